From an optimization exercise on the open Yosys and OpenROAD flow, aimed at small area, a short achievable clock period and few clock cycles per item; shortcuts taken in it are not production practice. Function was checked by simulation only, so behaviour that the tests miss may differ from the original. The runs stand in the order in which they began. Some may have run side by side, so a run need not build on the results above it, and the first need not be the original design. Not every run is shown, and edits may drop behaviour that the tests do not exercise. Power figures rest on the tool's default switching activity, not on a simulated workload.

## flow/design.v

```verilog
module aq_cache_dir (
    input  wire        clk,
    input  wire        rst,
    input  wire        req_valid,
    output wire        req_ready,
    input  wire [31:0] req_pa,
    input  wire        req_write,
    output reg         resp_valid,
    input  wire        resp_ready,
    output reg         resp_bypass,      
    output reg         resp_hit,
    output reg  [1:0]  resp_way,         
    output reg         resp_fill,        
    output reg         resp_evict,       
    output reg  [25:0] resp_evict_blk,   
    output reg  [7:0]  resp_latency      
);
    localparam SETS = 32;
    localparam WAYS = 4;
    reg [20:0]  tag_q [0:SETS*WAYS-1];
    reg [127:0] valid_q;
    reg [127:0] dirty_q;
    reg [255:0] age_q;
    wire [20:0] tag   = req_pa[31:11];
    wire [4:0]  index = req_pa[10:6];
    wire        bypass = (req_pa >= 32'h1000) && (req_pa < 32'h3000);
    wire accept = req_valid && req_ready;
    assign req_ready = !resp_valid || resp_ready;
    reg [20:0] set_tag   [0:WAYS-1];
    reg        set_valid [0:WAYS-1];
    reg        set_dirty [0:WAYS-1];
    reg [1:0]  set_age   [0:WAYS-1];
    reg        hit;
    reg [1:0]  hit_way;
    reg [1:0]  victim;
    integer    w;
    always @(*) begin
        hit     = 1'b0;
        hit_way = 2'd0;
        victim  = 2'd0;
        for (w = 0; w < WAYS; w = w + 1) begin
            set_tag[w]   = tag_q[{index, w[1:0]}];
            set_valid[w] = valid_q[{index, w[1:0]}];
            set_dirty[w] = dirty_q[{index, w[1:0]}];
            set_age[w]   = age_q[{index, w[1:0], 1'b0} +: 2];
            if (set_valid[w] && set_tag[w] == tag) begin
                hit     = 1'b1;
                hit_way = w[1:0];
            end
            if (set_age[w] == 2'd3)
                victim = w[1:0];
        end
    end
    wire        victim_dirty = set_valid[victim] && set_dirty[victim];
    wire [20:0] victim_tag   = set_tag[victim];
    wire       do_touch  = !bypass && (hit || !req_write);
    wire [1:0] touch_way = hit ? hit_way : victim;
    wire [1:0] touch_age = set_age[touch_way];
    always @(posedge clk) begin
        if (!rst && accept && do_touch && !hit)
            tag_q[{index, victim}] <= tag;
    end
    always @(posedge clk) begin
        if (rst) begin
            valid_q <= 128'd0;
            dirty_q <= 128'd0;
            age_q   <= {SETS{8'h1B}};    
        end else if (accept && do_touch) begin
            for (w = 0; w < WAYS; w = w + 1) begin
                if (w[1:0] == touch_way)
                    age_q[{index, w[1:0], 1'b0} +: 2] <= 2'd0;
                else if (set_age[w] < touch_age)
                    age_q[{index, w[1:0], 1'b0} +: 2] <= set_age[w] + 2'd1;
            end
            if (hit) begin
                if (req_write)
                    dirty_q[{index, hit_way}] <= 1'b1;
            end else begin
                valid_q[{index, victim}] <= 1'b1;
                dirty_q[{index, victim}] <= 1'b0;
            end
        end
    end
    always @(posedge clk) begin
        if (rst) begin
            resp_valid     <= 1'b0;
            resp_bypass    <= 1'b0;
            resp_hit       <= 1'b0;
            resp_way       <= 2'd0;
            resp_fill      <= 1'b0;
            resp_evict     <= 1'b0;
            resp_evict_blk <= 26'd0;
            resp_latency   <= 8'd0;
        end else if (accept) begin
            resp_valid     <= 1'b1;
            resp_bypass    <= bypass;
            resp_hit       <= !bypass && hit;
            resp_way       <= touch_way;
            resp_fill      <= !bypass && !hit && !req_write;
            resp_evict     <= !bypass && !hit && !req_write && victim_dirty;
            resp_evict_blk <= {victim_tag, index};
            if (bypass)
                resp_latency <= 8'd100;
            else if (hit)
                resp_latency <= 8'd10;
            else if (!req_write && victim_dirty)
                resp_latency <= 8'd200;
            else
                resp_latency <= 8'd100;
        end else if (resp_ready) begin
            resp_valid <= 1'b0;
        end
    end
endmodule
```

## flow/run.sh

```bash
#!/bin/bash
# synth_recipe.tcl (not shown) runs the flow's synth.tcl, then flattens the netlist and writes it again
# the make line also repeats each setting of config.mk as NAME=value (left out here)
make -C /OpenROAD-flow-scripts/flow DESIGN_CONFIG=/design/flow/config.mk WORK_HOME=/design/flow/orfs CLKGATE_MAP_FILE= SYNTH_SCRIPT=/design/flow/synth_recipe.tcl finish
```

## flow/config.mk

```make
export PLATFORM = sky130hd
export DESIGN_NAME = aq_cache_dir
export DESIGN_NICKNAME = aq_cache_dir
export VERILOG_FILES = /design/flow/design.v
export SDC_FILE = /design/flow/constraint.sdc
export NUM_CORES = 4
export LEC_CHECK = 0
export CAP_MARGIN = 20
export CORE_MARGIN = 2
export CORE_UTILIZATION = 30
export SLEW_MARGIN = 20
```

## flow/constraint.sdc

```tcl
create_clock -name core_clock -period 10.0 [get_ports {clk}]
set_input_delay 2.0000 -clock core_clock [delete_from_list [all_inputs] [get_ports {clk}]]
set_output_delay 2.0000 -clock core_clock [all_outputs]
set_load 0.01 [all_outputs]
```

==> results.py, run 1 <==
metrics = {
    "critical_path": {
        "rr_endpoint": "tag_q[11][5]",
        "reg2reg_depth": 14,
        "cp_data_arrival_time_ns": 9.38,
        "worstReg2RegStart": "tag_q[57][19]",
        "rrSetupSlack_ns": 3.35,
        "crit_start": "req_pa[8]",
        "cp-endpoint": "age_q[125]",
        "cp-start-kind": "primary input",
        "required_ns": 10.75,
        "setup.worst_path.class": "in -> reg",
        "critPathCaptureType": "flip-flop",
        "crit_fanout": 40,
    },
    "placement": {
        "port-buffer-count": 70,
        "hpwl_microns": 254000,
        "dp_slack_ns": 0.723,
        "dp_cells": 13400,
        "routabilityCongestion": 0.895,
    },
    "drt": {
        "dr.pass1.iters": 6,
        "routedWlPerCell_microns": 29.1,
        "ant_nets": 0,
        "vias": 78200,
        "drt_iter0_markers": 11000,
        "viasPerCell": 5.57,
        "wl_microns": 409000,
        "drc": 0,
    },
    "floorplan": {
        "core_area_sq_um": 435000,
        "fp.dieH_microns": 665,
        "rows": 242,
        "initial_utilization": 0.301,
        "die_area_sq_um": 442000,
        "ios": 79,
        "die_x_microns": 665,
    },
    "sta": {
        "slew_headroom": 0.175,
        "setup-tns-final_ns": 0,
        "tightestPinTransition_ns": 1.24,
        "setup_ws_ns": 1.37,
        "fin_skew_ns": 0.0723,
        "rsz0062_at_grt": "false",
        "min_period_ns": 8.63,
        "fin_crit_sh": 0.863,
        "fmax_ghz": 0.116,
        "hold_violations": 0,
        "setup_viol": 0,
        "slew_viol_final": 0,
    },
    "global_route": {
        "grtUsageTotal": 0.178,
        "first_global_vias": 76400,
        "antenna_found_initial": 21,
        "grt_overflow": 0,
        "grt_max_degree": 149,
        "grt_pass1_wl_microns": 574000,
    },
    "yosys": {
        "yosys_warnings": 5,
        "ys.flop_type": "edfxtp_1",
        "syn_area_sq_um": 131000,
        "async_reset_ff_frac": 0,
        "synth-edff-count": 2688,
        "ys_seq_area_frac": 0.700,
        "synthDistinctLibCells": 91,
        "synth-seq-cells": 3237,
        "syn_inst": 7793,
        "synth.top_cell.area_share": 0.616,
        "synth_top_area_cell": "edfxtp_1",
        "syn_avg_cell_area_sq_um": 16.8,
        "synth_area_leaders": "edfxtp_1, mux4_2, dfxtp_1",
    },
    "clocking": {
        "cts_sinks": 3237,
        "ctsResizeCount": 0,
        "clk_pin_slew_ns": 0.06,
        "cts_tree": "done",
        "clock_latency_ns": 0.90,
        "cts_hold_buf": 0,
        "cts_setup_buffers": 0,
        "root_buffer": "clkbuf_16",
        "htreeDepth": 5,
        "clock_path_buffers": 4,
        "numCtsBuffers": 328,
    },
    "finish": {
        "fin_cells": 14000,
        "layout.nets": 8078,
        "drive_gt1_frac": 0.209,
        "area_growth_pct": 14.9,
    },
    "power": {
        "total_power_uw": 29000,
        "power_density_nw_per_um2": 193,
        "p_leak_uw": 0.0479,
        "peakVddDrop_mv": 0.144,
    },
    "flow_run": {
        "drv_cap": 0,
    },
    "min_path": {
        "hp-class": "reg -> reg",
    },
    "status": {
        "status": "complete, no violations",
    },
}
## per-layer routing
metal  global-route usage  wire, microns
met1                0.247         167000
met2                0.278         186000
met5                    0             39
met4               0.0597          15300
met3               0.0366          40000
## state kept, by name, indices dropped and copies added (netlist names), 2 cells and up
signal,count
tag_q,2688
age_q,256
dirty_q,128
valid_q,128
resp_evict_blk,26
resp_latency,5
resp_way,2
## cell usage after synthesis, types with 15 or more instances
cell type,n
edfxtp_1,2688
mux4_2,630
dfxtp_1,549
mux2i_1,543
nand2_1,476
nor2_1,378
clkbuf_1,309
a21oi_1,234
o21ai_0,231
a22oi_1,218
o211ai_1,169
buf_2,96
nand3_1,78
xnor2_1,73
a32o_1,70
o22ai_1,70
o2bb2ai_1,68
buf_4,57
buf_6,57
nor4_1,50
buf_1,49
a221o_1,48
a31oi_1,46
nor3_1,40
and3_1,37
inv_1,36
and2_1,35
o2111ai_1,34
nand4_1,32
nor2b_1,27
a32oi_1,23
xor2_1,22
a21o_1,21
ha_1,18
o31ai_1,18
a22o_1,17
o311ai_0,16
o311ai_1,15
## metrics by stage
stage,hold slack [ns],cell area (sq um),utilization
after floorplan,0.420,131000,-
after global placement,0.434,140000,0.322
after detailed placement,0.446,140000,0.322
after CTS,0.459,151000,0.346
after global routing,0.478,151000,0.346
final,0.459,151000,0.346
## layout by cell type (no fill, tap or decap), types with 68 or more instances in the layout
cell	synthesis	routed
nand3_1	78	78
o21ai_0	231	231
o22ai_1	70	70
nor2_2	0	129
buf_4	57	380
a32o_1	70	70
nand2_1	476	470
o211ai_1	169	169
nor2_1	378	244
mux2i_1	543	543
dfxtp_1	549	549
a21oi_1	234	232
edfxtp_1	2688	2688
o2bb2ai_1	68	68
clkbuf_16	0	333
a22oi_1	218	218
xnor2_1	73	72
mux4_2	630	630
## cell type report
type / count / area [sq um]
Clock inverter: 186 / 1800
Inverter: 41 / 179
Timing Repair Buffer: 467 / 4130
Clock buffer: 406 / 8730
Tap cell: 5734 / 7170
Multi-Input combinational cell: 3948 / 36800
Antenna cell: 10 / 25.0
Sequential cell: 3237 / 91700
Fill cell: 40800 / 284000
## power breakdown
| part | leakage (uW) | internal (uW) | total (uW) | switching, uW |
|---|---|---|---|---|
| combinational | 0.0141 | 628 | 2140 | 1510 |
| sequential | 0.0286 | 14600 | 14600 | 28.9 |
| clock | 0.00515 | 7020 | 12200 | 5200 |
## worst max-delay path, cell delays in order
cell and delay (ns):
buf_8 0.42, nand2b_1 0.83, buf_4 0.45, o22ai_1 0.14, o21ai_0 0.40, nand4_1 0.31
xnor2_1 0.28, nand3_1 0.12, nor4_2 0.71, nand3_1 0.41, nand4_1 0.33, nor2_1 0.07
a21oi_1 0.21, nor3_1 0.10, o41ai_1 0.33, buf_4 0.21, ha_1 0.18, inv_1 0.10
a21o_1 0.19, o22ai_1 0.54, buf_4 0.31, nor3_1 0.08, buf_4 0.20, a32o_1 0.21
## worst min path at each step
stage                         end                from  cells after the start
2_1_floorplan          age_q[224]          age_q[224]                      2
5_1_grt               valid_q[27]         valid_q[27]                      1
4_1_cts        resp_evict_blk[22]  resp_evict_blk[22]                      2
3_5_place_dp          valid_q[58]         valid_q[58]                      1
6_report       resp_evict_blk[22]  resp_evict_blk[22]                      2
3_3_place_gp            age_q[89]           age_q[89]                      1
## logic make-up (layout without fill, tap and decap cells)
kind of cell | after synthesis | after routing | synth area share
xor gates and xnor gates | 95 | 95 | 0.00635
muxes | 1178 | 1178 | 0.150
DFF | 3237 | 3237 | 0.700
and+or+nand+nor | 1228 | 1228 | 0.0422
other | 1 | 12 | 0.0000286
AOI/OAI and AO/OA | 1427 | 1427 | 0.0767
buffers and inverters | 609 | 1100 | 0.0233
adders and majority gates | 18 | 18 | 0.00172
Testbench counts, summed over its fixed seeds: cycles 24,008, items 24,000.
==> run 2, diff against run 1 <==
==> flow/design.v (replaced) <==
module aq_cache_dir (
    input  wire        clk,
    input  wire        rst,
    input  wire        req_valid,
    output wire        req_ready,
    input  wire [31:0] req_pa,
    input  wire        req_write,
    output wire        resp_valid,
    input  wire        resp_ready,
    output wire        resp_bypass,      
    output wire        resp_hit,
    output wire [1:0]  resp_way,         
    output wire        resp_fill,        
    output wire        resp_evict,       
    output wire [25:0] resp_evict_blk,   
    output wire [7:0]  resp_latency      
);
    localparam SETS = 32;
    localparam WAYS = 4;
    localparam [5:0] ST_RESET = 6'b000100;    
    function [5:0] others(input [1:0] m);
        case (m)
            2'd0:    others = {2'd3, 2'd2, 2'd1};
            2'd1:    others = {2'd3, 2'd2, 2'd0};
            2'd2:    others = {2'd3, 2'd1, 2'd0};
            default: others = {2'd2, 2'd1, 2'd0};
        endcase
    endfunction
    function [7:0] dec_list(input [4:0] c);
        reg [5:0] r;
        reg [1:0] m0, x, y;
        begin
            r = others(c[4:3]);
            case (c[2:1])
                2'd0:    begin m0 = r[1:0]; x = r[3:2]; y = r[5:4]; end
                2'd1:    begin m0 = r[3:2]; x = r[1:0]; y = r[5:4]; end
                default: begin m0 = r[5:4]; x = r[1:0]; y = r[3:2]; end
            endcase
            dec_list = c[0] ? {m0, x, y, c[4:3]} : {m0, y, x, c[4:3]};
        end
    endfunction
    function [4:0] enc_list(input [7:0] l);
        reg [5:0] r;
        reg [1:0] rank;
        begin
            r = others(l[1:0]);
            if (l[7:6] == r[1:0])      rank = 2'd0;
            else if (l[7:6] == r[3:2]) rank = 2'd1;
            else                       rank = 2'd2;
            enc_list = {l[1:0], rank, l[5:4] < l[3:2]};
        end
    endfunction
    function [4:0] touch(input [4:0] c, input [1:0] w);
        reg [7:0] l;
        begin
            l = dec_list(c);
            if (w == l[7:6])      touch = c;
            else if (w == l[5:4]) touch = enc_list({l[5:4], l[7:6], l[3:2], l[1:0]});
            else if (w == l[3:2]) touch = enc_list({l[3:2], l[7:6], l[5:4], l[1:0]});
            else                  touch = enc_list({l[1:0], l[7:6], l[5:4], l[3:2]});
        end
    endfunction
    reg [20:0] tag_q   [0:SETS*WAYS-1];
    reg [3:0]  dirty_q [0:SETS-1];
    reg [5:0]  st_q    [0:SETS-1];
    reg        a_v;
    reg [20:0] a_tag;
    reg [4:0]  a_idx;
    reg        a_wr, a_byp;
    reg        b_v;
    reg [20:0] b_tag;
    reg [4:0]  b_idx;
    reg        b_wr, b_byp;
    reg [20:0] b_tags [0:WAYS-1];
    reg [3:0]  b_dirty;
    reg [5:0]  b_st;
    reg        r0_v, r1_v;
    reg        r0_byp, r0_hit, r0_fill, r0_ev;
    reg [1:0]  r0_way;
    reg [25:0] r0_blk;
    reg        r1_byp, r1_hit, r1_fill, r1_ev;
    reg [1:0]  r1_way;
    reg [25:0] r1_blk;
    reg        rdy_q;
    wire b_fire = b_v && !r1_v;              
    wire b_take = !b_v || !r1_v;             
    wire a_move = a_v && b_take;
    wire accept = req_valid && rdy_q && !rst;
    wire pop    = r0_v && resp_ready;
    assign req_ready = rdy_q;
    wire        F    = b_st[5];
    wire [4:0]  code = b_st[4:0];
    wire [7:0]  lst  = dec_list(code);
    wire [1:0]  m3   = lst[1:0];
    wire [3:0] valid;
    wire [3:0] eq;
    genvar gw;
    generate
        for (gw = 0; gw < WAYS; gw = gw + 1) begin : g_way
            assign valid[gw] = F || (gw < m3);
            assign eq[gw]    = valid[gw] && (b_tags[gw] == b_tag);
        end
    endgenerate
    wire       hit   = |eq;
    wire [1:0] hw    = {eq[3] | eq[2], eq[3] | eq[1]};
    wire       fill  = !hit && !b_wr && !b_byp;
    wire [20:0] vtag = b_tags[m3];
    wire       evict = fill && F && b_dirty[m3];
    wire [4:0] ct0 = touch(code, 2'd0);
    wire [4:0] ct1 = touch(code, 2'd1);
    wire [4:0] ct2 = touch(code, 2'd2);
    wire [4:0] ct3 = touch(code, 2'd3);
    wire [4:0] code_hit = ({5{eq[0]}} & ct0) | ({5{eq[1]}} & ct1) |
                          ({5{eq[2]}} & ct2) | ({5{eq[3]}} & ct3);
    wire [5:0] st_new = hit  ? {F, code_hit} :
                        fill ? {F | (m3 == 2'd3), enc_list({m3, lst[7:6], lst[5:4], lst[3:2]})} :
                               b_st;
    wire [3:0] m3_oh = 4'b0001 << m3;
    wire [3:0] dirty_new = (b_dirty | (eq & {4{b_wr}})) & ~(m3_oh & {4{fill}});
    wire [20:0] tag_wd   = fill ? b_tag : vtag;
    integer s, w;
    always @(posedge clk) begin
        for (s = 0; s < SETS; s = s + 1) begin
            if (b_fire && b_idx == s) begin
                dirty_q[s] <= dirty_new;
                tag_q[s*WAYS + m3] <= tag_wd;
            end
        end
    end
    always @(posedge clk) begin
        for (s = 0; s < SETS; s = s + 1) begin
            if (rst)
                st_q[s] <= ST_RESET;
            else if (b_fire && b_idx == s)
                st_q[s] <= st_new;
        end
    end
    wire [4:0] rd_idx = b_take ? a_idx : b_idx;
    reg  [20:0] rd_tag [0:WAYS-1];
    reg  [3:0]  rd_dirty;
    reg  [5:0]  rd_st;
    always @(*) begin
        for (w = 0; w < WAYS; w = w + 1)
            rd_tag[w] = 21'd0;
        rd_dirty = 4'd0;
        rd_st    = 6'd0;
        for (s = 0; s < SETS; s = s + 1) begin
            if (rd_idx == s) begin
                for (w = 0; w < WAYS; w = w + 1)
                    rd_tag[w] = rd_tag[w] | tag_q[s*WAYS + w];
                rd_dirty = rd_dirty | dirty_q[s];
                rd_st    = rd_st | st_q[s];
            end
        end
    end
    wire fwd = b_fire && a_v && (a_idx == b_idx);
    always @(posedge clk) begin
        if (rdy_q) begin    
            a_tag <= req_pa[31:11];
            a_idx <= req_pa[10:6];
            a_wr  <= req_write;
            a_byp <= (req_pa[31:14] == 18'd0) && (req_pa[13:12] == 2'd1 || req_pa[13:12] == 2'd2);
        end
        if (b_take) begin
            b_tag <= a_tag;
            b_idx <= a_idx;
            b_wr  <= a_wr;
            b_byp <= a_byp;
        end
        for (w = 0; w < WAYS; w = w + 1)
            b_tags[w] <= fwd ? ((fill && m3 == w) ? b_tag : b_tags[w]) : rd_tag[w];
        b_dirty <= fwd ? dirty_new : rd_dirty;
        b_st    <= fwd ? st_new    : rd_st;
    end
    always @(posedge clk) begin
        if (rst) begin
            a_v <= 1'b0;
            b_v <= 1'b0;
        end else begin
            a_v <= accept || (a_v && !b_take);
            if (b_take)
                b_v <= a_v;
        end
    end
    wire       n_byp  = b_byp;
    wire       n_hit  = hit;
    wire [1:0] n_way  = hit ? hw : m3;
    wire       n_fill = fill;
    wire       n_ev   = evict;
    wire [25:0] n_blk = {vtag, b_idx};
    always @(posedge clk) begin
        if (!r0_v || pop) begin
            if (r1_v) begin
                r0_byp <= r1_byp; r0_hit <= r1_hit; r0_way <= r1_way;
                r0_fill <= r1_fill; r0_ev <= r1_ev; r0_blk <= r1_blk;
            end else begin
                r0_byp <= n_byp; r0_hit <= n_hit; r0_way <= n_way;
                r0_fill <= n_fill; r0_ev <= n_ev; r0_blk <= n_blk;
            end
        end
        if (!r1_v) begin
            r1_byp <= n_byp; r1_hit <= n_hit; r1_way <= n_way;
            r1_fill <= n_fill; r1_ev <= n_ev; r1_blk <= n_blk;
        end
    end
    wire r0_v_n = r1_v || (r0_v && !pop) || b_fire;
    wire r1_v_n = r0_v && !pop && (r1_v || b_fire);
    wire a_v_n  = accept || (a_v && !b_take);
    wire b_v_n  = b_take ? a_v : b_v;
    always @(posedge clk) begin
        if (rst) begin
            r0_v  <= 1'b0;
            r1_v  <= 1'b0;
            rdy_q <= 1'b1;
        end else begin
            r0_v  <= r0_v_n;
            r1_v  <= r1_v_n;
            rdy_q <= !a_v_n || !b_v_n || !r1_v_n;
        end
    end
    assign resp_valid     = r0_v;
    assign resp_bypass    = r0_byp;
    assign resp_hit       = r0_hit;
    assign resp_way       = r0_way;
    assign resp_fill      = r0_fill;
    assign resp_evict     = r0_ev;
    assign resp_evict_blk = r0_blk;
    assign resp_latency   = {r0_ev, !r0_hit, !r0_hit && !r0_ev, 1'b0,
                             r0_hit || r0_ev, !r0_hit && !r0_ev, r0_hit, 1'b0};
endmodule
==> results.py, run 2 <==
metrics = {
    "status": {
        "status": "complete, no violations",
    },
    "min_path": {
        "hp-class": "reg -> reg",
        "holdPathEnd": "b_byp",
        "worstHoldStart": "a_byp",
        "hold_depth": 0,
    },
    "yosys": {
        "synth_area_leaders": "edfxtp_1, a22oi_1, dfxtp_1",
        "ys.flop_type": "edfxtp_1",
        "ys_top_cells_by_count": "edfxtp_1, a22oi_1, nor2_1",
        "async_reset_ff_frac": 0,
        "ys_seq_area_frac": 0.791,
        "synthDistinctLibCells": 78,
        "syn_area_sq_um": 119000,
        "synth.top_cell.area_share": 0.750,
        "yosys_warnings": 5,
        "syn_avg_cell_area_sq_um": 16.8,
        "syn_inst": 7127,
        "synth-seq-cells": 3227,
        "synth_top_area_cell": "edfxtp_1",
        "synth_most_common_cell": "edfxtp_1",
        "synth-edff-count": 2983,
    },
    "flow_run": {
        "drv_cap": 0,
    },
    "critical_path": {
        "required_ns": 10.66,
        "slowest_stage": "dfxtp_1",
        "path_buf_inv": 3,
        "worstPathCellList": "nand4bb_1 -> and2_2 -> buf_4 -> nor3_2 -> buf_4 -> buf_4 -> a221oi_1 -> nand4_1 -> nor4_1 -> a21oi_1",
        "cp_data_arrival_time_ns": 6.53,
        "reg2reg_depth": 10,
        "worstSetupPathDepth": 10,
        "crit_fanout": 32,
        "critPathCaptureType": "flip-flop",
        "setup.worst_path.class": "reg -> reg",
        "cp-start-kind": "flip-flop",
        "path_delay_family": "simple AND/OR/NAND/NOR gates",
        "rr_endpoint": "b_tags[0][13]",
        "crit_top_cell": "buf_4",
        "cpPeakStageDelay_ns": 1.04,
        "rrSetupSlack_ns": 4.13,
        "worstReg2RegStart": "b_idx[1]",
    },
    "drt": {
        "drc": 0,
        "drt_iter0_markers": 14100,
        "viasPerCell": 5.89,
        "ant_nets": 0,
        "wl_microns": 434000,
        "routedWlPerCell_microns": 33.7,
        "dr.pass1.iters": 9,
        "vias": 75800,
    },
    "clocking": {
        "clk_pin_slew_ns": 0.06,
        "htreeDepth": 5,
        "ctsResizeCount": 0,
        "cts_hold_buf": 0,
        "root_buffer": "clkbuf_16",
        "cts_tree": "done",
        "numCtsBuffers": 332,
        "clock_path_buffers": 4,
        "cts_sinks": 3227,
        "clock_latency_ns": 0.98,
        "cts_setup_buffers": 0,
    },
    "sta": {
        "hold_slack_ns": 0.417,
        "fmax_ghz": 0.170,
        "min_period_ns": 5.87,
        "setup_viol": 0,
        "fin_skew_ns": 0.0526,
        "fin_crit_sh": 0.587,
        "slew_headroom": 0.0918,
        "rsz0062_at_grt": "false",
        "setup-tns-final_ns": 0,
        "tightestPinTransition_ns": 1.35,
        "hold_violations": 0,
        "slew_viol_final": 0,
    },
    "finish": {
        "layout.nets": 7419,
        "top_register": "tag_q",
        "largestRegisters": "tag_q x2688, st_q x192, dirty_q x128",
        "mostFrequentLayoutCell": "edfxtp_1",
        "area_growth_pct": 16.1,
        "layout_common_cells": "edfxtp_1, a22oi_1, clkbuf_16",
        "drive_gt1_frac": 0.146,
        "final_cell_area_sq_um": 139000,
        "largest_reg_flops": 2688,
    },
    "floorplan": {
        "ios": 79,
        "core_area_sq_um": 396000,
        "die_area_sq_um": 403000,
        "die_x_microns": 635,
        "fp.dieH_microns": 635,
        "initial_utilization": 0.302,
        "rows": 231,
    },
    "power": {
        "power_switching_uw": 6400,
        "p_clk_frac": 0.413,
        "power_density_nw_per_um2": 207,
        "swShare": 0.223,
        "internal-power_uw": 22300,
        "pwr-share-comb": 0.054,
        "peakVddDrop_mv": 0.206,
        "p_leak_uw": 0.0429,
        "seq_power_share": 0.533,
    },
    "global_route": {
        "grt_max_degree": 107,
        "antenna_found_initial": 20,
        "first_global_vias": 71600,
        "grtUsageTotal": 0.206,
        "grt_overflow": 0,
        "grt_pass1_wl_microns": 584000,
    },
    "placement": {
        "routabilityCongestion": 0.952,
        "port-buffer-count": 70,
        "place_area_sq_um": 128000,
        "hpwl_microns": 237000,
    },
}
==> run 2: changes by cell type after synthesis, sizes merged, moves of 79 or more <==
cell	change
edfxtp	+295
dfxtp	-305
o21ai	-228
a21oi	-79
a22oi	+852
a221oi	+98
mux2i	-534
a22o	+128
a211oi	+148
o211ai	-168
nand4	+88
mux4	-608
nand2	-135
==> run 2: worst max-delay path by stage <==
stage | start | to
detailed placement | r1_v | b_tags[0][17]
finish | b_idx[1] | b_tags[0][13]
global route | b_v | b_tags[0][13]
global placement | b_idx[1] | b_tags[0][13]
CTS | r1_v | b_tags[0][17]
floorplan | b_tag[19] | tag_q[0][2]
==> run 2: power groups by stage <==
stage / Clock (uW) / Sequential [uW] / Combinational, uW
2_1_floorplan: 0 / 15600 / 720
3_3_place_gp: 0 / 15600 / 1430
3_5_place_dp: 0 / 15600 / 1480
4_1_cts: 11900 / 15300 / 1480
5_1_grt: 12400 / 15300 / 1580
6_report: 11900 / 15300 / 1540
==> run 2: through the flow <==
stage / util / instances / power (uW) / worst slack [ns]
floorplan: - / 7128 / 16300 / 5.49
global route: 0.350 / 12900 / 29300 / 4.18
detailed placement: 0.324 / 12300 / 17100 / 4.43
global placement: 0.324 / 12300 / 17000 / 4.41
finish: 0.350 / 12900 / 28700 / 4.13
CTS: 0.350 / 12900 / 28700 / 4.36
==> run 2: cell type report <==
type	count	area, sq um
Timing Repair Buffer	418	3550
Tap cell	5242	6560
Clock buffer	425	8860
Inverter	16	60.1
Antenna cell	5	12.5
Clock inverter	156	1360
Fill cell	36900	257000
Multi-Input combinational cell	3385	23700
Sequential cell	3227	94500
==> run 2: cells by family after synthesis <==
kind of cell,after synthesis,share of synthesized area
AND/OR/NAND/NOR,1310,0.0530
buffers and inverters,516,0.0182
XOR/XNOR,94,0.00715
adder cells (fa/ha/maj),3,0.000293
other,1,0.0000314
multiplexers,61,0.00773
flip-flops,3227,0.791
AO/OA/AOI/OAI,1915,0.122
==> run 2: layer usage <==
layer | global-route usage | up-vias | part of all wire
li1 | - | 29700 | -
met1 | 0.272 | 38800 | 0.36
met2 | 0.315 | 6197 | 0.44
met3 | 0.0538 | 1130 | 0.14
met4 | 0.102 | 16 | 0.056
met5 | 0 | - | 0.00037
Testbench counts for the RTL of run 2, summed over its fixed seeds: cycles 24,024, items 24,000.
==> run 3, diff against run 2 <==
--- a/flow/design.v
+++ b/flow/design.v
@@ -64,8 +64,4 @@
     reg [3:0]  dirty_q [0:SETS-1];
     reg [5:0]  st_q    [0:SETS-1];
-    reg        a_v;
-    reg [20:0] a_tag;
-    reg [4:0]  a_idx;
-    reg        a_wr, a_byp;
     reg        b_v;
     reg [20:0] b_tag;
@@ -75,15 +71,10 @@
     reg [3:0]  b_dirty;
     reg [5:0]  b_st;
-    reg        r0_v, r1_v;
-    reg        r0_byp, r0_hit, r0_fill, r0_ev;
-    reg [1:0]  r0_way;
-    reg [25:0] r0_blk;
-    reg        r1_byp, r1_hit, r1_fill, r1_ev;
-    reg [1:0]  r1_way;
-    reg [25:0] r1_blk;
+    localparam RW = 36;
+    reg          r0_v, r1_v;
+    reg [RW-1:0] r0, r1;
     reg        rdy_q;
     wire b_fire = b_v && !r1_v;              
     wire b_take = !b_v || !r1_v;             
-    wire a_move = a_v && b_take;
     wire accept = req_valid && rdy_q && !rst;
     wire pop    = r0_v && resp_ready;
@@ -136,5 +127,5 @@
         end
     end
-    wire [4:0] rd_idx = b_take ? a_idx : b_idx;
+    wire [4:0] rd_idx = req_pa[10:6];
     reg  [20:0] rd_tag [0:WAYS-1];
     reg  [3:0]  rd_dirty;
@@ -154,77 +145,52 @@
         end
     end
-    wire fwd = b_fire && a_v && (a_idx == b_idx);
+    wire fwd = b_fire && (rd_idx == b_idx);
     always @(posedge clk) begin
-        if (rdy_q) begin    
-            a_tag <= req_pa[31:11];
-            a_idx <= req_pa[10:6];
-            a_wr  <= req_write;
-            a_byp <= (req_pa[31:14] == 18'd0) && (req_pa[13:12] == 2'd1 || req_pa[13:12] == 2'd2);
-        end
         if (b_take) begin
-            b_tag <= a_tag;
-            b_idx <= a_idx;
-            b_wr  <= a_wr;
-            b_byp <= a_byp;
-        end
-        for (w = 0; w < WAYS; w = w + 1)
-            b_tags[w] <= fwd ? ((fill && m3 == w) ? b_tag : b_tags[w]) : rd_tag[w];
-        b_dirty <= fwd ? dirty_new : rd_dirty;
-        b_st    <= fwd ? st_new    : rd_st;
-    end
-    always @(posedge clk) begin
-        if (rst) begin
-            a_v <= 1'b0;
-            b_v <= 1'b0;
-        end else begin
-            a_v <= accept || (a_v && !b_take);
-            if (b_take)
-                b_v <= a_v;
+            b_tag <= req_pa[31:11];
+            b_idx <= req_pa[10:6];
+            b_wr  <= req_write;
+            b_byp <= (req_pa[31:14] == 18'd0) && (req_pa[13:12] == 2'd1 || req_pa[13:12] == 2'd2);
+            for (w = 0; w < WAYS; w = w + 1)
+                b_tags[w] <= fwd ? ((fill && m3 == w) ? b_tag : b_tags[w]) : rd_tag[w];
+            b_dirty <= fwd ? dirty_new : rd_dirty;
+            b_st    <= fwd ? st_new    : rd_st;
         end
     end
-    wire       n_byp  = b_byp;
-    wire       n_hit  = hit;
-    wire [1:0] n_way  = hit ? hw : m3;
-    wire       n_fill = fill;
-    wire       n_ev   = evict;
-    wire [25:0] n_blk = {vtag, b_idx};
+    wire [RW-1:0] n_resp = {b_byp, hit, hit ? hw : m3, fill, evict, vtag, b_idx,
+                            !hit, !hit && !evict, hit || evict};
     always @(posedge clk) begin
-        if (!r0_v || pop) begin
-            if (r1_v) begin
-                r0_byp <= r1_byp; r0_hit <= r1_hit; r0_way <= r1_way;
-                r0_fill <= r1_fill; r0_ev <= r1_ev; r0_blk <= r1_blk;
-            end else begin
-                r0_byp <= n_byp; r0_hit <= n_hit; r0_way <= n_way;
-                r0_fill <= n_fill; r0_ev <= n_ev; r0_blk <= n_blk;
-            end
-        end
-        if (!r1_v) begin
-            r1_byp <= n_byp; r1_hit <= n_hit; r1_way <= n_way;
-            r1_fill <= n_fill; r1_ev <= n_ev; r1_blk <= n_blk;
-        end
+        if (!r0_v || pop)
+            r0 <= r1_v ? r1 : n_resp;
+        if (!r1_v)
+            r1 <= n_resp;
     end
     wire r0_v_n = r1_v || (r0_v && !pop) || b_fire;
     wire r1_v_n = r0_v && !pop && (r1_v || b_fire);
-    wire a_v_n  = accept || (a_v && !b_take);
-    wire b_v_n  = b_take ? a_v : b_v;
+    wire b_v_n  = b_take ? accept : b_v;
     always @(posedge clk) begin
         if (rst) begin
+            b_v   <= 1'b0;
             r0_v  <= 1'b0;
             r1_v  <= 1'b0;
             rdy_q <= 1'b1;
         end else begin
+            b_v   <= b_v_n;
             r0_v  <= r0_v_n;
             r1_v  <= r1_v_n;
-            rdy_q <= !a_v_n || !b_v_n || !r1_v_n;
+            rdy_q <= !b_v_n || !r1_v_n;
         end
     end
+    wire       o_byp, o_hit, o_fill, o_ev, o_l6, o_l5, o_l3;
+    wire [1:0] o_way;
+    wire [25:0] o_blk;
+    assign {o_byp, o_hit, o_way, o_fill, o_ev, o_blk, o_l6, o_l5, o_l3} = r0;
     assign resp_valid     = r0_v;
-    assign resp_bypass    = r0_byp;
-    assign resp_hit       = r0_hit;
-    assign resp_way       = r0_way;
-    assign resp_fill      = r0_fill;
-    assign resp_evict     = r0_ev;
-    assign resp_evict_blk = r0_blk;
-    assign resp_latency   = {r0_ev, !r0_hit, !r0_hit && !r0_ev, 1'b0,
-                             r0_hit || r0_ev, !r0_hit && !r0_ev, r0_hit, 1'b0};
+    assign resp_bypass    = o_byp;
+    assign resp_hit       = o_hit;
+    assign resp_way       = o_way;
+    assign resp_fill      = o_fill;
+    assign resp_evict     = o_ev;
+    assign resp_evict_blk = o_blk;
+    assign resp_latency   = {o_ev, o_l6, o_l5, 1'b0, o_l3, o_l5, o_hit, 1'b0};
 endmodule
--- a/flow/config.mk
+++ b/flow/config.mk
@@ -8,4 +8,4 @@
 export CAP_MARGIN = 20
 export CORE_MARGIN = 2
-export CORE_UTILIZATION = 30
+export CORE_UTILIZATION = 55
 export SLEW_MARGIN = 20
==> results.py, run 3 <==
metrics = {
    "finish": {
        "final_util": 0.628,
        "layout_common_cells": "edfxtp_1, a22oi_1, clkbuf_16",
        "drive_gt1_frac": 0.141,
        "layout.nets": 7131,
        "area_growth_pct": 13.5,
        "mostFrequentLayoutCell": "edfxtp_1",
        "largest_reg_flops": 2688,
        "top_register": "tag_q",
        "largestRegisters": "tag_q x2688, st_q x192, dirty_q x128",
    },
    "flow_run": {
        "drv_cap": 0,
    },
    "min_path": {
        "worstHoldStart": "r1[7]",
        "hold_depth": 2,
        "holdPathEnd": "r1[7]",
        "hp-class": "reg -> reg",
    },
    "yosys": {
        "ys_top_cells_by_count": "edfxtp_1, a22oi_1, clkbuf_1",
        "syn_area_sq_um": 117000,
        "synthDistinctLibCells": 67,
        "syn_avg_cell_area_sq_um": 17.1,
        "synth.top_cell.area_share": 0.762,
        "synth_area_leaders": "edfxtp_1, a22oi_1, dfxtp_1",
        "ys_seq_area_frac": 0.801,
        "synth-edff-count": 2973,
        "synth_top_area_cell": "edfxtp_1",
        "synth_most_common_cell": "edfxtp_1",
        "syn_inst": 6859,
        "yosys_warnings": 5,
        "synth-seq-cells": 3204,
        "async_reset_ff_frac": 0,
        "ys.flop_type": "edfxtp_1",
    },
    "global_route": {
        "grt_busiest_layer": "met2",
        "antenna_found_initial": 20,
        "grtUsageTotal": 0.337,
        "met1_usage": 0.482,
        "met3_usage": 0.0801,
        "grt_use_met2": 0.506,
        "grt_pass1_wl_microns": 513000,
        "first_global_vias": 66200,
        "grt_max_degree": 119,
        "grt_overflow": 0,
    },
    "floorplan": {
        "rows": 169,
        "die_x_microns": 466,
        "die_area_sq_um": 217000,
        "fp.dieH_microns": 466,
        "initial_utilization": 0.553,
        "ios": 79,
        "core_area_sq_um": 212000,
    },
    "clocking": {
        "clock_path_buffers": 4,
        "clk_pin_slew_ns": 0.06,
        "cts_setup_buffers": 0,
        "ctsResizeCount": 0,
        "cts_sinks": 3204,
        "cts_hold_buf": 0,
        "clock_latency_ns": 0.95,
        "htreeDepth": 5,
        "numCtsBuffers": 334,
        "cts_tree": "done",
        "root_buffer": "clkbuf_16",
    },
    "power": {
        "p_leak_uw": 0.0417,
        "pwr-share-comb": 0.056,
        "power_switching_uw": 6360,
        "seq_power_share": 0.538,
        "p_clk_frac": 0.406,
        "internal-power_uw": 22200,
        "peakVddDrop_mv": 0.207,
        "power_density_nw_per_um2": 214,
        "swShare": 0.223,
    },
    "sta": {
        "fmax_ghz": 0.183,
        "fin_skew_ns": 0.0527,
        "fin_crit_sh": 0.546,
        "tightestPinTransition_ns": 1.22,
        "hold_slack_ns": 0.449,
        "setup_viol": 0,
        "setup-tns-final_ns": 0,
        "slew_headroom": 0.173,
        "hold_violations": 0,
        "rsz0062_at_grt": "false",
        "setup_ws_ns": 4.54,
        "slew_viol_final": 0,
        "min_period_ns": 5.46,
    },
    "drt": {
        "routedWlPerCell_microns": 36.5,
        "dr.pass1.iters": 8,
        "vias": 70500,
        "viasPerCell": 6.94,
        "drc": 0,
        "drt_iter0_markers": 10600,
        "wl_microns": 371000,
        "ant_nets": 0,
    },
    "placement": {
        "hpwl_microns": 208000,
        "port-buffer-count": 70,
        "routabilityCongestion": 0.965,
        "dp_slack_ns": 3.64,
    },
    "critical_path": {
        "critPathCaptureType": "flip-flop",
        "crit_fanout": 28,
        "slowest_stage": "nor4_1",
        "worstReg2RegStart": "b_tag[8]",
        "worstPathCellList": "clkdlybuf4s50_1 -> nand2b_1 -> nor2_4 -> buf_4 -> a22oi_1 -> nand4_1 -> nor4_1 -> a31oi_1",
        "rrSetupSlack_ns": 5.05,
        "reg2reg_depth": 8,
        "cp_data_arrival_time_ns": 6.09,
        "required_ns": 10.62,
        "cpPeakStageDelay_ns": 0.96,
        "rr_endpoint": "tag_q[48][14]",
        "setup.worst_path.class": "in -> reg",
        "cp-start-kind": "primary input",
    },
    "status": {
        "status": "complete, no violations",
    },
}
run 3: cell families after synthesis:
group	after synthesis	share of synthesized area
adder cells (fa/ha/maj)	2	0.000213
AO/OA/AOI/OAI	2011	0.123
XOR/XNOR	90	0.00672
multiplexers	72	0.00903
AND/OR/NAND/NOR	983	0.0430
flip-flops	3204	0.801
other	1	0.0000320
buffers and inverters	496	0.0169
run 3: how the worst max path moves through the flow:
stage                           from             to  slack [ns]  cells after the start
final                      req_pa[6]  b_tags[3][11]        4.54                      8
after global routing       req_pa[6]  b_tags[3][11]        4.44                      8
after global placement     req_pa[6]   b_tags[3][7]        3.63                      8
after floorplan           req_pa[10]   b_tags[0][0]        5.35                      8
after CTS                  req_pa[6]  b_tags[3][11]        4.62                      8
after detailed placement   req_pa[6]  b_tags[3][11]        3.64                      8
run 3: critical path: cells and delay by family:
kind	cells	cell delay (ns)
and+or+nand+nor	4	2.45
buffers and inverters	2	1.09
AOI/OAI and AO/OA	2	0.47
run 3: cell type report:
cell class / count / area (sq um)
antenna: 6 / 15.0
clock buffer: 432 / 8990
clock inverter: 138 / 1000
fill: 15000 / 78800
inverter: 9 / 35.0
multi-input combinational: 3160 / 22300
sequential: 3204 / 93900
tap: 2821 / 3530
timing repair buffer: 383 / 3330
run 3: stage by stage:
stage | area [sq um] | std cells | total power, uW
2_1_floorplan | 117000 | 6860 | 16300
3_3_place_gp | 123000 | 9568 | 17100
3_5_place_dp | 123000 | 9573 | 17200
5_1_grt | 133000 | 10100 | 29200
4_1_cts | 133000 | 10100 | 28600
6_report | 133000 | 10200 | 28500
run 3: routing by layer:
metal | wire [microns] | part of all wire
met4 | 15800 | 0.042
met5 | 70 | 0.00019
met3 | 44000 | 0.12
met1 | 145000 | 0.39
met2 | 167000 | 0.45
run 3: power by group through the flow:
stage / Combinational, uW / Sequential [uW] / Clock (uW)
floorplan: 739 / 15500 / 0
finish: 1600 / 15300 / 11600
global route: 1660 / 15300 / 12200
detailed placement: 1560 / 15600 / 0
CTS: 1560 / 15300 / 11700
global placement: 1520 / 15600 / 0
Testbench counts for the RTL of run 3, summed over its fixed seeds: cycles 24,016, items 24,000.
==> run 4, diff against run 3 <==
==> flow/flow/run.sh (new file) <==
#!/bin/bash
# Standard layout (standard.sh, standard synthesis unchanged), with the
# setup repair margin raised so that repair_timing works on every path slower
# than the period this design can reach. The clock and constraints are the standard flow's.
set -euo pipefail
bash standard.sh SETUP_SLACK_MARGIN=6.6 finish > standard_flow.log 2>&1
==> flow/standard.sh (new file) <==
#!/bin/bash
# synth_recipe.tcl (not shown) runs the flow's synth.tcl, then flattens the netlist and writes it again
# the make line also repeats each setting of config.mk as NAME=value (left out here)
make -C /OpenROAD-flow-scripts/flow DESIGN_CONFIG=/design/flow/config.mk WORK_HOME=/design/flow/orfs CLKGATE_MAP_FILE= SYNTH_SCRIPT=/design/flow/synth_recipe.tcl "${@:-finish}"
removed: flow/run.sh
==> results.py, run 4 <==
metrics = {
    "drt": {
        "vias": 78100,
        "top_layer_used": "met5",
        "viasPerCell": 7.26,
        "m1WireLength_microns": 163000,
        "dr.pass1.iters": 9,
        "routedWlPerCell_microns": 43.3,
        "drt_iter0_markers": 15200,
        "wl_met3_microns": 77300,
        "wl_microns": 466000,
        "met2WireLength_microns": 196000,
        "drc": 0,
        "ant_nets": 0,
    },
    "floorplan": {
        "core_area_sq_um": 212000,
        "fp.dieH_microns": 466,
        "die_area_sq_um": 217000,
        "ios": 79,
        "initial_utilization": 0.553,
        "rows": 169,
        "die_x_microns": 466,
    },
    "status": {
        "status": "complete, no violations",
    },
    "clocking": {
        "numCtsBuffers": 333,
        "clock_path_buffers": 4,
        "htreeDepth": 5,
        "cts_tree": "done",
        "root_buffer": "clkbuf_16",
        "clk_pin_slew_ns": 0.06,
        "cts_hold_buf": 0,
        "cts_sinks": 3204,
        "clock_latency_ns": 0.97,
    },
    "critical_path": {
        "critPathCaptureType": "flip-flop",
        "rrSetupSlack_ns": 6.48,
        "slowest_stage": "nor4_4",
        "worstReg2RegStart": "b_st[3]",
        "cp-start-kind": "primary input",
        "reg2reg_depth": 5,
        "setup.worst_path.class": "in -> reg",
        "cpPeakStageDelay_ns": 0.68,
        "cp_data_arrival_time_ns": 4.43,
        "crit_fanout": 63,
        "worstPathCellList": "buf_12 -> nand3b_1 -> buf_6 -> nor2_4 -> buf_12 -> a22oi_2 -> nand4_1 -> nor4_4 -> a31oi_1",
        "required_ns": 10.66,
        "crit_top_cell": "buf_12",
        "rr_endpoint": "tag_q[28][18]",
    },
    "finish": {
        "drive_gt1_frac": 0.256,
        "layout.nets": 7719,
        "layout_common_cells": "edfxtp_1, a22oi_1, buf_4",
        "fin_cells": 10800,
        "largestRegisters": "tag_q x2688, st_q x192, dirty_q x128",
        "area_growth_pct": 24.2,
        "top_register": "tag_q",
        "mostFrequentLayoutCell": "edfxtp_1",
        "largest_reg_flops": 2688,
    },
    "global_route": {
        "grt_overflow": 0,
        "grt_pass1_wl_microns": 571000,
        "grtUsageTotal": 0.386,
        "antenna_found_initial": 40,
        "grt_max_degree": 137,
        "first_global_vias": 68900,
    },
    "yosys": {
        "synthDistinctLibCells": 67,
        "synth-seq-cells": 3204,
        "async_reset_ff_frac": 0,
        "synth_area_leaders": "edfxtp_1, a22oi_1, dfxtp_1",
        "synth_top_area_cell": "edfxtp_1",
        "ys_seq_area_frac": 0.801,
        "synth_most_common_cell": "edfxtp_1",
        "syn_inst": 6859,
        "syn_avg_cell_area_sq_um": 17.1,
        "ys_top_cells_by_count": "edfxtp_1, a22oi_1, clkbuf_1",
        "syn_area_sq_um": 117000,
        "synth.top_cell.area_share": 0.762,
        "synth-edff-count": 2973,
        "yosys_warnings": 5,
        "ys.flop_type": "edfxtp_1",
    },
    "placement": {
        "port-buffer-count": 70,
        "dp_cells": 9583,
        "routabilityCongestion": 0.948,
        "hpwl_microns": 204000,
    },
    "power": {
        "total_power_uw": 29500,
        "peakVddDrop_mv": 0.206,
        "p_leak_uw": 0.0471,
        "power_density_nw_per_um2": 203,
    },
    "sta": {
        "fin_crit_sh": 0.378,
        "rsz0062_at_grt": "true",
        "slew_headroom": 0.281,
        "hold_violations": 0,
        "slew_viol_final": 0,
        "setup-tns-final_ns": 0,
        "min_period_ns": 3.78,
        "tightestPinTransition_ns": 1.08,
        "fin_skew_ns": 0.0489,
        "fmax_ghz": 0.265,
        "setup_viol": 0,
    },
    "min_path": {
        "hold_depth": 2,
        "worstHoldStart": "r1[33]",
        "holdPathEnd": "r1[33]",
        "hp-class": "reg -> reg",
    },
    "flow_run": {
        "drv_cap": 0,
    },
}
run 4: cell counts after synthesis:
No cell type changed its count.
run 4: layer usage:
metal  global-route usage  vias up
met4                0.178       42
met5              0.00505        -
met1                0.549    39700
li1                     -    30200
met2                0.552     6999
met3                0.113     1226
run 4: timing repair:
item / 4_1_cts / 5_1_grt
gates resized for setup: 763 / 361
cloned: 96 / 85
endpoints found under the setup margin: 5123 / 1814
pin swaps: 196 / 327
setup buffers: 205 / 197
run 4: worst max path at each step:
| stage | start | to | cells after the start |
|---|---|---|---|
| floorplan | req_pa[8] | b_dirty[1] | 8 |
| global placement | req_pa[9] | b_tags[2][1] | 10 |
| detailed placement | req_pa[7] | b_tags[2][5] | 9 |
| CTS | req_pa[8] | b_tags[3][5] | 10 |
| global route | req_pa[6] | b_tags[1][10] | 11 |
| finish | req_pa[10] | b_tags[2][19] | 9 |
run 4: critical path: cells and delay by family:
family | cells | cell delay [ns]
and+or+nand+nor | 4 | 1.16
AOI/OAI and AO/OA | 2 | 0.54
buffers and inverters | 3 | 0.40
run 4: through the flow:
step / worst slack [ns] / util / hold WS (ns) / cell area (sq um)
after floorplan: 6.14 / - / 0.418 / 118000
after global placement: 3.74 / 0.581 / 0.437 / 123000
after detailed placement: 3.83 / 0.581 / 0.448 / 123000
after CTS: 6.41 / 0.662 / 0.457 / 140000
after global routing: 6.35 / 0.687 / 0.490 / 146000
final: 6.22 / 0.687 / 0.461 / 146000
run 4: kinds of logic after synthesis:
family,synth area share
DFF,0.801
AOI/OAI and AO/OA,0.123
and+or+nand+nor,0.0430
buffers and inverters,0.0169
xor gates and xnor gates,0.00672
muxes,0.00903
adders and majority gates,0.000213
other,0.0000320
run 4: area by class of cell:
class,count,area [sq um]
diodes,24,60.1
clock buffers,424,8870
repair buffers,924,12300
multi-input cells,3208,25700
flip-flops and latches,3204,93900
clock inverters,142,1140
well taps,2821,3530
inverters,9,40.0
fillers,13600,66300
run 4: report_power, final:
part           internal [uW]  leakage, uW  switching [uW]
logic                    714       0.0132            1690
clock network           6680      0.00492            5090
registers              15200       0.0290             152
total                  22600       0.0471            6940
==> run 5, diff against run 4 <==
--- a/flow/config.mk
+++ b/flow/config.mk
@@ -9,3 +9,6 @@
 export CORE_MARGIN = 2
 export CORE_UTILIZATION = 55
+export CTS_BUF_LIST = sky130_fd_sc_hd__clkbuf_16
+export CTS_CLUSTER_DIAMETER = 60
+export CTS_CLUSTER_SIZE = 30
 export SLEW_MARGIN = 20
==> results.py, run 5 <==
metrics = {
    "clocking": {
        "clk_pin_slew_ns": 0.11,
        "clock_path_buffers": 3,
        "cts_sinks": 3204,
        "numCtsBuffers": 176,
        "root_buffer": "clkbuf_16",
        "htreeDepth": 4,
        "clock_latency_ns": 0.92,
        "cts_hold_buf": 0,
        "cts_tree": "done",
    },
    "critical_path": {
        "worstReg2RegStart": "b_st[4]",
        "critPathCaptureType": "flip-flop",
        "path_delay_family": "simple AND/OR/NAND/NOR gates",
        "reg2reg_depth": 5,
        "cp-start-kind": "primary input",
        "worstPathCellList": "buf_12 -> buf_4 -> nand3b_1 -> buf_6 -> nor2_4 -> clkbuf_16 -> a22oi_2 -> nand4_1 -> nor4_4 -> a31oi_1",
        "rrSetupSlack_ns": 6.50,
        "crit_fanout": 63,
        "required_ns": 10.62,
        "worstSetupPathDepth": 10,
        "crit_start": "req_pa[10]",
        "slowest_stage": "nor4_4",
        "setup.worst_path.class": "in -> reg",
        "cp-endpoint": "b_tags[2][19]",
        "cp_data_arrival_time_ns": 4.61,
        "cpPeakStageDelay_ns": 0.63,
        "path_buf_inv": 4,
        "rr_endpoint": "tag_q[78][14]",
    },
    "finish": {
        "register_area_sq_um": 93900,
        "layout_common_cells": "edfxtp_1, a22oi_1, buf_4",
        "mostFrequentLayoutCell": "edfxtp_1",
        "drive_gt1_frac": 0.249,
        "largest_reg_flops": 2688,
        "fill_cells": 14000,
        "top_register": "tag_q",
        "layout.nets": 7541,
        "largestRegisters": "tag_q x2688, st_q x192, dirty_q x128",
        "multi_input_area_sq_um": 25900,
        "area_growth_pct": 21.3,
    },
    "yosys": {
        "syn_avg_cell_area_sq_um": 17.1,
        "synthAdderAreaFrac": 0.000213,
        "ys_top_cells_by_count": "edfxtp_1, a22oi_1, clkbuf_1",
        "ys.flop_type": "edfxtp_1",
        "synth-xor-area-share": 0.00672,
        "synthSimpleGateAreaFrac": 0.0430,
        "synth_compound_area_frac": 0.123,
        "synth_most_common_cell": "edfxtp_1",
        "synth_top_area_cell": "edfxtp_1",
        "muxShareOfSynthArea": 0.00903,
        "synth-seq-cells": 3204,
        "synthDistinctLibCells": 67,
        "async_reset_ff_frac": 0,
        "ys_seq_area_frac": 0.801,
        "syn_area_sq_um": 117000,
        "synth.top_cell.area_share": 0.762,
        "yosys_warnings": 5,
        "synth_comb_area_leader": "compound AO/OA/AOI/OAI gates",
        "syn_inst": 6859,
        "synth-edff-count": 2973,
        "synth_area_leaders": "edfxtp_1, a22oi_1, dfxtp_1",
    },
    "sta": {
        "slew_headroom": 0.318,
        "fin_skew_ns": 0.0485,
        "fmax_ghz": 0.251,
        "hold_violations": 0,
        "setup_viol": 0,
        "fin_crit_sh": 0.399,
        "setup-tns-final_ns": 0,
        "min_period_ns": 3.99,
        "slew_viol_final": 0,
        "rsz0062_at_grt": "true",
        "tightestPinTransition_ns": 1.02,
    },
    "flow_run": {
        "drv_cap": 0,
    },
    "drt": {
        "met2WireLength_microns": 194000,
        "m1WireLength_microns": 160000,
        "dr.pass1.iters": 9,
        "drc": 0,
        "drt_iter0_markers": 16000,
        "wl_microns": 462000,
        "ant_nets": 0,
        "vias": 77100,
        "wl_met3_microns": 77500,
        "top_layer_used": "met5",
        "routedWlPerCell_microns": 44.0,
        "viasPerCell": 7.35,
    },
    "min_path": {
        "hold_depth": 2,
        "hp-class": "reg -> reg",
    },
    "placement": {
        "hpwl_microns": 204000,
        "routabilityCongestion": 0.948,
        "port-buffer-count": 70,
    },
    "power": {
        "peakVddDrop_mv": 0.227,
        "total_power_uw": 26400,
        "power_density_nw_per_um2": 186,
        "p_leak_uw": 0.0454,
    },
    "status": {
        "status": "complete, no violations",
    },
    "global_route": {
        "grt_pass1_wl_microns": 584000,
        "grtUsageTotal": 0.399,
        "grt_overflow": 0,
        "antenna_found_initial": 37,
        "grt_max_degree": 137,
        "first_global_vias": 68200,
    },
    "floorplan": {
        "fp.dieH_microns": 466,
        "ios": 79,
        "die_x_microns": 466,
        "initial_utilization": 0.553,
        "rows": 169,
        "core_area_sq_um": 212000,
        "die_area_sq_um": 217000,
    },
}
[run 5: report_power, final]
part	internal, uW	switching (uW)	total (uW)
combinational	695	1690	2380
sequential	15100	153	15300
clock	3710	5030	8740
[run 5: timing repair]
item                                    in CTS  in global routing
setup buffers                              259                120
gates cloned                               128                 55
hold endpoints to repair                     0                  0
pin swaps                                  233                283
gates resized for setup                    870                274
endpoints found under the setup margin    5117               2484
[run 5: layer usage]
layer,track usage,up-vias
li1,-,29800
met1,0.554,39300
met2,0.563,6930
met3,0.139,1128
met4,0.196,26
met5,0,-
[run 5: worst register-to-register path, delay by kind of cell (launching register included)]
kind / cells / cell delay [ns]
DFF: 1 / 0.42
buffers and inverters: 2 / 0.49
and+or+nand+nor: 3 / 2.21
[run 5: logic make-up after synthesis]
group	after synthesis
adders and majority gates	2
xor gates and xnor gates	90
buffers and inverters	496
DFF	3204
AOI/OAI and AO/OA	2011
muxes	72
and+or+nand+nor	983
other	1
[run 5: worst min-delay path by stage]
stage / startpoint / to / slack [ns]
floorplan: r1[7] / r1[7] / 0.42
global placement: r1[1] / r1[1] / 0.44
detailed placement: r1[33] / r1[33] / 0.45
CTS: r1[33] / r1[33] / 0.46
global route: r1[0] / r1[0] / 0.50
finish: r1[29] / r1[29] / 0.47
[run 5: area by class of cell]
cell class,instances,share of cell area
clock inverter,149,0.0141
inverter,9,0.000281
antenna,22,0.000387
clock buffer,179,0.0315
tap,2821,0.0248
timing repair buffer,897,0.0870
multi-input combinational,3214,0.182
sequential,3204,0.660
[run 5: stage by stage]
stage	worst slack, ns	instances	hold WS, ns	area [sq um]	util
2_1_floorplan	6.14	6860	0.418	118000	-
3_3_place_gp	3.74	9581	0.437	123000	0.581
3_5_place_dp	3.83	9583	0.448	123000	0.581
4_1_cts	6.41	10300	0.462	139000	0.655
5_1_grt	6.20	10500	0.497	142000	0.671
6_report	6.01	10500	0.465	142000	0.671
==> run 6, diff against run 5 <==
--- a/flow/design.v
+++ b/flow/design.v
@@ -64,4 +64,9 @@
     reg [3:0]  dirty_q [0:SETS-1];
     reg [5:0]  st_q    [0:SETS-1];
+    reg        a_v;
+    reg [20:0] a_tag;
+    reg [4:0]  a_idx;
+    reg [SETS-1:0] a_sel;                  
+    reg        a_wr, a_byp;
     reg        b_v;
     reg [20:0] b_tag;
@@ -127,5 +132,4 @@
         end
     end
-    wire [4:0] rd_idx = req_pa[10:6];
     reg  [20:0] rd_tag [0:WAYS-1];
     reg  [3:0]  rd_dirty;
@@ -137,5 +141,5 @@
         rd_st    = 6'd0;
         for (s = 0; s < SETS; s = s + 1) begin
-            if (rd_idx == s) begin
+            if (a_sel[s]) begin
                 for (w = 0; w < WAYS; w = w + 1)
                     rd_tag[w] = rd_tag[w] | tag_q[s*WAYS + w];
@@ -145,11 +149,18 @@
         end
     end
-    wire fwd = b_fire && (rd_idx == b_idx);
-    always @(posedge clk) begin
+    wire fwd = b_fire && (a_idx == b_idx);
+    always @(posedge clk) begin
+        if (rdy_q) begin    
+            a_tag <= req_pa[31:11];
+            a_idx <= req_pa[10:6];
+            a_sel <= {{(SETS-1){1'b0}}, 1'b1} << req_pa[10:6];
+            a_wr  <= req_write;
+            a_byp <= (req_pa[31:14] == 18'd0) && (req_pa[13:12] == 2'd1 || req_pa[13:12] == 2'd2);
+        end
         if (b_take) begin
-            b_tag <= req_pa[31:11];
-            b_idx <= req_pa[10:6];
-            b_wr  <= req_write;
-            b_byp <= (req_pa[31:14] == 18'd0) && (req_pa[13:12] == 2'd1 || req_pa[13:12] == 2'd2);
+            b_tag <= a_tag;
+            b_idx <= a_idx;
+            b_wr  <= a_wr;
+            b_byp <= a_byp;
             for (w = 0; w < WAYS; w = w + 1)
                 b_tags[w] <= fwd ? ((fill && m3 == w) ? b_tag : b_tags[w]) : rd_tag[w];
@@ -168,7 +179,9 @@
     wire r0_v_n = r1_v || (r0_v && !pop) || b_fire;
     wire r1_v_n = r0_v && !pop && (r1_v || b_fire);
-    wire b_v_n  = b_take ? accept : b_v;
+    wire a_v_n  = accept || (a_v && !b_take);
+    wire b_v_n  = b_take ? a_v : b_v;
     always @(posedge clk) begin
         if (rst) begin
+            a_v   <= 1'b0;
             b_v   <= 1'b0;
             r0_v  <= 1'b0;
@@ -176,8 +189,9 @@
             rdy_q <= 1'b1;
         end else begin
+            a_v   <= a_v_n;
             b_v   <= b_v_n;
             r0_v  <= r0_v_n;
             r1_v  <= r1_v_n;
-            rdy_q <= !b_v_n || !r1_v_n;
+            rdy_q <= !a_v_n || !b_v_n || !r1_v_n;
         end
     end
--- a/flow/flow/run.sh
+++ b/flow/flow/run.sh
@@ -4,3 +4,3 @@
 # than the period this design can reach. The clock and constraints are the standard flow's.
 set -euo pipefail
-bash standard.sh SETUP_SLACK_MARGIN=6.6 finish > standard_flow.log 2>&1
+bash standard.sh SETUP_SLACK_MARGIN=6.5 finish > standard_flow.log 2>&1
--- a/flow/config.mk
+++ b/flow/config.mk
@@ -9,6 +9,4 @@
 export CORE_MARGIN = 2
 export CORE_UTILIZATION = 55
-export CTS_BUF_LIST = sky130_fd_sc_hd__clkbuf_16
-export CTS_CLUSTER_DIAMETER = 60
-export CTS_CLUSTER_SIZE = 30
 export SLEW_MARGIN = 20
+export TNS_END_PERCENT = 0
==> results.py, run 6 <==
metrics = {
    "status": {
        "status": "complete, no violations",
    },
    "drt": {
        "dr.pass1.iters": 7,
        "viasPerCell": 7.50,
        "routedWlPerCell_microns": 43.6,
        "drt_iter0_markers": 14900,
        "wl_microns": 447000,
        "drc": 0,
        "vias": 76900,
        "ant_nets": 0,
    },
    "sta": {
        "fin_skew_ns": 0.0535,
        "setup_viol": 0,
        "hold_slack_ns": 0.427,
        "slew_headroom": 0.116,
        "hold_violations": 0,
        "slew_viol_final": 0,
        "setup-tns-final_ns": 0,
        "fin_crit_sh": 0.395,
        "fmax_ghz": 0.253,
        "tightestPinTransition_ns": 1.32,
        "min_period_ns": 3.95,
        "rsz0062_at_grt": "true",
    },
    "yosys": {
        "synth_top_area_cell": "edfxtp_1",
        "synth-seq-cells": 3265,
        "syn_inst": 6844,
        "synth_area_leaders": "edfxtp_1, a22oi_1, dfxtp_1",
        "async_reset_ff_frac": 0,
        "synth.top_cell.area_share": 0.761,
        "synth-edff-count": 3033,
        "syn_area_sq_um": 120000,
        "ys_top_cells_by_count": "edfxtp_1, a22oi_1, a221oi_1, a22o_1, nor2_1",
        "ys_seq_area_frac": 0.800,
        "syn_avg_cell_area_sq_um": 17.5,
        "yosys_warnings": 5,
        "ys.flop_type": "edfxtp_1",
        "synth_most_common_cell": "edfxtp_1",
        "synthDistinctLibCells": 79,
    },
    "floorplan": {
        "initial_utilization": 0.552,
        "die_x_microns": 470,
        "ios": 79,
        "core_area_sq_um": 217000,
        "die_area_sq_um": 221000,
        "rows": 171,
        "fp.dieH_microns": 470,
    },
    "finish": {
        "largest_reg_flops": 2688,
        "layout_common_cells": "edfxtp_1, a22oi_1, a22o_1, a221oi_1, clkbuf_16",
        "drive_gt1_frac": 0.152,
        "mostFrequentLayoutCell": "edfxtp_1",
        "largestRegisters": "tag_q x2688, st_q x192, dirty_q x128",
        "area_growth_pct": 15.0,
        "fill_cells": 15200,
        "layout.nets": 7181,
        "final_cell_area_sq_um": 138000,
        "top_register": "tag_q",
    },
    "critical_path": {
        "cpPeakStageDelay_ns": 0.53,
        "crit_fanout": 96,
        "cp-start-kind": "flip-flop",
        "path_buf_inv": 3,
        "setup.worst_path.class": "reg -> reg",
        "slowest_stage": "edfxtp_1",
        "cp_data_arrival_time_ns": 4.49,
        "path_delay_family": "buffers and inverters",
        "required_ns": 10.54,
        "critPathCaptureType": "flip-flop",
        "worstPathCellList": "buf_4 -> xor2_1 -> nor4_1 -> nand4_1 -> a2bb2oi_1 -> nand4_4 -> bufbuf_16 -> mux2_4 -> buf_12",
    },
    "placement": {
        "hpwl_microns": 225000,
        "routabilityCongestion": 0.952,
        "place_area_sq_um": 126000,
        "port-buffer-count": 70,
    },
    "global_route": {
        "grt_max_degree": 108,
        "grtUsageTotal": 0.396,
        "grt_overflow": 0,
        "grt_pass1_wl_microns": 597000,
        "antenna_found_initial": 25,
        "first_global_vias": 70200,
    },
    "power": {
        "power_density_nw_per_um2": 212,
        "peakVddDrop_mv": 0.197,
        "p_leak_uw": 0.0433,
    },
    "clocking": {
        "htreeDepth": 5,
        "root_buffer": "clkbuf_16",
        "clock_path_buffers": 4,
        "cts_tree": "done",
        "clock_latency_ns": 0.97,
        "numCtsBuffers": 338,
        "clk_pin_slew_ns": 0.06,
        "cts_sinks": 3265,
        "cts_hold_buf": 0,
    },
    "flow_run": {
        "drv_cap": 0,
    },
    "min_path": {
        "hp-class": "reg -> reg",
    },
}
## run 6: cell types whose count changed after synthesis, sizes merged, moves of 53 or more
cell / previous run / this run
a221oi: 86 / 373
a22o: 85 / 373
a22oi: 1336 / 760
a31oi: 147 / 29
edfxtp: 2973 / 3033
nand2: 143 / 42
nor2: 297 / 350
nor4: 118 / 32
## run 6: cells by family (layout without fill, tap and decap cells)
group | after synthesis | in the layout | share of synthesized area
AO/OA/AOI/OAI | 1999 | 1999 | 0.128
XOR/XNOR | 93 | 93 | 0.00681
adder cells (fa/ha/maj) | 2 | 2 | 0.000209
buffers and inverters | 510 | 1023 | 0.0171
flip-flops | 3265 | 3265 | 0.800
multiplexers | 78 | 89 | 0.00935
other | 1 | 15 | 0.0000313
AND/OR/NAND/NOR | 896 | 907 | 0.0384
## run 6: layout make-up
type                       instances  area, sq um  share of cell area
timing repair buffer             427         4150              0.0302
inverter                          18         75.1            0.000546
antenna                           13         32.5            0.000237
multi-input combinational       3092        23700               0.172
clock inverter                   146         1200             0.00876
tap                             2854         3570              0.0260
sequential                      3265        95700               0.696
clock buffer                     432         9100              0.0662
## run 6: path summary, 6_finish.rpt
kind,from,endpoint,slack [ns],cells past startpoint
worst max register to register,b_tag[18],tag_q[120][9],6.05,9
worst min register to register,a_tag[5],b_tag[5],0.43,0
worst max-delay path,b_tag[18],tag_q[120][9],6.05,9
worst min-delay path,a_tag[5],b_tag[5],0.43,0
## run 6: where the power goes
group | switching (uW) | internal (uW)
registers | 101 | 15400
logic | 1230 | 379
clock network | 5140 | 6910
## run 6: metal layers
metal	vias to the layer above	wire length, microns	GRT usage
li1	29300	-	-
met5	-	225	0.00519
met1	39700	161000	0.551
met3	1238	62600	0.0995
met2	6631	200000	0.598
met4	12	23800	0.174
## run 6: repair_timing
item	4_1_cts	5_1_grt
gates resized for setup	112	10
setup buffers	17	16
pin swaps	14	2
endpoints found under the setup margin	4349	4209
gates cloned	25	0
## run 6: stage by stage
| step | total power [uW] | instances | setup slack [ns] | util |
|---|---|---|---|---|
| 6_report | 29200 | 10200 | 6.05 | 0.635 |
| 5_1_grt | 29700 | 10200 | 6.12 | 0.634 |
| 4_1_cts | 29100 | 10200 | 6.16 | 0.633 |
| 3_5_place_dp | 17300 | 9598 | 5.08 | 0.582 |
| 3_3_place_gp | 17200 | 9585 | 5.16 | 0.580 |
| 2_1_floorplan | 16500 | 6845 | 6.62 | - |
Testbench counts for the RTL of run 6, summed over its fixed seeds: cycles 24,024, items 24,000.
==> run 7, diff against run 6 <==
--- a/flow/design.v
+++ b/flow/design.v
@@ -114,12 +114,22 @@
     wire [3:0] m3_oh = 4'b0001 << m3;
     wire [3:0] dirty_new = (b_dirty | (eq & {4{b_wr}})) & ~(m3_oh & {4{fill}});
-    wire [20:0] tag_wd   = fill ? b_tag : vtag;
+    reg        w_v;
+    reg [4:0]  w_idx;
+    reg [1:0]  w_way;
+    reg [20:0] w_tag;
+    always @(posedge clk) begin
+        w_v   <= b_fire && fill;
+        w_idx <= b_idx;
+        w_way <= m3;
+        w_tag <= b_tag;
+    end
     integer s, w;
     always @(posedge clk) begin
         for (s = 0; s < SETS; s = s + 1) begin
-            if (b_fire && b_idx == s) begin
+            if (b_fire && b_idx == s)
                 dirty_q[s] <= dirty_new;
-                tag_q[s*WAYS + m3] <= tag_wd;
-            end
+            for (w = 0; w < WAYS; w = w + 1)
+                if (w_v && w_idx == s && w_way == w)
+                    tag_q[s*WAYS + w] <= w_tag;
         end
     end
@@ -149,5 +159,6 @@
         end
     end
-    wire fwd = b_fire && (a_idx == b_idx);
+    wire fwd  = b_fire && (a_idx == b_idx);
+    wire wfwd = w_v && (a_idx == w_idx);
     always @(posedge clk) begin
         if (rdy_q) begin    
@@ -164,5 +175,6 @@
             b_byp <= a_byp;
             for (w = 0; w < WAYS; w = w + 1)
-                b_tags[w] <= fwd ? ((fill && m3 == w) ? b_tag : b_tags[w]) : rd_tag[w];
+                b_tags[w] <= fwd ? ((fill && m3 == w) ? b_tag : b_tags[w]) :
+                             (wfwd && w_way == w) ? w_tag : rd_tag[w];
             b_dirty <= fwd ? dirty_new : rd_dirty;
             b_st    <= fwd ? st_new    : rd_st;
==> flow/flow/run.sh (replaced) <==
#!/bin/bash
# Standard layout (standard.sh, standard synthesis unchanged), with
#  - the setup repair margin raised so that repair_timing works on every path
#    slower than the period this design can reach, and
#  - the port buffers (one per input and output, as standard) made buf_4.
# The clock and constraints are the standard flow's.
set -euo pipefail
bash standard.sh SETUP_SLACK_MARGIN=6.6 "BUFFER_PORTS_ARGS=-buffer_cell sky130_fd_sc_hd__buf_4" finish > standard_flow.log 2>&1
--- a/flow/config.mk
+++ b/flow/config.mk
@@ -9,4 +9,7 @@
 export CORE_MARGIN = 2
 export CORE_UTILIZATION = 55
+export CTS_BUF_LIST = sky130_fd_sc_hd__clkbuf_16
+export CTS_CLUSTER_DIAMETER = 80
+export CTS_CLUSTER_SIZE = 20
 export SLEW_MARGIN = 20
-export TNS_END_PERCENT = 0
+export TNS_END_PERCENT = 5
==> results.py, run 7 <==
metrics = {
    "placement": {
        "place_area_sq_um": 127000,
        "port-buffer-count": 70,
        "hpwl_microns": 223000,
        "routabilityCongestion": 0.906,
    },
    "clocking": {
        "root_buffer": "clkbuf_16",
        "cts_tree": "done",
        "cts_hold_buf": 0,
        "clock_path_buffers": 3,
        "clock_latency_ns": 0.87,
        "htreeDepth": 4,
        "cts_sinks": 3294,
        "numCtsBuffers": 184,
        "clk_pin_slew_ns": 0.08,
    },
    "critical_path": {
        "crit_start": "w_idx[0]",
        "required_ns": 10.48,
        "crit_top_cell": "nor2b_1",
        "cp_data_arrival_time_ns": 4.15,
        "cp-start-kind": "flip-flop",
        "crit_fanout": 21,
        "critPathCaptureType": "flip-flop",
        "worstReg2RegStart": "w_idx[0]",
        "cp-endpoint": "tag_q[54][12]",
        "setup.worst_path.class": "reg -> reg",
        "rrSetupSlack_ns": 6.33,
        "reg2reg_depth": 4,
        "rr_endpoint": "tag_q[54][12]",
        "slowest_stage": "nor2_4",
        "worstPathCellList": "nor2b_1 -> nor2b_1 -> nand3_1 -> nor2_4",
        "cpPeakStageDelay_ns": 1.11,
    },
    "floorplan": {
        "die_x_microns": 472,
        "core_area_sq_um": 218000,
        "initial_utilization": 0.555,
        "rows": 171,
        "die_area_sq_um": 223000,
        "fp.dieH_microns": 472,
        "ios": 79,
    },
    "finish": {
        "final_cell_area_sq_um": 133000,
        "area_growth_pct": 10.1,
        "layout_common_cells": "edfxtp_1, a22oi_1, a22o_1, a221oi_1, buf_4",
        "mostFrequentLayoutCell": "edfxtp_1",
        "layout.nets": 7171,
        "largest_reg_flops": 2688,
        "top_register": "tag_q",
        "largestRegisters": "tag_q x2688, st_q x192, dirty_q x128",
        "drive_gt1_frac": 0.130,
    },
    "yosys": {
        "synth_comb_area_leader": "compound AO/OA/AOI/OAI gates",
        "ys.flop_type": "edfxtp_1",
        "synth_compound_area_frac": 0.126,
        "async_reset_ff_frac": 0,
        "ys_top_cells_by_count": "edfxtp_1, a22oi_1, a221oi_1, a22o_1, clkbuf_1",
        "synth_area_leaders": "edfxtp_1, a22oi_1, dfxtp_1",
        "syn_avg_cell_area_sq_um": 17.1,
        "ys_seq_area_frac": 0.798,
        "synth-xor-area-share": 0.00725,
        "syn_area_sq_um": 121000,
        "synth_most_common_cell": "edfxtp_1",
        "synthDistinctLibCells": 79,
        "synthSimpleGateAreaFrac": 0.0418,
        "synthAdderAreaFrac": 0.000207,
        "yosys_warnings": 6,
        "synth_top_area_cell": "edfxtp_1",
        "syn_inst": 7037,
        "synth-seq-cells": 3294,
        "synth-edff-count": 3033,
        "synth.top_cell.area_share": 0.755,
        "muxShareOfSynthArea": 0.00958,
    },
    "sta": {
        "fin_crit_sh": 0.367,
        "setup-tns-final_ns": 0,
        "hold_violations": 0,
        "setup_viol": 0,
        "tightestPinTransition_ns": 1.22,
        "slew_headroom": 0.182,
        "fmax_ghz": 0.273,
        "min_period_ns": 3.67,
        "rsz0062_at_grt": "true",
        "hold_slack_ns": 0.427,
        "slew_viol_final": 0,
        "fin_skew_ns": 0.0355,
    },
    "drt": {
        "drc": 0,
        "routedWlPerCell_microns": 43.2,
        "vias": 74800,
        "ant_nets": 0,
        "dr.pass1.iters": 6,
        "drt_iter0_markers": 13900,
        "viasPerCell": 7.43,
        "wl_microns": 434000,
    },
    "global_route": {
        "grtUsageTotal": 0.382,
        "grt_overflow": 0,
        "grt_max_degree": 122,
        "first_global_vias": 69100,
        "antenna_found_initial": 8,
        "grt_pass1_wl_microns": 581000,
    },
    "power": {
        "p_leak_uw": 0.0412,
        "power_density_nw_per_um2": 183,
        "peakVddDrop_mv": 0.170,
    },
    "flow_run": {
        "drv_cap": 0,
    },
    "status": {
        "status": "complete, no violations",
    },
    "min_path": {
        "hp-class": "reg -> reg",
    },
}
[run 7: cell count changes after synthesis, moves of 19 or more]
| cell | delta |
|---|---|
| nor2_1 | -90 |
| mux2_2 | -20 |
| a22oi_1 | -28 |
| o21ai_0 | +158 |
| dfxtp_1 | +29 |
| a41oi_1 | -25 |
| o21ai_1 | -20 |
| a2111oi_0 | -23 |
| a21oi_1 | -30 |
| nor3_1 | +38 |
| a211oi_1 | -19 |
| xnor2_1 | +19 |
| nand3_1 | +20 |
| nand2_1 | +159 |
[run 7: cell families (layout without fill, tap and decap cells)]
family	count (synthesis)	in the layout
other	1	9
DFF	3294	3294
AOI/OAI and AO/OA	2023	2026
xor gates and xnor gates	99	99
buffers and inverters	524	683
adders and majority gates	2	2
muxes	78	78
and+or+nand+nor	1016	1017
[run 7: metrics by stage]
| step | std cells | setup WS (ns) | util | total power (uW) |
|---|---|---|---|---|
| floorplan | 7038 | 6.47 | - | 16100 |
| global placement | 9737 | 5.27 | 0.581 | 16800 |
| detailed placement | 9749 | 5.26 | 0.582 | 16800 |
| CTS | 10000 | 6.32 | 0.608 | 24200 |
| global route | 10100 | 6.36 | 0.611 | 24800 |
| finish | 10100 | 6.33 | 0.611 | 24300 |
[run 7: area by class of cell]
type	instances	area [sq um]
flip-flops and latches	3294	96400
fillers	15800	84700
multi-input cells	3224	23800
clock buffers	186	4650
repair buffers	409	3950
well taps	2854	3570
clock inverters	69	413
inverters	19	78.8
diodes	7	17.5
[run 7: how the worst min path moves through the flow]
stage | from | end | depth (start not counted)
2_1_floorplan | b_tag[15] | w_tag[15] | 0
3_3_place_gp | a_tag[3] | b_tag[3] | 0
3_5_place_dp | a_tag[3] | b_tag[3] | 0
4_1_cts | a_tag[3] | b_tag[3] | 0
5_1_grt | a_tag[15] | b_tag[15] | 0
6_report | a_tag[12] | b_tag[12] | 0
[run 7: per-layer routing]
layer,up-vias,track usage,wire (microns)
met5,-,0,0
met4,0,0.162,22700
met3,1011,0.0836,56700
met2,5894,0.589,197000
met1,38800,0.531,158000
li1,29100,-,-
[run 7: critical path, delay by kind of cell, from the launching register on]
| kind | cells | cell delay (ns) |
|---|---|---|
| and+or+nand+nor | 4 | 2.39 |
| DFF | 1 | 0.82 |
[run 7: timing repair]
action / 4_1_cts / 5_1_grt
setup endpoints to repair: 545 / 556
pin swaps: 5 / 10
setup buffers: 22 / 20
cloned: 3 / 4
resized for setup: 54 / 68
[run 7: report_power, final]
group | switching (uW) | total [uW] | internal (uW)
logic | 845 | 1200 | 351
clock network | 4350 | 7760 | 3410
registers | 204 | 15400 | 15200
total | 5400 | 24300 | 18900
Testbench counts for the RTL of run 7, summed over its fixed seeds: cycles 24,024, items 24,000.
==> run 8, diff against run 7 <==
--- a/flow/design.v
+++ b/flow/design.v
@@ -67,5 +67,4 @@
     reg [20:0] a_tag;
     reg [4:0]  a_idx;
-    reg [SETS-1:0] a_sel;                  
     reg        a_wr, a_byp;
     reg        b_v;
@@ -85,4 +84,8 @@
     wire pop    = r0_v && resp_ready;
     assign req_ready = rdy_q;
+    wire r0_v_n = r1_v || (r0_v && !pop) || b_fire;
+    wire r1_v_n = r0_v && !pop && (r1_v || b_fire);
+    wire a_v_n  = accept || (a_v && !b_take);
+    wire b_v_n  = b_take ? a_v : b_v;
     wire        F    = b_st[5];
     wire [4:0]  code = b_st[4:0];
@@ -109,6 +112,7 @@
     wire [4:0] code_hit = ({5{eq[0]}} & ct0) | ({5{eq[1]}} & ct1) |
                           ({5{eq[2]}} & ct2) | ({5{eq[3]}} & ct3);
+    wire [4:0] code_fill = enc_list({m3, lst[7:6], lst[5:4], lst[3:2]});
     wire [5:0] st_new = hit  ? {F, code_hit} :
-                        fill ? {F | (m3 == 2'd3), enc_list({m3, lst[7:6], lst[5:4], lst[3:2]})} :
+                        fill ? {F | (m3 == 2'd3), code_fill} :
                                b_st;
     wire [3:0] m3_oh = 4'b0001 << m3;
@@ -151,5 +155,5 @@
         rd_st    = 6'd0;
         for (s = 0; s < SETS; s = s + 1) begin
-            if (a_sel[s]) begin
+            if (rd_sel[s]) begin
                 for (w = 0; w < WAYS; w = w + 1)
                     rd_tag[w] = rd_tag[w] | tag_q[s*WAYS + w];
@@ -159,11 +163,22 @@
         end
     end
-    wire fwd  = b_fire && (a_idx == b_idx);
-    wire wfwd = w_v && (a_idx == w_idx);
+    wire [4:0] a_idx_n  = rdy_q  ? req_pa[10:6] : a_idx;
+    wire [4:0] b_idx_n  = b_take ? a_idx : b_idx;
+    wire       stall_n  = b_v_n && r1_v_n;
+    wire       fire_n   = b_v_n && !r1_v_n;
+    wire [4:0] rd_idx_n = stall_n ? b_idx_n : a_idx_n;
+    wire       fwd_n    = fire_n && (a_idx_n == b_idx_n);
+    reg  [SETS-1:0] rd_sel;
+    reg             fwd_q;
+    reg  [3:0]      wsel_q;
+    always @(posedge clk) begin
+        rd_sel <= {{(SETS-1){1'b0}}, 1'b1} << rd_idx_n;
+        fwd_q  <= fwd_n;
+        wsel_q <= {4{b_fire && fill && rd_idx_n == b_idx}} & m3_oh;
+    end
     always @(posedge clk) begin
         if (rdy_q) begin    
             a_tag <= req_pa[31:11];
             a_idx <= req_pa[10:6];
-            a_sel <= {{(SETS-1){1'b0}}, 1'b1} << req_pa[10:6];
             a_wr  <= req_write;
             a_byp <= (req_pa[31:14] == 18'd0) && (req_pa[13:12] == 2'd1 || req_pa[13:12] == 2'd2);
@@ -174,10 +189,11 @@
             b_wr  <= a_wr;
             b_byp <= a_byp;
-            for (w = 0; w < WAYS; w = w + 1)
-                b_tags[w] <= fwd ? ((fill && m3 == w) ? b_tag : b_tags[w]) :
-                             (wfwd && w_way == w) ? w_tag : rd_tag[w];
-            b_dirty <= fwd ? dirty_new : rd_dirty;
-            b_st    <= fwd ? st_new    : rd_st;
-        end
+        end
+        for (w = 0; w < WAYS; w = w + 1)
+            b_tags[w] <= (fwd_q && fill && m3 == w) ? b_tag :
+                         wsel_q[w] ? w_tag : rd_tag[w];
+        b_dirty <= (rd_dirty | ({4{fwd_q && b_wr}} & eq)) & ~({4{fwd_q && fill}} & m3_oh);
+        b_st    <= (fwd_q && hit)  ? {rd_st[5], code_hit} :
+                   (fwd_q && fill) ? {rd_st[5] | (m3 == 2'd3), code_fill} : rd_st;
     end
     wire [RW-1:0] n_resp = {b_byp, hit, hit ? hw : m3, fill, evict, vtag, b_idx,
@@ -189,8 +205,4 @@
             r1 <= n_resp;
     end
-    wire r0_v_n = r1_v || (r0_v && !pop) || b_fire;
-    wire r1_v_n = r0_v && !pop && (r1_v || b_fire);
-    wire a_v_n  = accept || (a_v && !b_take);
-    wire b_v_n  = b_take ? a_v : b_v;
     always @(posedge clk) begin
         if (rst) begin
==> results.py, run 8 <==
metrics = {
    "yosys": {
        "ys_top_cells_by_count": "edfxtp_1, a221oi_1, a22o_1",
        "synth_top_area_cell": "edfxtp_1",
        "async_reset_ff_frac": 0,
        "muxShareOfSynthArea": 0.0165,
        "synthSimpleGateAreaFrac": 0.0414,
        "synthAdderAreaFrac": 0.000292,
        "syn_area_sq_um": 120000,
        "ys.flop_type": "edfxtp_1",
        "synth_area_leaders": "edfxtp_1, dfxtp_1, a221oi_1",
        "synth.top_cell.area_share": 0.724,
        "synthDistinctLibCells": 73,
        "synth_most_common_cell": "edfxtp_1",
        "yosys_warnings": 6,
        "synth-edff-count": 2897,
        "synth-xor-area-share": 0.00721,
        "syn_inst": 7000,
        "syn_avg_cell_area_sq_um": 17.2,
        "synth-seq-cells": 3299,
        "synth_comb_area_leader": "compound AO/OA/AOI/OAI gates",
        "ys_seq_area_frac": 0.791,
        "synth_compound_area_frac": 0.125,
    },
    "clocking": {
        "cts_tree": "done",
        "clk_pin_slew_ns": 0.09,
        "clock_path_buffers": 3,
        "cts_sinks": 3299,
        "root_buffer": "clkbuf_16",
        "htreeDepth": 4,
        "clock_latency_ns": 0.88,
        "numCtsBuffers": 185,
    },
    "sta": {
        "fmax_ghz": 0.282,
        "min_period_ns": 3.55,
        "setup-tns-final_ns": 0,
        "slew_headroom": 0.0592,
        "tightestPinTransition_ns": 1.41,
        "rsz0062_at_grt": "true",
        "setup_viol": 0,
        "fin_skew_ns": 0.0418,
        "hold_violations": 0,
        "fin_crit_sh": 0.355,
        "slew_viol_final": 0,
    },
    "floorplan": {
        "core_area_sq_um": 217000,
        "initial_utilization": 0.553,
        "ios": 79,
        "rows": 171,
        "die_area_sq_um": 222000,
        "fp.dieH_microns": 471,
        "die_x_microns": 471,
    },
    "status": {
        "status": "complete, but fails checks",
        "violations": "antenna violations",
    },
    "global_route": {
        "grt_pass1_wl_microns": 566000,
        "first_global_vias": 68200,
        "antenna_found_initial": 21,
        "grtUsageTotal": 0.372,
        "grt_overflow": 0,
        "grt_max_degree": 123,
    },
    "placement": {
        "routabilityCongestion": 0.959,
        "dp_cells": 9697,
        "port-buffer-count": 70,
        "hpwl_microns": 226000,
        "place_area_sq_um": 126000,
    },
    "critical_path": {
        "cp_data_arrival_time_ns": 4.32,
        "critPathCaptureType": "flip-flop",
        "required_ns": 10.76,
        "reg2reg_depth": 7,
        "setup.worst_path.class": "reg -> reg",
        "crit_fanout": 25,
        "cp-start-kind": "flip-flop",
    },
    "drt": {
        "routedWlPerCell_microns": 42.2,
        "drt_iter0_markers": 13900,
        "vias": 73600,
        "viasPerCell": 7.36,
        "drc": 0,
        "wl_microns": 421000,
        "ant_nets": 1,
        "dr.pass1.iters": 6,
    },
    "finish": {
        "mostFrequentLayoutCell": "edfxtp_1",
        "drive_gt1_frac": 0.136,
        "largestRegisters": "tag_q x2688, st_q x192, dirty_q x128",
        "top_register": "tag_q",
        "layout.nets": 7091,
        "final_cell_area_sq_um": 132000,
        "largest_reg_flops": 2688,
        "layout_common_cells": "edfxtp_1, a221oi_1, a22o_1",
        "fin_cells": 9991,
        "area_growth_pct": 9.58,
    },
    "flow_run": {
        "drv_cap": 0,
    },
    "power": {
        "peakVddDrop_mv": 0.207,
        "p_leak_uw": 0.0409,
        "power_density_nw_per_um2": 184,
    },
    "min_path": {
        "hp-class": "reg -> reg",
        "hold_depth": 0,
    },
}
-- run 8: cells by family (layout without fill, tap and decap cells) --
family	after synthesis	in the layout
xor+xnor	99	99
other cells	1	10
flops	3299	3299
buf+inv	547	672
mux	150	150
fa+ha+maj	3	3
simple gates	1012	1013
compound gates	1889	1891
-- run 8: power by group --
group | switching (uW) | internal, uW
clock network | 4360 | 3450
logic | 794 | 354
registers | 210 | 15100
-- run 8: worst paths after layout --
check | start | to | slack, ns
hold reg to reg | a_tag[7] | b_tag[7] | 0.43
setup reg to reg | rd_sel[4] | b_tags[3][19] | 6.45
setup / recovery | rd_sel[4] | b_tags[3][19] | 6.45
hold / removal | a_tag[7] | b_tag[7] | 0.43
-- run 8: metal layers --
layer / global-route usage / part of all wire / up-vias
li1: - / - / 28900
met1: 0.517 / 0.37 / 38100
met2: 0.579 / 0.46 / 5615
met3: 0.0832 / 0.13 / 882
met4: 0.139 / 0.044 / 12
met5: 0 / 0.00022 / -
-- run 8: through the flow --
step	utilization	total power, uW	hold WS [ns]	setup slack, ns
detailed placement	0.580	16700	0.405	5.59
floorplan	-	16100	0.329	6.52
global placement	0.578	16700	0.403	5.65
finish	0.606	24200	0.427	6.45
global route	0.606	24700	0.434	6.50
CTS	0.604	24200	0.428	6.38
-- run 8: cell type report --
cell class,count,area [sq um]
diodes,8,20.0
clock buffers,190,4750
clock inverters,74,404
fillers,15800,85500
inverters,41,154
multi-input cells,3158,24200
flip-flops and latches,3299,95300
well taps,2854,3570
repair buffers,367,3360
-- run 8: worst max-delay path: stages (launching register included) --
cell and delay (ns):
dfxtp_4 0.58, buf_4 0.41, buf_4 0.41, a221oi_1 0.43, nand4_1 0.22, nor3_2 0.91, a21oi_1 0.12, mux2_2 0.31
-- run 8: repair_timing --
action	4_1_cts	5_1_grt
gates resized for setup	20	37
setup buffers	2	8
gates cloned	3	1
pin swaps	2	6
setup endpoints to repair	459	459
hold buffers	0	0
Testbench counts for the RTL of run 8, summed over its fixed seeds: cycles 24,024, items 24,000.
==> run 9, diff against run 8 <==
--- a/flow/config.mk
+++ b/flow/config.mk
@@ -6,10 +6,10 @@
 export NUM_CORES = 4
 export LEC_CHECK = 0
-export CAP_MARGIN = 20
+export CAP_MARGIN = 10
 export CORE_MARGIN = 2
-export CORE_UTILIZATION = 55
+export CORE_UTILIZATION = 65
 export CTS_BUF_LIST = sky130_fd_sc_hd__clkbuf_16
 export CTS_CLUSTER_DIAMETER = 80
 export CTS_CLUSTER_SIZE = 20
-export SLEW_MARGIN = 20
+export SLEW_MARGIN = 10
 export TNS_END_PERCENT = 5
==> results.py, run 9 <==
metrics = {
    "yosys": {
        "synth_most_common_cell": "edfxtp_1",
        "synth-edff-count": 2897,
        "syn_inst": 7000,
        "yosys_warnings": 6,
        "async_reset_ff_frac": 0,
        "syn_avg_cell_area_sq_um": 17.2,
        "ys_seq_area_frac": 0.791,
        "synth.top_cell.area_share": 0.724,
        "synth_area_leaders": "edfxtp_1, dfxtp_1, a221oi_1",
        "syn_area_sq_um": 120000,
        "synthDistinctLibCells": 73,
        "ys.flop_type": "edfxtp_1",
        "ys_top_cells_by_count": "edfxtp_1, a221oi_1, a22o_1",
        "synth-seq-cells": 3299,
        "synth_top_area_cell": "edfxtp_1",
    },
    "placement": {
        "hpwl_microns": 212000,
        "port-buffer-count": 70,
        "routabilityCongestion": 0.930,
        "place_area_sq_um": 125000,
        "dp_slack_ns": 5.90,
        "dp_cells": 9294,
    },
    "critical_path": {
        "crit_fanout": 38,
        "reg2reg_depth": 8,
        "worstPathCellList": "buf_4 -> buf_4 -> a22o_1 -> a221oi_1 -> nand4_1 -> nor3_1 -> a21oi_1 -> mux2_4",
        "crit_top_cell": "buf_4",
        "path_buf_inv": 2,
        "setup.worst_path.class": "reg -> reg",
        "cp-start-kind": "flip-flop",
        "rr_endpoint": "b_tags[2][1]",
        "cp-endpoint": "b_tags[2][1]",
        "worstReg2RegStart": "rd_sel[24]",
        "rrSetupSlack_ns": 6.28,
        "cp_data_arrival_time_ns": 4.49,
        "cpPeakStageDelay_ns": 1.07,
        "required_ns": 10.76,
        "slowest_stage": "nor3_1",
        "critPathCaptureType": "flip-flop",
        "path_delay_family": "simple AND/OR/NAND/NOR gates",
        "worstSetupPathDepth": 8,
        "crit_start": "rd_sel[24]",
    },
    "floorplan": {
        "die_area_sq_um": 188000,
        "die_x_microns": 434,
        "ios": 79,
        "rows": 157,
        "core_area_sq_um": 183000,
        "fp.dieH_microns": 434,
        "initial_utilization": 0.655,
    },
    "global_route": {
        "grt_max_degree": 130,
        "first_global_vias": 68400,
        "grt_pass1_wl_microns": 544000,
        "grt_overflow": 0,
        "antenna_found_initial": 11,
        "grtUsageTotal": 0.425,
    },
    "clocking": {
        "htreeDepth": 4,
        "numCtsBuffers": 185,
        "cts_tree": "done",
        "clock_path_buffers": 3,
        "cts_sinks": 3299,
        "root_buffer": "clkbuf_16",
        "clk_pin_slew_ns": 0.09,
        "cts_hold_buf": 0,
        "clock_latency_ns": 0.90,
    },
    "sta": {
        "rsz0062_at_grt": "true",
        "setup-tns-final_ns": 0,
        "fin_crit_sh": 0.372,
        "fmax_ghz": 0.269,
        "slew_viol_final": 0,
        "tightestPinTransition_ns": 1.33,
        "hold_violations": 0,
        "min_period_ns": 3.72,
        "setup_ws_ns": 6.28,
        "fin_skew_ns": 0.0356,
        "setup_viol": 0,
        "slew_headroom": 0.114,
    },
    "finish": {
        "drive_gt1_frac": 0.134,
        "final_util": 0.711,
        "final_cell_area_sq_um": 130000,
        "mostFrequentLayoutCell": "edfxtp_1",
        "multi_input_area_sq_um": 24000,
        "area_growth_pct": 8.50,
        "top_register": "tag_q",
        "largestRegisters": "tag_q x2688, st_q x192, dirty_q x128",
        "layout.nets": 7069,
        "largest_reg_flops": 2688,
        "layout_common_cells": "edfxtp_1, a221oi_1, a22o_1",
        "fin_cells": 9555,
        "register_area_sq_um": 95300,
        "fill_cells": 11700,
    },
    "power": {
        "swShare": 0.219,
        "p_leak_uw": 0.0406,
        "seq_power_share": 0.632,
        "power_switching_uw": 5300,
        "internal-power_uw": 18900,
        "p_clk_frac": 0.318,
        "peakVddDrop_mv": 0.197,
        "pwr-share-comb": 0.050,
        "power_density_nw_per_um2": 185,
    },
    "drt": {
        "dr.pass1.iters": 9,
        "drc": 0,
        "routedWlPerCell_microns": 42.1,
        "vias": 73200,
        "wl_microns": 402000,
        "viasPerCell": 7.66,
        "drt_iter0_markers": 13600,
        "ant_nets": 0,
    },
    "min_path": {
        "hp-class": "reg -> reg",
    },
    "status": {
        "status": "complete, no violations",
    },
    "flow_run": {
        "drv_cap": 0,
    },
}
## run 9: changes by cell type in the layout (fill, tap and decap cells not counted), sizes merged
cell	delta
and4	-1
a31oi	+1
inv	-19
diode	-2
buf	-22
clkinvlp	-2
bufinv	-1
## run 9: worst min path at each step
| stage | startpoint | end | cells after the start |
|---|---|---|---|
| after CTS | a_tag[8] | b_tag[8] | 0 |
| after detailed placement | a_tag[11] | b_tag[11] | 0 |
| after floorplan | b_idx[0] | w_idx[0] | 0 |
| after global placement | a_byp | b_byp | 0 |
| after global routing | a_tag[7] | b_tag[7] | 0 |
| final | a_tag[9] | b_tag[9] | 0 |
## run 9: final cells by class
| cell class | instances | area share |
|---|---|---|
| antenna | 6 | 0.000115 |
| clock inverter | 52 | 0.00232 |
| tap | 2464 | 0.0236 |
| sequential | 3299 | 0.731 |
| multi-input combinational | 3158 | 0.184 |
| inverter | 41 | 0.00118 |
| clock buffer | 190 | 0.0365 |
| timing repair buffer | 345 | 0.0216 |
## run 9: layer usage
layer	global-route usage	wire length, microns	part of all wire	up-vias
li1	-	-	-	28900
met5	0	52	0.00013	-
met2	0.649	182000	0.45	6086
met4	0.210	23400	0.058	8
met1	0.569	136000	0.34	37200
met3	0.119	61000	0.15	1071
## run 9: kinds of logic after synthesis
kind of cell    Yosys count  share of synthesized area
other cells               1                  0.0000312
xor+xnor                 99                    0.00721
mux                     150                     0.0165
buf+inv                 547                     0.0190
fa+ha+maj                 3                   0.000291
simple gates           1012                     0.0414
flops                  3299                      0.791
compound gates         1889                      0.125
## run 9: worst register-to-register path: stages (launching register included)
cell      delay, ns
dfxtp_4        0.47
buf_4          0.42
buf_4          0.45
a22o_1         0.36
a221oi_1       0.21
nand4_1        0.18
nor3_1         1.07
a21oi_1        0.13
mux2_4         0.32
## run 9: through the flow
| step | hold slack [ns] | power (uW) |
|---|---|---|
| 2_1_floorplan | 0.329 | 16100 |
| 3_3_place_gp | 0.404 | 16700 |
| 3_5_place_dp | 0.405 | 16700 |
| 4_1_cts | 0.424 | 24100 |
| 5_1_grt | 0.430 | 24600 |
| 6_report | 0.423 | 24200 |
## run 9: timing repair
item                       4_1_cts  5_1_grt
pin swaps                        3        3
setup buffers                    5        4
gates cloned                     4        0
gates resized for setup         26       16
setup endpoints to repair      458      355
## run 9: power groups by stage
stage	Clock [uW]	Combinational, uW	Sequential [uW]
floorplan	0	527	15600
global placement	0	1120	15600
detailed placement	0	1130	15600
CTS	7650	1160	15300
global route	8090	1240	15300
finish	7680	1210	15300
==> run 10, diff against run 9 <==
--- a/flow/flow/run.sh
+++ b/flow/flow/run.sh
@@ -6,3 +6,3 @@
 # The clock and constraints are the standard flow's.
 set -euo pipefail
-bash standard.sh SETUP_SLACK_MARGIN=6.6 "BUFFER_PORTS_ARGS=-buffer_cell sky130_fd_sc_hd__buf_4" finish > standard_flow.log 2>&1
+bash standard.sh SETUP_SLACK_MARGIN=6.8 "BUFFER_PORTS_ARGS=-buffer_cell sky130_fd_sc_hd__buf_4" finish > standard_flow.log 2>&1
--- a/flow/config.mk
+++ b/flow/config.mk
@@ -6,10 +6,10 @@
 export NUM_CORES = 4
 export LEC_CHECK = 0
-export CAP_MARGIN = 10
+export CAP_MARGIN = 20
 export CORE_MARGIN = 2
-export CORE_UTILIZATION = 65
+export CORE_UTILIZATION = 55
 export CTS_BUF_LIST = sky130_fd_sc_hd__clkbuf_16
 export CTS_CLUSTER_DIAMETER = 80
 export CTS_CLUSTER_SIZE = 20
-export SLEW_MARGIN = 10
+export SLEW_MARGIN = 20
 export TNS_END_PERCENT = 5
==> results.py, run 10 <==
metrics = {
    "status": {
        "status": "complete, no violations",
    },
    "clocking": {
        "root_buffer": "clkbuf_16",
        "numCtsBuffers": 186,
        "cts_hold_buf": 0,
        "cts_sinks": 3299,
        "htreeDepth": 4,
        "clk_pin_slew_ns": 0.09,
        "clock_path_buffers": 3,
        "clock_latency_ns": 0.87,
        "cts_tree": "done",
    },
    "sta": {
        "fin_skew_ns": 0.0279,
        "tightestPinTransition_ns": 1.25,
        "setup-tns-final_ns": 0,
        "slew_viol_final": 0,
        "setup_viol": 0,
        "hold_violations": 0,
        "slew_headroom": 0.159,
        "hold_slack_ns": 0.437,
        "fmax_ghz": 0.282,
        "rsz0062_at_grt": "true",
        "fin_crit_sh": 0.355,
        "setup_ws_ns": 6.45,
        "min_period_ns": 3.55,
    },
    "yosys": {
        "syn_inst": 7000,
        "syn_area_sq_um": 120000,
        "synth_top_area_cell": "edfxtp_1",
        "yosys_warnings": 6,
        "ys_seq_area_frac": 0.791,
        "synth-seq-cells": 3299,
        "synth_area_leaders": "edfxtp_1, dfxtp_1, a221oi_1",
        "syn_avg_cell_area_sq_um": 17.2,
        "synth.top_cell.area_share": 0.724,
        "synth_most_common_cell": "edfxtp_1",
        "synthDistinctLibCells": 73,
        "async_reset_ff_frac": 0,
        "ys_top_cells_by_count": "edfxtp_1, a221oi_1, a22o_1",
        "ys.flop_type": "edfxtp_1",
        "synth-edff-count": 2897,
    },
    "power": {
        "pwr-share-comb": 0.049,
        "p_leak_uw": 0.0412,
        "swShare": 0.222,
        "internal-power_uw": 18900,
        "power_switching_uw": 5400,
        "p_clk_frac": 0.322,
        "peakVddDrop_mv": 0.176,
        "total_power_uw": 24300,
        "seq_power_share": 0.629,
        "power_density_nw_per_um2": 184,
    },
    "min_path": {
        "holdPathEnd": "b_tag[0]",
        "worstHoldStart": "a_tag[0]",
        "hp-class": "reg -> reg",
        "hold_depth": 0,
    },
    "critical_path": {
        "worstReg2RegStart": "rd_sel[10]",
        "rr_endpoint": "b_tags[2][1]",
        "required_ns": 10.76,
        "critPathCaptureType": "flip-flop",
        "setup.worst_path.class": "reg -> reg",
        "rrSetupSlack_ns": 6.45,
        "cp-start-kind": "flip-flop",
        "cp_data_arrival_time_ns": 4.31,
        "crit_fanout": 27,
        "reg2reg_depth": 8,
    },
    "global_route": {
        "grt_overflow": 0,
        "grt_max_degree": 114,
        "first_global_vias": 68300,
        "grtUsageTotal": 0.375,
        "grt_pass1_wl_microns": 571000,
        "antenna_found_initial": 23,
    },
    "floorplan": {
        "initial_utilization": 0.553,
        "fp.dieH_microns": 471,
        "core_area_sq_um": 217000,
        "die_x_microns": 471,
        "die_area_sq_um": 222000,
        "ios": 79,
        "rows": 171,
    },
    "finish": {
        "area_growth_pct": 9.72,
        "register_area_sq_um": 95300,
        "multi_input_area_sq_um": 24300,
        "fin_cells": 10000,
        "top_register": "tag_q",
        "drive_gt1_frac": 0.142,
        "fill_cells": 15800,
        "layout_common_cells": "edfxtp_1, a22o_1, a221oi_1",
        "largest_reg_flops": 2688,
        "mostFrequentLayoutCell": "edfxtp_1",
        "layout.nets": 7109,
        "largestRegisters": "tag_q x2688, st_q x192, dirty_q x128",
    },
    "placement": {
        "port-buffer-count": 70,
        "dp_cells": 9695,
        "routabilityCongestion": 0.965,
        "hpwl_microns": 223000,
        "dp_slack_ns": 5.77,
    },
    "drt": {
        "routedWlPerCell_microns": 42.4,
        "vias": 74200,
        "ant_nets": 0,
        "dr.pass1.iters": 9,
        "drc": 0,
        "viasPerCell": 7.41,
        "drt_iter0_markers": 13500,
        "wl_microns": 425000,
    },
    "flow_run": {
        "drv_cap": 0,
    },
}
-- run 10: cell counts after synthesis --
Identical to the previous run, type by type.
-- run 10: cell families (layout without fill, tap and decap cells) --
logic type / after synthesis / after routing / share of synthesized area
simple gates: 1012 / 1012 / 0.0414
other cells: 1 / 9 / 0.0000312
flops: 3299 / 3299 / 0.791
fa+ha+maj: 3 / 3 / 0.000291
buf+inv: 547 / 705 / 0.0190
xor+xnor: 99 / 99 / 0.00721
mux: 150 / 150 / 0.0165
compound gates: 1889 / 1890 / 0.125
-- run 10: power by group through the flow --
stage	registers (uW)	logic, uW	clock network, uW
after CTS	15300	1120	7810
after global routing	15300	1210	8270
after global placement	15600	1090	0
after floorplan	15600	528	0
after detailed placement	15600	1100	0
final	15300	1190	7800
-- run 10: worst max-delay path by stage --
stage	start	endpoint	slack (ns)	cells past startpoint
after floorplan	b_tag[2]	dirty_q[0][0]	6.52	8
after global placement	resp_ready	wsel_q[1]	5.75	8
after detailed placement	resp_ready	wsel_q[0]	5.77	8
after CTS	rdy_q	req_ready	6.49	2
after global routing	rdy_q	req_ready	6.50	2
final	rd_sel[10]	b_tags[2][1]	6.45	8
-- run 10: stage by stage --
stage,cell area [sq um],util
CTS,131000,0.604
floorplan,120000,-
global route,132000,0.607
finish,132000,0.607
detailed placement,126000,0.579
global placement,126000,0.578
-- run 10: worst max-delay path, stage by stage, from the launching register on --
cell and delay, ns:
dfxtp_4 0.51, buf_4 0.45, buf_4 0.41, a22o_1 0.29, a221oi_1 0.24, nand4_1 0.16, nor3_1 0.91, a21oi_1 0.08
mux2_4 0.31
-- run 10: final cells by class --
cell class | instances | share of cell area
antenna | 7 | 0.000133
clock buffer | 189 | 0.0359
clock inverter | 89 | 0.00348
inverter | 41 | 0.00117
multi-input combinational | 3156 | 0.184
sequential | 3299 | 0.722
tap | 2854 | 0.0271
timing repair buffer | 386 | 0.0255
-- run 10: repair_timing --
item,4_1_cts,5_1_grt
hold endpoints to repair,0,0
pin swaps,3,8
gates cloned,2,0
resized for setup,42,48
setup endpoints to repair,466,468
setup buffers,6,24
-- run 10: routing by layer --
layer,global-route usage,routed length [microns],up-vias
li1,-,-,29000
met1,0.528,157000,38500
met2,0.575,192000,5827
met3,0.0840,55100,943
met4,0.146,19800,14
met5,0.00649,298,-
==> run 11, diff against run 10 <==
--- a/flow/design.v
+++ b/flow/design.v
@@ -81,5 +81,6 @@
     wire b_fire = b_v && !r1_v;              
     wire b_take = !b_v || !r1_v;             
-    wire accept = req_valid && rdy_q && !rst;
+    wire a_free = !a_v || !b_v || !r1_v;
+    wire accept = req_valid && a_free && !rst;
     wire pop    = r0_v && resp_ready;
     assign req_ready = rdy_q;
@@ -163,5 +164,5 @@
         end
     end
-    wire [4:0] a_idx_n  = rdy_q  ? req_pa[10:6] : a_idx;
+    wire [4:0] a_idx_n  = a_free ? req_pa[10:6] : a_idx;
     wire [4:0] b_idx_n  = b_take ? a_idx : b_idx;
     wire       stall_n  = b_v_n && r1_v_n;
@@ -178,5 +179,5 @@
     end
     always @(posedge clk) begin
-        if (rdy_q) begin    
+        if (a_free) begin    
             a_tag <= req_pa[31:11];
             a_idx <= req_pa[10:6];
==> results.py, run 11 <==
metrics = {
    "clocking": {
        "cts_hold_buf": 0,
        "numCtsBuffers": 185,
        "clock_latency_ns": 0.88,
        "htreeDepth": 4,
        "root_buffer": "clkbuf_16",
        "cts_sinks": 3299,
        "cts_tree": "done",
        "clk_pin_slew_ns": 0.08,
        "clock_path_buffers": 3,
    },
    "yosys": {
        "synth_area_leaders": "edfxtp_1, dfxtp_1, a22o_1",
        "synth-seq-cells": 3299,
        "synth_top_area_cell": "edfxtp_1",
        "yosys_warnings": 6,
        "synthDistinctLibCells": 71,
        "ys.flop_type": "edfxtp_1",
        "syn_inst": 6965,
        "synth-edff-count": 2897,
        "ys_top_cells_by_count": "edfxtp_1, a22oi_1, a22o_1",
        "ys_seq_area_frac": 0.792,
        "synth.top_cell.area_share": 0.725,
        "syn_avg_cell_area_sq_um": 17.2,
        "synth_most_common_cell": "edfxtp_1",
        "async_reset_ff_frac": 0,
        "syn_area_sq_um": 120000,
    },
    "sta": {
        "fin_crit_sh": 0.363,
        "min_period_ns": 3.63,
        "rsz0062_at_grt": "true",
        "setup-tns-final_ns": 0,
        "setup_ws_ns": 6.37,
        "tightestPinTransition_ns": 1.23,
        "fin_skew_ns": 0.0387,
        "setup_viol": 0,
        "hold_violations": 0,
        "slew_viol_final": 0,
        "slew_headroom": 0.177,
        "fmax_ghz": 0.276,
    },
    "power": {
        "swShare": 0.223,
        "pwr-share-comb": 0.050,
        "power_switching_uw": 5410,
        "seq_power_share": 0.630,
        "internal-power_uw": 18900,
        "peakVddDrop_mv": 0.202,
        "p_clk_frac": 0.320,
        "p_leak_uw": 0.0408,
        "power_density_nw_per_um2": 185,
    },
    "critical_path": {
        "required_ns": 10.77,
        "cp-start-kind": "flip-flop",
        "worstPathCellList": "buf_4 -> buf_4 -> a22o_1 -> a221oi_1 -> nand4_1 -> nor3_2 -> a21oi_1 -> mux2_1",
        "rrSetupSlack_ns": 6.37,
        "cpPeakStageDelay_ns": 0.93,
        "critPathCaptureType": "flip-flop",
        "slowest_stage": "nor3_2",
        "rr_endpoint": "b_tags[3][5]",
        "worstReg2RegStart": "rd_sel[12]",
        "crit_top_cell": "buf_4",
        "reg2reg_depth": 8,
        "setup.worst_path.class": "reg -> reg",
        "crit_fanout": 29,
        "cp_data_arrival_time_ns": 4.40,
    },
    "flow_run": {
        "drv_cap": 0,
    },
    "global_route": {
        "antenna_found_initial": 27,
        "grt_max_degree": 118,
        "grt_overflow": 0,
        "first_global_vias": 67900,
        "grtUsageTotal": 0.369,
        "grt_pass1_wl_microns": 561000,
    },
    "drt": {
        "viasPerCell": 7.32,
        "drt_iter0_markers": 12100,
        "wl_microns": 415000,
        "ant_nets": 0,
        "vias": 72700,
        "dr.pass1.iters": 10,
        "routedWlPerCell_microns": 41.8,
        "drc": 0,
    },
    "finish": {
        "top_register": "tag_q",
        "final_util": 0.605,
        "area_growth_pct": 9.37,
        "largestRegisters": "tag_q x2688, st_q x192, dirty_q x128",
        "register_area_sq_um": 95300,
        "largest_reg_flops": 2688,
        "multi_input_area_sq_um": 24000,
        "fill_cells": 16000,
        "layout_common_cells": "edfxtp_1, a22oi_1, a22o_1",
        "mostFrequentLayoutCell": "edfxtp_1",
        "layout.nets": 7044,
        "drive_gt1_frac": 0.136,
    },
    "floorplan": {
        "die_x_microns": 471,
        "initial_utilization": 0.553,
        "die_area_sq_um": 222000,
        "core_area_sq_um": 217000,
        "rows": 171,
        "ios": 79,
        "fp.dieH_microns": 471,
    },
    "placement": {
        "routabilityCongestion": 0.880,
        "port-buffer-count": 70,
        "dp_slack_ns": 5.92,
        "hpwl_microns": 221000,
    },
    "min_path": {
        "holdPathEnd": "b_tag[11]",
        "hold_depth": 0,
        "worstHoldStart": "a_tag[11]",
        "hp-class": "reg -> reg",
    },
    "status": {
        "status": "complete, no violations",
    },
}
run 11: cell count changes after synthesis, sizes merged, moves of 18 or more:
cell	change
a211oi	+63
a22oi	+31
a311oi	-48
a31oi	-20
clkbuf	-25
nand3	+20
nand4	-31
o21bai	-18
xnor2	-48
xor2	+46
run 11: cell type report:
type,instances,area share
Antenna cell,11,0.000210
Clock buffer,191,0.0364
Clock inverter,65,0.00258
Inverter,41,0.00123
Multi-Input combinational cell,3129,0.183
Sequential cell,3299,0.726
Tap cell,2854,0.0272
Timing Repair Buffer,349,0.0233
run 11: cell families (layout without fill, tap and decap cells):
| group | Yosys count | count (layout) | share of synthesized area |
|---|---|---|---|
| DFF | 3299 | 3299 | 0.792 |
| AOI/OAI and AO/OA | 1879 | 1879 | 0.125 |
| and+or+nand+nor | 994 | 995 | 0.0406 |
| buffers and inverters | 539 | 646 | 0.0184 |
| muxes | 153 | 153 | 0.0162 |
| xor gates and xnor gates | 97 | 97 | 0.00708 |
| adders and majority gates | 3 | 3 | 0.000292 |
| other | 1 | 13 | 0.0000313 |
run 11: worst max-delay path, delay by kind of cell (launching register included):
kind | cells | cell delay, ns
and+or+nand+nor | 2 | 1.15
buffers and inverters | 2 | 0.81
AOI/OAI and AO/OA | 3 | 0.65
DFF | 1 | 0.52
muxes | 1 | 0.33
run 11: through the flow:
step,hold WS (ns),cell area [sq um],instances,total power [uW]
2_1_floorplan,0.343,120000,6966,16100
3_3_place_gp,0.409,125000,9650,16700
3_5_place_dp,0.406,126000,9660,16800
4_1_cts,0.426,131000,9918,24200
5_1_grt,0.439,131000,9930,24800
6_report,0.423,131000,9939,24300
run 11: what timing repair did:
item,4_1_cts,5_1_grt
pin swaps,3,2
setup buffers,1,8
endpoints found under the setup margin,396,465
gates resized for setup,29,17
hold endpoints to repair,0,0
gates cloned,1,0
run 11: worst max-delay path by stage:
stage / slack (ns) / start / endpoint
2_1_floorplan: 6.67 / resp_ready / fwd_q
5_1_grt: 6.44 / rd_sel[25] / b_tags[1][17]
3_5_place_dp: 5.92 / resp_ready / wsel_q[1]
6_report: 6.37 / rd_sel[12] / b_tags[3][5]
4_1_cts: 6.50 / r0[8] / resp_evict_blk[5]
3_3_place_gp: 5.88 / b_st[4] / dirty_q[13][0]
run 11: power groups by stage:
stage | registers, uW | logic (uW) | clock network (uW)
2_1_floorplan | 15600 | 518 | 0
3_3_place_gp | 15600 | 1150 | 0
3_5_place_dp | 15600 | 1160 | 0
4_1_cts | 15300 | 1180 | 7780
5_1_grt | 15300 | 1260 | 8240
6_report | 15300 | 1220 | 7770
run 11: per-layer routing:
layer | GRT usage | vias to the layer above | share of wire
met3 | 0.0863 | 937 | 0.13
met2 | 0.572 | 5204 | 0.46
met4 | 0.159 | 30 | 0.051
met1 | 0.503 | 37900 | 0.36
met5 | 0 | - | 0.00054
li1 | - | 28700 | -
Testbench counts for the RTL of run 11, summed over its fixed seeds: cycles 24,024, items 24,000.
==> run 12, diff against run 11 <==
--- a/flow/design.v
+++ b/flow/design.v
@@ -156,7 +156,8 @@
         rd_st    = 6'd0;
         for (s = 0; s < SETS; s = s + 1) begin
-            if (rd_sel[s]) begin
-                for (w = 0; w < WAYS; w = w + 1)
+            for (w = 0; w < WAYS; w = w + 1)
+                if (w < 2 ? rd_sel[s] : rd_sel2[s])
                     rd_tag[w] = rd_tag[w] | tag_q[s*WAYS + w];
+            if (rd_sel2[s]) begin
                 rd_dirty = rd_dirty | dirty_q[s];
                 rd_st    = rd_st | st_q[s];
@@ -170,9 +171,11 @@
     wire [4:0] rd_idx_n = stall_n ? b_idx_n : a_idx_n;
     wire       fwd_n    = fire_n && (a_idx_n == b_idx_n);
-    reg  [SETS-1:0] rd_sel;
+    reg  [SETS-1:0] rd_sel, rd_sel2;
     reg             fwd_q;
     reg  [3:0]      wsel_q;
     always @(posedge clk) begin
         rd_sel <= {{(SETS-1){1'b0}}, 1'b1} << rd_idx_n;
+        for (s = 0; s < SETS; s = s + 1)
+            rd_sel2[s] <= rd_idx_n == s;
         fwd_q  <= fwd_n;
         wsel_q <= {4{b_fire && fill && rd_idx_n == b_idx}} & m3_oh;
==> results.py, run 12 <==
metrics = {
    "placement": {
        "port-buffer-count": 70,
        "routabilityCongestion": 0.906,
        "place_area_sq_um": 127000,
        "dp_cells": 9768,
        "hpwl_microns": 223000,
    },
    "clocking": {
        "clk_pin_slew_ns": 0.09,
        "clock_path_buffers": 3,
        "cts_sinks": 3331,
        "cts_tree": "done",
        "htreeDepth": 4,
        "root_buffer": "clkbuf_16",
        "cts_hold_buf": 0,
        "numCtsBuffers": 187,
        "clock_latency_ns": 0.90,
    },
    "critical_path": {
        "setup.worst_path.class": "reg -> reg",
        "critPathCaptureType": "flip-flop",
        "crit_fanout": 20,
        "path_buf_inv": 2,
        "path_delay_family": "simple AND/OR/NAND/NOR gates",
        "crit_top_cell": "buf_4",
        "cp-start-kind": "flip-flop",
        "cp_data_arrival_time_ns": 4.38,
        "cpPeakStageDelay_ns": 0.88,
        "required_ns": 10.77,
        "rrSetupSlack_ns": 6.39,
        "slowest_stage": "nor3_2",
        "worstPathCellList": "buf_4 -> buf_4 -> a22o_1 -> a221oi_1 -> nand4_1 -> nor3_2 -> a21oi_1 -> mux2_2",
    },
    "finish": {
        "fin_cells": 10100,
        "final_cell_area_sq_um": 133000,
        "mostFrequentLayoutCell": "edfxtp_1",
        "largestRegisters": "tag_q x2688, st_q x192, dirty_q x128",
        "drive_gt1_frac": 0.153,
        "area_growth_pct": 9.67,
        "top_register": "tag_q",
        "largest_reg_flops": 2688,
        "layout_common_cells": "edfxtp_1, a22o_1, a221oi_1",
        "layout.nets": 7171,
    },
    "sta": {
        "tightestPinTransition_ns": 1.33,
        "fmax_ghz": 0.277,
        "slew_viol_final": 0,
        "slew_headroom": 0.104,
        "fin_skew_ns": 0.0375,
        "fin_crit_sh": 0.361,
        "setup-tns-final_ns": 0,
        "min_period_ns": 3.61,
        "setup_viol": 0,
        "hold_violations": 0,
        "rsz0062_at_grt": "true",
        "hold_slack_ns": 0.441,
    },
    "global_route": {
        "grt_overflow": 0,
        "first_global_vias": 69500,
        "grtUsageTotal": 0.376,
        "grt_max_degree": 130,
        "grt_pass1_wl_microns": 576000,
        "antenna_found_initial": 20,
    },
    "yosys": {
        "synth_top_area_cell": "edfxtp_1",
        "synthSimpleGateAreaFrac": 0.0416,
        "synth.top_cell.area_share": 0.719,
        "muxShareOfSynthArea": 0.0160,
        "synth_compound_area_frac": 0.125,
        "yosys_warnings": 6,
        "ys.flop_type": "edfxtp_1",
        "syn_inst": 7068,
        "synth_most_common_cell": "edfxtp_1",
        "synth_comb_area_leader": "compound AO/OA/AOI/OAI gates",
        "syn_area_sq_um": 121000,
        "synth-xor-area-share": 0.00716,
        "ys_seq_area_frac": 0.791,
        "ys_top_cells_by_count": "edfxtp_1, a221oi_1, a22o_1",
        "synth-seq-cells": 3331,
        "async_reset_ff_frac": 0,
        "synth_area_leaders": "edfxtp_1, dfxtp_1, a221oi_1",
        "syn_avg_cell_area_sq_um": 17.1,
        "synth-edff-count": 2897,
        "synthDistinctLibCells": 71,
        "synthAdderAreaFrac": 0.000289,
    },
    "drt": {
        "dr.pass1.iters": 8,
        "drt_iter0_markers": 13900,
        "vias": 74900,
        "routedWlPerCell_microns": 42.5,
        "wl_microns": 429000,
        "viasPerCell": 7.42,
        "ant_nets": 0,
        "drc": 0,
    },
    "floorplan": {
        "ios": 79,
        "rows": 172,
        "fp.dieH_microns": 473,
        "die_area_sq_um": 224000,
        "initial_utilization": 0.552,
        "core_area_sq_um": 219000,
        "die_x_microns": 473,
    },
    "min_path": {
        "hp-class": "reg -> reg",
    },
    "flow_run": {
        "drv_cap": 0,
    },
    "power": {
        "p_leak_uw": 0.0414,
        "peakVddDrop_mv": 0.137,
        "power_density_nw_per_um2": 184,
        "total_power_uw": 24500,
    },
    "status": {
        "status": "complete, no violations",
    },
}
==> run 12: per-layer routing <==
metal	wire length [microns]	part of all wire	GRT usage
met4	18500	0.043	0.134
met3	60000	0.14	0.0869
met1	160000	0.37	0.543
met2	191000	0.45	0.566
met5	67	0.00016	0
==> run 12: final cells by class <==
type                    count  area, sq um
inverters                  43          165
flip-flops and latches   3331        95900
fillers                 16000        86600
clock buffers             191         4780
clock inverters            83          423
repair buffers            399         3410
multi-input cells        3170        24400
diodes                      6         15.0
well taps                2871         3590
==> run 12: final timing paths <==
| kind | startpoint | endpoint | depth (start not counted) |
|---|---|---|---|
| max | rd_sel2[4] | b_tags[3][19] | 8 |
| min | a_tag[7] | b_tag[7] | 0 |
| max reg2reg | rd_sel2[4] | b_tags[3][19] | 8 |
| min reg2reg | a_tag[7] | b_tag[7] | 0 |
==> run 12: cells by family (layout without fill, tap and decap cells) <==
kind of cell,after synthesis,in the layout
adders and majority gates,3,3
and+or+nand+nor,1044,1048
buffers and inverters,572,716
xor gates and xnor gates,99,99
DFF,3331,3331
AOI/OAI and AO/OA,1866,1866
other,1,8
muxes,152,152
==> run 12: what timing repair did <==
item | in CTS | in global routing
setup buffers | 0 | 37
gates resized for setup | 14 | 31
setup endpoints to repair | 521 | 527
cloned | 0 | 4
pin swaps | 1 | 4
==> run 12: where the power goes <==
group          internal, uW  switching [uW]  total (uW)
Sequential            15200             222       15400
Combinational           353             803        1160
Clock                  3450            4420        7870
==> run 12: per-stage QoR <==
step,worst slack [ns],utilization
floorplan,6.72,-
CTS,6.49,0.602
finish,6.39,0.605
global route,6.49,0.605
detailed placement,5.92,0.578
global placement,5.94,0.576
Testbench counts for the RTL of run 12, summed over its fixed seeds: cycles 24,024, items 24,000.
==> run 13, diff against run 12 <==
--- a/flow/design.v
+++ b/flow/design.v
@@ -169,5 +169,4 @@
     wire       stall_n  = b_v_n && r1_v_n;
     wire       fire_n   = b_v_n && !r1_v_n;
-    wire [4:0] rd_idx_n = stall_n ? b_idx_n : a_idx_n;
     wire       fwd_n    = fire_n && (a_idx_n == b_idx_n);
     reg  [SETS-1:0] rd_sel, rd_sel2;
@@ -175,9 +174,10 @@
     reg  [3:0]      wsel_q;
     always @(posedge clk) begin
-        rd_sel <= {{(SETS-1){1'b0}}, 1'b1} << rd_idx_n;
+        rd_sel <= stall_n ? {{(SETS-1){1'b0}}, 1'b1} << b_idx_n :
+                            {{(SETS-1){1'b0}}, 1'b1} << a_idx_n;
         for (s = 0; s < SETS; s = s + 1)
-            rd_sel2[s] <= rd_idx_n == s;
+            rd_sel2[s] <= stall_n ? b_idx_n == s : a_idx_n == s;
         fwd_q  <= fwd_n;
-        wsel_q <= {4{b_fire && fill && rd_idx_n == b_idx}} & m3_oh;
+        wsel_q <= {4{b_fire && fill && (stall_n ? b_idx_n == b_idx : a_idx_n == b_idx)}} & m3_oh;
     end
     always @(posedge clk) begin
==> results.py, run 13 <==
metrics = {
    "yosys": {
        "syn_avg_cell_area_sq_um": 17.0,
        "async_reset_ff_frac": 0,
        "ys.flop_type": "edfxtp_1",
        "synth-edff-count": 2897,
        "synthDistinctLibCells": 72,
        "synth_most_common_cell": "edfxtp_1",
        "synth-seq-cells": 3331,
        "synth.top_cell.area_share": 0.720,
        "synth_area_leaders": "edfxtp_1, dfxtp_1, a221oi_1",
        "synth_top_area_cell": "edfxtp_1",
        "yosys_warnings": 6,
        "ys_top_cells_by_count": "edfxtp_1, a221oi_1, a22o_1",
        "syn_area_sq_um": 121000,
        "ys_seq_area_frac": 0.792,
        "syn_inst": 7095,
    },
    "critical_path": {
        "rr_endpoint": "b_tags[1][9]",
        "rrSetupSlack_ns": 6.50,
        "slowest_stage": "nor3_1",
        "worstPathCellList": "buf_4 -> a22o_1 -> a221oi_1 -> nand4_1 -> nor3_1 -> a21oi_1 -> mux2_1",
        "path_delay_family": "simple AND/OR/NAND/NOR gates",
        "path_buf_inv": 1,
        "worstReg2RegStart": "rd_sel[18]",
        "cp_data_arrival_time_ns": 4.25,
        "critPathCaptureType": "flip-flop",
        "cpPeakStageDelay_ns": 0.95,
        "required_ns": 10.74,
        "crit_fanout": 26,
        "reg2reg_depth": 7,
        "cp-start-kind": "flip-flop",
        "setup.worst_path.class": "reg -> reg",
    },
    "drt": {
        "vias": 74900,
        "drc": 0,
        "wl_microns": 431000,
        "ant_nets": 0,
        "dr.pass1.iters": 9,
        "drt_iter0_markers": 13700,
        "routedWlPerCell_microns": 42.7,
        "viasPerCell": 7.43,
    },
    "power": {
        "internal-power_uw": 19100,
        "p_clk_frac": 0.323,
        "peakVddDrop_mv": 0.188,
        "p_leak_uw": 0.0413,
        "power_density_nw_per_um2": 185,
        "pwr-share-comb": 0.048,
        "power_switching_uw": 5450,
        "swShare": 0.222,
        "seq_power_share": 0.629,
    },
    "floorplan": {
        "fp.dieH_microns": 473,
        "die_x_microns": 473,
        "ios": 79,
        "rows": 172,
        "initial_utilization": 0.552,
        "die_area_sq_um": 224000,
        "core_area_sq_um": 219000,
    },
    "clocking": {
        "clock_latency_ns": 0.88,
        "clock_path_buffers": 3,
        "numCtsBuffers": 188,
        "clk_pin_slew_ns": 0.08,
        "htreeDepth": 4,
        "cts_hold_buf": 0,
        "root_buffer": "clkbuf_16",
        "cts_sinks": 3331,
        "cts_tree": "done",
    },
    "finish": {
        "area_growth_pct": 9.52,
        "multi_input_area_sq_um": 24200,
        "largest_reg_flops": 2688,
        "layout_common_cells": "edfxtp_1, a22o_1, a221oi_1",
        "mostFrequentLayoutCell": "edfxtp_1",
        "fill_cells": 16100,
        "drive_gt1_frac": 0.134,
        "largestRegisters": "tag_q x2688, st_q x192, dirty_q x128",
        "layout.nets": 7171,
        "top_register": "tag_q",
        "register_area_sq_um": 95900,
    },
    "placement": {
        "port-buffer-count": 70,
        "routabilityCongestion": 0.900,
        "hpwl_microns": 228000,
    },
    "global_route": {
        "first_global_vias": 69500,
        "grt_max_degree": 107,
        "grtUsageTotal": 0.380,
        "grt_pass1_wl_microns": 580000,
        "grt_overflow": 0,
        "antenna_found_initial": 25,
    },
    "sta": {
        "fmax_ghz": 0.285,
        "rsz0062_at_grt": "true",
        "setup-tns-final_ns": 0,
        "slew_headroom": 0.170,
        "fin_skew_ns": 0.0315,
        "slew_viol_final": 0,
        "fin_crit_sh": 0.350,
        "setup_viol": 0,
        "hold_slack_ns": 0.446,
        "hold_violations": 0,
        "tightestPinTransition_ns": 1.25,
        "min_period_ns": 3.50,
    },
    "min_path": {
        "hp-class": "reg -> reg",
        "holdPathEnd": "b_byp",
        "worstHoldStart": "a_byp",
        "hold_depth": 0,
    },
    "status": {
        "status": "complete, no violations",
    },
    "flow_run": {
        "drv_cap": 0,
    },
}
-- run 13: changes by cell type after synthesis, sizes merged, moves of 5 or more --
| cell | before | now |
|---|---|---|
| a211oi | 130 | 97 |
| a311oi | 34 | 51 |
| a31oi | 1 | 17 |
| buf | 136 | 108 |
| clkbuf | 393 | 431 |
| mux2i | 16 | 11 |
| nand4 | 206 | 226 |
| nor2 | 425 | 401 |
| nor2b | 5 | 10 |
| o21bai | 0 | 14 |
| xnor2 | 32 | 69 |
| xor2 | 67 | 31 |
-- run 13: power by group through the flow --
| stage | Combinational [uW] | Clock (uW) | Sequential (uW) |
|---|---|---|---|
| 3_5_place_dp | 1100 | 0 | 15700 |
| 6_report | 1170 | 7930 | 15400 |
| 4_1_cts | 1130 | 7950 | 15400 |
| 3_3_place_gp | 1090 | 0 | 15700 |
| 2_1_floorplan | 535 | 0 | 15700 |
| 5_1_grt | 1210 | 8410 | 15500 |
-- run 13: repair_timing --
item,in CTS,in global routing
gates resized for setup,26,9
setup endpoints to repair,541,573
hold endpoints to repair,0,0
setup buffers,8,0
pin swaps,6,0
cloned,4,0
-- run 13: worst max-delay path by stage --
stage	start	endpoint	slack (ns)	depth (start not counted)
after floorplan	b_tag[2]	dirty_q[0][0]	6.50	9
after global placement	b_tag[16]	dirty_q[11][2]	5.46	7
after detailed placement	b_tag[16]	dirty_q[19][1]	5.30	7
after CTS	r0[14]	resp_evict_blk[11]	6.48	1
after global routing	r0[14]	resp_evict_blk[11]	6.49	1
final	rd_sel[18]	b_tags[1][9]	6.50	7
-- run 13: routing by layer --
metal | track usage | share of wire
met1 | 0.540 | 0.37
met2 | 0.574 | 0.45
met3 | 0.0853 | 0.13
met4 | 0.150 | 0.047
met5 | 0.000433 | 0.00041
-- run 13: per-stage QoR --
step / setup slack (ns) / utilization / total power [uW] / area (sq um) / cells
2_1_floorplan: 6.50 / - / 16200 / 121000 / 7096
3_3_place_gp: 5.46 / 0.576 / 16800 / 126000 / 9782
3_5_place_dp: 5.30 / 0.578 / 16800 / 127000 / 9795
4_1_cts: 6.48 / 0.603 / 24500 / 132000 / 10100
5_1_grt: 6.49 / 0.604 / 25100 / 132000 / 10100
6_report: 6.50 / 0.604 / 24500 / 132000 / 10100
-- run 13: cell type report --
type                    instances  share of cell area
flip-flops and latches       3331               0.725
multi-input cells            3188               0.183
clock buffers                 194              0.0367
well taps                    2871              0.0271
repair buffers                381              0.0245
clock inverters                76             0.00327
inverters                      42             0.00120
diodes                          4           0.0000756
-- run 13: logic make-up (layout without fill, tap and decap cells) --
| group | after synthesis | in the layout | synth area share |
|---|---|---|---|
| flops | 3331 | 3331 | 0.792 |
| simple gates | 1044 | 1044 | 0.0425 |
| fa+ha+maj | 3 | 3 | 0.000290 |
| xor+xnor | 100 | 100 | 0.00725 |
| mux | 144 | 144 | 0.0154 |
| buf+inv | 581 | 693 | 0.0190 |
| compound gates | 1891 | 1895 | 0.124 |
| other cells | 1 | 6 | 0.0000310 |
Testbench counts for the RTL of run 13, summed over its fixed seeds: cycles 24,024, items 24,000.
==> run 14, diff against run 13 <==
--- a/flow/config.mk
+++ b/flow/config.mk
@@ -13,3 +13,3 @@
 export CTS_CLUSTER_SIZE = 20
 export SLEW_MARGIN = 20
-export TNS_END_PERCENT = 5
+export TNS_END_PERCENT = 20
==> results.py, run 14 <==
metrics = {
    "clocking": {
        "htreeDepth": 4,
        "clk_pin_slew_ns": 0.08,
        "clock_latency_ns": 0.90,
        "root_buffer": "clkbuf_16",
        "cts_tree": "done",
        "cts_sinks": 3331,
        "clock_path_buffers": 3,
        "numCtsBuffers": 188,
        "cts_hold_buf": 0,
    },
    "critical_path": {
        "cp_data_arrival_time_ns": 4.30,
        "rrSetupSlack_ns": 6.46,
        "setup.worst_path.class": "reg -> reg",
        "cp-start-kind": "flip-flop",
        "required_ns": 10.75,
        "worstReg2RegStart": "rd_sel[0]",
        "rr_endpoint": "b_tags[1][4]",
        "reg2reg_depth": 8,
        "crit_fanout": 19,
        "crit_start": "rd_sel[0]",
        "critPathCaptureType": "flip-flop",
    },
    "yosys": {
        "async_reset_ff_frac": 0,
        "synth-edff-count": 2897,
        "syn_avg_cell_area_sq_um": 17.0,
        "synth_top_area_cell": "edfxtp_1",
        "ys_top_cells_by_count": "edfxtp_1, a221oi_1, a22o_1",
        "ys.flop_type": "edfxtp_1",
        "synth.top_cell.area_share": 0.720,
        "synth_most_common_cell": "edfxtp_1",
        "syn_area_sq_um": 121000,
        "synth-seq-cells": 3331,
        "synthDistinctLibCells": 72,
        "yosys_warnings": 6,
        "synth_area_leaders": "edfxtp_1, dfxtp_1, a221oi_1",
        "syn_inst": 7095,
        "ys_seq_area_frac": 0.792,
    },
    "sta": {
        "min_period_ns": 3.54,
        "tightestPinTransition_ns": 1.28,
        "setup_ws_ns": 6.46,
        "fin_skew_ns": 0.0478,
        "fin_crit_sh": 0.354,
        "setup-tns-final_ns": 0,
        "slew_viol_final": 0,
        "hold_violations": 0,
        "fmax_ghz": 0.282,
        "rsz0062_at_grt": "true",
        "slew_headroom": 0.142,
        "setup_viol": 0,
    },
    "drt": {
        "vias": 75200,
        "dr.pass1.iters": 14,
        "drc": 0,
        "viasPerCell": 7.42,
        "wl_microns": 431000,
        "drt_iter0_markers": 14200,
        "ant_nets": 0,
        "routedWlPerCell_microns": 42.5,
    },
    "global_route": {
        "first_global_vias": 69700,
        "grt_max_degree": 105,
        "grtUsageTotal": 0.378,
        "grt_pass1_wl_microns": 578000,
        "antenna_found_initial": 27,
        "grt_overflow": 0,
    },
    "floorplan": {
        "die_area_sq_um": 224000,
        "core_area_sq_um": 219000,
        "die_x_microns": 473,
        "ios": 79,
        "fp.dieH_microns": 473,
        "initial_utilization": 0.552,
        "rows": 172,
    },
    "placement": {
        "dp_slack_ns": 5.35,
        "hpwl_microns": 225000,
        "place_area_sq_um": 126000,
        "routabilityCongestion": 0.908,
        "dp_cells": 9780,
        "port-buffer-count": 70,
    },
    "min_path": {
        "hold_depth": 2,
        "worstHoldStart": "r1[33]",
        "hp-class": "reg -> reg",
        "holdPathEnd": "r1[33]",
    },
    "finish": {
        "layout.nets": 7199,
        "largestRegisters": "tag_q x2688, st_q x192, dirty_q x128",
        "drive_gt1_frac": 0.140,
        "final_util": 0.606,
        "layout_common_cells": "edfxtp_1, a22o_1, a221oi_1",
        "largest_reg_flops": 2688,
        "final_cell_area_sq_um": 133000,
        "area_growth_pct": 9.88,
        "top_register": "tag_q",
        "fin_cells": 10100,
        "mostFrequentLayoutCell": "edfxtp_1",
    },
    "status": {
        "status": "complete, no violations",
    },
    "power": {
        "power_density_nw_per_um2": 185,
        "peakVddDrop_mv": 0.168,
        "p_leak_uw": 0.0416,
    },
    "flow_run": {
        "drv_cap": 0,
    },
}
-- run 14: cell counts after synthesis --
No cell type changed its count.
-- run 14: cells by family after synthesis --
group,count (synthesis),share of synthesized area
flops,3331,0.792
compound gates,1891,0.124
simple gates,1044,0.0425
buf+inv,581,0.0190
mux,144,0.0154
xor+xnor,100,0.00725
fa+ha+maj,3,0.000290
other cells,1,0.0000310
-- run 14: cell type report --
type / instances / area [sq um]
fillers: 16100 / 86300
flip-flops and latches: 3331 / 95900
clock buffers: 193 / 4830
well taps: 2871 / 3590
inverters: 42 / 166
clock inverters: 93 / 485
repair buffers: 410 / 3490
diodes: 7 / 17.5
multi-input cells: 3187 / 24300
-- run 14: metrics by stage --
| step | total power (uW) | hold WS, ns |
|---|---|---|
| floorplan | 16200 | 0.329 |
| global placement | 16800 | 0.424 |
| detailed placement | 16800 | 0.425 |
| CTS | 24500 | 0.460 |
| global route | 25100 | 0.473 |
| finish | 24600 | 0.459 |
-- run 14: critical path: stages, from the launching register on --
cell	delay [ns]
dfxtp_2	0.50
buf_4	0.34
buf_4	0.34
a22o_1	0.27
a221oi_1	0.25
nand4_1	0.23
nor3_1	1.02
a21oi_1	0.08
mux2_1	0.34
-- run 14: what timing repair did --
| item | in CTS | in global routing |
|---|---|---|
| gates resized for setup | 26 | 45 |
| setup endpoints to repair | 540 | 555 |
| setup buffers | 16 | 34 |
| gates cloned | 3 | 0 |
| pin swaps | 7 | 4 |
-- run 14: worst max path at each step --
stage                               to  slack [ns]  cells after the start
finish                    b_tags[1][4]        6.46                      8
global route                  resp_hit        6.52                      1
CTS                 resp_evict_blk[11]        6.51                      1
detailed placement       dirty_q[3][0]        5.35                      7
global placement        dirty_q[17][1]        5.40                      7
floorplan                dirty_q[0][0]        6.50                      9
-- run 14: report_power, final --
| group | internal [uW] | switching [uW] | leakage [uW] | total (uW) |
|---|---|---|---|---|
| clock | 3520 | 4440 | 0.00288 | 7950 |
| combinational | 376 | 819 | 0.00889 | 1200 |
| sequential | 15200 | 231 | 0.0298 | 15400 |
| total | 19100 | 5490 | 0.0416 | 24600 |
-- run 14: per-layer routing --
| layer | track usage | wire length [microns] |
|---|---|---|
| met1 | 0.542 | 161000 |
| met3 | 0.0838 | 57800 |
| met5 | 0 | 292 |
| met4 | 0.138 | 18900 |
| met2 | 0.574 | 193000 |
==> run 15, diff against run 14 <==
--- a/flow/flow/run.sh
+++ b/flow/flow/run.sh
@@ -6,3 +6,3 @@
 # The clock and constraints are the standard flow's.
 set -euo pipefail
-bash standard.sh SETUP_SLACK_MARGIN=6.8 "BUFFER_PORTS_ARGS=-buffer_cell sky130_fd_sc_hd__buf_4" finish > standard_flow.log 2>&1
+bash standard.sh SETUP_SLACK_MARGIN=7.0 "BUFFER_PORTS_ARGS=-buffer_cell sky130_fd_sc_hd__buf_4" finish > standard_flow.log 2>&1
--- a/flow/config.mk
+++ b/flow/config.mk
@@ -13,3 +13,3 @@
 export CTS_CLUSTER_SIZE = 20
 export SLEW_MARGIN = 20
-export TNS_END_PERCENT = 20
+export TNS_END_PERCENT = 5
==> results.py, run 15 <==
metrics = {
    "global_route": {
        "grt_max_degree": 107,
        "first_global_vias": 69900,
        "grtUsageTotal": 0.380,
        "grt_pass1_wl_microns": 580000,
        "antenna_found_initial": 30,
        "grt_overflow": 0,
    },
    "floorplan": {
        "rows": 172,
        "ios": 79,
        "die_x_microns": 473,
        "fp.dieH_microns": 473,
        "initial_utilization": 0.552,
        "die_area_sq_um": 224000,
        "core_area_sq_um": 219000,
    },
    "sta": {
        "hold_violations": 0,
        "rsz0062_at_grt": "true",
        "fin_skew_ns": 0.0408,
        "min_period_ns": 3.47,
        "setup_ws_ns": 6.53,
        "setup_viol": 0,
        "tightestPinTransition_ns": 1.41,
        "fin_crit_sh": 0.347,
        "setup-tns-final_ns": 0,
        "slew_viol_final": 0,
        "fmax_ghz": 0.288,
        "hold_slack_ns": 0.426,
        "slew_headroom": 0.0507,
    },
    "critical_path": {
        "cp_data_arrival_time_ns": 4.24,
        "cpPeakStageDelay_ns": 1.13,
        "worstPathCellList": "buf_4 -> a221oi_1 -> nand4_1 -> nor3_1 -> a21oi_1 -> mux2_1",
        "path_buf_inv": 1,
        "required_ns": 10.77,
        "crit_fanout": 24,
        "critPathCaptureType": "flip-flop",
        "setup.worst_path.class": "reg -> reg",
        "cp-start-kind": "flip-flop",
        "slowest_stage": "nor3_1",
        "path_delay_family": "simple AND/OR/NAND/NOR gates",
    },
    "yosys": {
        "yosys_warnings": 6,
        "synthDistinctLibCells": 72,
        "ys_seq_area_frac": 0.792,
        "synth-seq-cells": 3331,
        "syn_inst": 7095,
        "synth-edff-count": 2897,
        "synthAdderAreaFrac": 0.000290,
        "synth_comb_area_leader": "compound AO/OA/AOI/OAI gates",
        "synth_most_common_cell": "edfxtp_1",
        "syn_area_sq_um": 121000,
        "ys.flop_type": "edfxtp_1",
        "synth_area_leaders": "edfxtp_1, dfxtp_1, a221oi_1",
        "synth-xor-area-share": 0.00725,
        "muxShareOfSynthArea": 0.0154,
        "ys_top_cells_by_count": "edfxtp_1, a221oi_1, a22o_1",
        "synthSimpleGateAreaFrac": 0.0425,
        "syn_avg_cell_area_sq_um": 17.0,
        "synth_compound_area_frac": 0.124,
        "synth.top_cell.area_share": 0.720,
        "async_reset_ff_frac": 0,
        "synth_top_area_cell": "edfxtp_1",
    },
    "finish": {
        "mostFrequentLayoutCell": "edfxtp_1",
        "fill_cells": 16000,
        "largestRegisters": "tag_q x2688, st_q x192, dirty_q x128",
        "largest_reg_flops": 2688,
        "layout_common_cells": "edfxtp_1, a22o_1, a221oi_1",
        "layout.nets": 7236,
        "multi_input_area_sq_um": 24300,
        "top_register": "tag_q",
        "drive_gt1_frac": 0.146,
        "area_growth_pct": 10.3,
        "final_util": 0.609,
        "register_area_sq_um": 95900,
    },
    "clocking": {
        "cts_tree": "done",
        "clock_path_buffers": 3,
        "cts_sinks": 3331,
        "numCtsBuffers": 189,
        "cts_hold_buf": 0,
        "clk_pin_slew_ns": 0.08,
        "htreeDepth": 4,
        "root_buffer": "clkbuf_16",
        "clock_latency_ns": 0.90,
    },
    "drt": {
        "ant_nets": 0,
        "wl_microns": 433000,
        "routedWlPerCell_microns": 42.6,
        "dr.pass1.iters": 6,
        "drc": 0,
        "vias": 75300,
        "viasPerCell": 7.41,
        "drt_iter0_markers": 14000,
    },
    "power": {
        "power_density_nw_per_um2": 185,
        "p_leak_uw": 0.0418,
        "peakVddDrop_mv": 0.162,
        "total_power_uw": 24600,
    },
    "status": {
        "status": "complete, no violations",
    },
    "placement": {
        "dp_slack_ns": 5.11,
        "routabilityCongestion": 0.914,
        "hpwl_microns": 227000,
        "port-buffer-count": 70,
    },
    "min_path": {
        "hp-class": "reg -> reg",
    },
    "flow_run": {
        "drv_cap": 0,
    },
}
## run 15: path summary, 6_finish.rpt
check / depth (start not counted) / slack [ns] / from / to
min: 0 / 0.43 / a_byp / b_byp
max reg2reg: 6 / 6.53 / rd_sel[8] / b_tags[1][18]
max: 6 / 6.53 / rd_sel[8] / b_tags[1][18]
min reg2reg: 0 / 0.43 / a_byp / b_byp
## run 15: cell type report
type                            count  share of cell area
Clock buffer                      196              0.0368
Inverter                           42             0.00125
Timing Repair Buffer              444              0.0295
Sequential cell                  3331               0.719
Multi-Input combinational cell   3189               0.182
Clock inverter                     89             0.00368
Antenna cell                        6            0.000113
Tap cell                         2871              0.0269
## run 15: kinds of logic after synthesis
| group | count (synthesis) |
|---|---|
| other cells | 1 |
| xor+xnor | 100 |
| simple gates | 1044 |
| fa+ha+maj | 3 |
| buf+inv | 581 |
| compound gates | 1891 |
| flops | 3331 |
| mux | 144 |
## run 15: routing by layer
layer | vias to the layer above | global-route usage | wire, microns
met2 | 5944 | 0.576 | 195000
li1 | 29300 | - | -
met5 | - | 0 | 146
met4 | 20 | 0.154 | 20800
met3 | 1007 | 0.0866 | 58600
met1 | 39000 | 0.537 | 159000
## run 15: report_power, final
| group | internal [uW] | leakage [uW] | switching (uW) |
|---|---|---|---|
| Clock | 3570 | 0.00289 | 4430 |
| Sequential | 15200 | 0.0298 | 222 |
| Combinational | 376 | 0.00909 | 824 |
## run 15: repair_timing
action | 4_1_cts | 5_1_grt
setup buffers | 60 | 14
setup endpoints to repair | 600 | 638
resized for setup | 41 | 32
pin swaps | 9 | 4
cloned | 3 | 2
## run 15: metrics by stage
| stage | std cells | cell area, sq um |
|---|---|---|
| floorplan | 7096 | 121000 |
| global placement | 9768 | 126000 |
| detailed placement | 9785 | 127000 |
| CTS | 10100 | 133000 |
| global route | 10200 | 133000 |
| finish | 10200 | 133000 |

## static timing again, ports no longer ideal
The results above use ideal ports. As a check the final layouts listed here were re-extracted and re-timed, cells and wires unchanged.
Step 1 (the two cells are an assumption about what drives the block):
set clk [get_ports {clk}]
set_driving_cell -lib_cell sky130_fd_sc_hd__clkbuf_16 $clk
set_driving_cell -lib_cell sky130_fd_sc_hd__buf_2 [delete_from_list [all_inputs] $clk]
Step 2, shift: input delay + t, output delay - t, t = (earliest + latest rising clock arrival at the registers) / 2. This alone moves slack from input paths to output paths.
Three values: ideal, step 1, step 2; two values: the first two.
run	shift t [ns]	slack for setup (ns)	worst hold slack (ns)	worst register clock-pin slew, ns	cell pins on the clock port's net
run 1	0.971	1.370 / 1.399 / 0.428	0.459 / 0.459 / 0.459	0.07 / 0.07	1
run 2	1.066	4.130 / 4.130 / 4.130	0.417 / 0.417 / 0.417	0.07 / 0.07	1
run 3	1.010	4.537 / 4.568 / 3.558	0.449 / 0.449 / 0.449	0.07 / 0.07	1
run 4	1.055	6.225 / 6.144 / 5.088	0.461 / 0.461 / 0.461	0.07 / 0.07	1
run 5	1.001	6.011 / 5.925 / 4.924	0.465 / 0.465 / 0.465	0.11 / 0.11	1
run 6	1.030	6.053 / 6.053 / 5.587	0.427 / 0.427 / 0.427	0.07 / 0.07	1
run 7	0.953	6.332 / 6.307 / 5.769	0.427 / 0.427 / 0.427	0.09 / 0.09	1
run 8	0.964	6.449 / 6.437 / 5.809	0.427 / 0.427 / 0.427	0.09 / 0.09	1
run 9	0.966	6.278 / 6.278 / 5.880	0.423 / 0.423 / 0.423	0.09 / 0.09	1
run 10	0.945	6.449 / 6.437 / 5.692	0.437 / 0.437 / 0.437	0.09 / 0.09	1
run 11	0.966	6.374 / 6.374 / 5.879	0.423 / 0.423 / 0.423	0.09 / 0.09	1
run 12	0.970	6.391 / 6.391 / 6.015	0.441 / 0.441 / 0.441	0.09 / 0.09	1
run 13	0.948	6.497 / 6.456 / 5.981	0.446 / 0.446 / 0.446	0.09 / 0.09	1
run 14	0.972	6.458 / 6.458 / 6.026	0.459 / 0.459 / 0.459	0.09 / 0.09	1
run 15	0.966	6.532 / 6.481 / 5.986	0.426 / 0.426 / 0.426	0.09 / 0.09	1
The setup slack of run 4, which loses most, moves by -0.081 ns with the drivers and by -1.137 ns with both steps.
